This design comes from an exercise in tuning for small area and a short achievable clock period on the open sky130 flow, not from production work.
RTL that was checked went through simulation tests only; none was proved equivalent to the original.
Order is by start time. A run may have started before the one above it ended, and the first run may already hold edits.
The series may have gaps, and a smaller design here may also do less where the tests do not look.
No functional check of the RTL was part of runs 2 to 4.
Power figures rest on the tool's default switching activity, not on a simulated workload.

**flow/constraint.sdc**
```tcl
create_clock -name core_clock -period 8.0 [get_ports {clk}]
set_input_delay 1.6000 -clock core_clock [delete_from_list [all_inputs] [get_ports {clk}]]
set_output_delay 1.6000 -clock core_clock [all_outputs]
set_load 0.01 [all_outputs]
```
**flow/run.sh**
```bash
#!/bin/bash
# synth_recipe.tcl (not shown) runs the flow's synth.tcl, then flattens the netlist and writes it again
# the make line also repeats each setting of config.mk as NAME=value (left out here)
make -C /OpenROAD-flow-scripts/flow DESIGN_CONFIG=/design/flow/config.mk WORK_HOME=/design/flow/orfs CLKGATE_MAP_FILE= SYNTH_SCRIPT=/design/flow/synth_recipe.tcl finish
```
**flow/design.v**
```verilog
module ring_buf #(
    parameter N  = 128,
    parameter IW = 7
) (
    input              clk,
    input              rst,
    input              push,
    input      [7:0]   push_data,
    input              pop,         
    output     [7:0]   head,        
    output             empty,
    output reg         full,
    output reg [IW-1:0] wr,
    output reg [IW-1:0] rd,
    output     [7:0]   count
);
    localparam [7:0] N8 = N;
    reg [7:0] mem [0:N-1];
    wire [IW-1:0] wr_next = (wr == N - 1) ? {IW{1'b0}} : wr + 1'b1;
    wire [IW-1:0] rd_next = (rd == N - 1) ? {IW{1'b0}} : rd + 1'b1;
    assign empty = (wr == rd) && !full;
    assign head  = mem[rd];
    assign count = full ? N8
                 : (wr >= rd) ? ({1'b0, wr} - {1'b0, rd})
                 : ({1'b0, wr} + N8 - {1'b0, rd});
    always @(posedge clk) begin
        if (rst) begin
            wr   <= {IW{1'b0}};
            rd   <= {IW{1'b0}};
            full <= 1'b0;
        end else if (push) begin
            wr <= wr_next;
            if (full)
                rd <= wr_next;
            else if (wr_next == rd)
                full <= 1'b1;
        end else if (pop && !empty) begin
            rd   <= rd_next;
            full <= 1'b0;
        end
    end
    always @(posedge clk) begin
        if (push)
            mem[wr] <= push_data;
    end
endmodule
module pkt_framer (
    input             clk,
    input             rst,
    input             op_valid,
    input      [15:0] op_word,
    output            op_ready,
    output reg        res_valid,
    output reg [7:0]  res_data,
    input             rx_valid,
    input      [7:0]  rx_data,
    output            rx_ready,
    input             tx_line_ready,
    output reg        tx_valid,
    output reg [7:0]  tx_data
);
    localparam N        = 128;
    localparam IW       = 7;
    localparam BODY_MAX = 7;
    localparam [7:0] HEADER = 8'h24;    
    localparam [7:0] ENDM   = 8'h23;    
    localparam [1:0] AH = 2'd0, AB = 2'd1, AD = 2'd2;
    reg        rxie, txie, tx_act;
    reg [4:0]  status;
    reg [1:0]  fst;
    reg [7:0]  body_len;
    reg [2:0]  cmd;
    reg [7:0]  width;
    reg [7:0]  body [0:BODY_MAX-1];
    wire rx_step   = rx_valid && rxie;
    wire txi_step  = !rx_step && tx_line_ready && txie && tx_act;
    assign rx_ready = rxie;
    assign op_ready = !rx_step && !txi_step;
    wire main_step = op_valid && op_ready;
    wire [7:0] d = op_word[7:0];
    wire op_push_tx  = op_word[15:8] == 8'h11;
    wire op_pop_rx   = op_word == 16'h2000;
    wire op_pop_tx   = op_word == 16'h2100;
    wire op_empty_rx = op_word == 16'h3000;
    wire op_empty_tx = op_word == 16'h3100;
    wire op_fr_step  = op_word == 16'h4000;
    wire op_fr_ack   = op_word == 16'h5000;
    wire op_fr_body  = op_word[15:8] == 8'h60;
    wire op_pump     = op_word == 16'h8000;
    wire op_ie_write = op_word[15:2] == 14'h2400;
    wire op_clr      = op_word[15:5] == 11'h500;
    wire op_rd_reg   = (op_word[15:4] == 12'hB00) && (op_word[3:0] != 4'hF);
    wire [7:0]    rx_head, tx_head, rx_count, tx_count;
    wire          rx_empty, tx_empty, rx_full, tx_full;
    wire [IW-1:0] rx_wr, rx_rd, tx_wr, tx_rd;
    wire fr_take  = main_step && op_fr_step && (fst != AD) && !rx_empty;
    wire rx_pop   = (main_step && op_pop_rx) || fr_take;
    wire pump_go  = main_step && op_pump && !tx_act && !tx_empty;
    wire txi_send = txi_step && !tx_empty;
    wire tx_pop   = (main_step && op_pop_tx) || pump_go || txi_send;
    wire tx_push  = main_step && op_push_tx;
    ring_buf #(.N(N), .IW(IW)) u_rx (
        .clk(clk), .rst(rst),
        .push(rx_step), .push_data(rx_data), .pop(rx_pop),
        .head(rx_head), .empty(rx_empty), .full(rx_full),
        .wr(rx_wr), .rd(rx_rd), .count(rx_count)
    );
    ring_buf #(.N(N), .IW(IW)) u_tx (
        .clk(clk), .rst(rst),
        .push(tx_push), .push_data(d), .pop(tx_pop),
        .head(tx_head), .empty(tx_empty), .full(tx_full),
        .wr(tx_wr), .rd(tx_rd), .count(tx_count)
    );
    wire [7:0] b       = rx_head;
    wire       b_hdr   = b == HEADER;
    wire       b_end   = b == ENDM;
    wire       frame_ok = (body_len >= 8'd3) && (width != 8'hFF) &&
                          (body_len == 8'd3 + width);
    reg [2:0] lk_cmd;
    reg [7:0] lk_width;
    always @(*) begin
        case ({body[0], body[1], b})
            24'h474F4F: begin lk_cmd = 3'd1; lk_width = 8'd4; end   
            24'h454E44: begin lk_cmd = 3'd2; lk_width = 8'd0; end   
            24'h535044: begin lk_cmd = 3'd3; lk_width = 8'd4; end   
            24'h414C54: begin lk_cmd = 3'd4; lk_width = 8'd4; end   
            24'h4D414E: begin lk_cmd = 3'd5; lk_width = 8'd2; end   
            24'h4C4544: begin lk_cmd = 3'd6; lk_width = 8'd2; end   
            default:    begin lk_cmd = 3'd7; lk_width = 8'hFF; end  
        endcase
    end
    wire fr_done = fr_take && (fst == AB) && b_end && frame_ok;
    wire fr_err  = fr_take && (fst == AB) && ((b_end && !frame_ok) || b_hdr);
    integer i;
    always @(posedge clk) begin
        if (rst) begin
            fst      <= AH;
            body_len <= 8'd0;
            cmd      <= 3'd0;
            width    <= 8'hFF;
        end else if (fr_take) begin
            case (fst)
                AH: begin
                    if (b_hdr) begin
                        fst      <= AB;
                        body_len <= 8'd0;
                        cmd      <= 3'd0;
                        width    <= 8'hFF;
                    end
                end
                AB: begin
                    if (b_end) begin
                        if (frame_ok) begin
                            fst <= AD;
                        end else begin
                            fst      <= AH;
                            body_len <= 8'd0;
                            cmd      <= 3'd0;
                            width    <= 8'hFF;
                        end
                    end else if (b_hdr) begin
                        body_len <= 8'd0;
                        cmd      <= 3'd0;
                        width    <= 8'hFF;
                    end else begin
                        if (body_len < BODY_MAX + 1)
                            body_len <= body_len + 8'd1;
                        if (body_len == 8'd2) begin
                            cmd   <= lk_cmd;
                            width <= lk_width;
                        end
                    end
                end
                default: ;
            endcase
        end else if (main_step && op_fr_ack && fst == AD) begin
            fst      <= AH;
            body_len <= 8'd0;
            cmd      <= 3'd0;
            width    <= 8'hFF;
        end
    end
    always @(posedge clk) begin
        if (fr_take && fst == AB && !b_end && !b_hdr && body_len < BODY_MAX) begin
            for (i = 0; i < BODY_MAX; i = i + 1)
                if (body_len == i)
                    body[i] <= b;
        end
    end
    always @(posedge clk) begin
        if (rst) begin
            rxie   <= 1'b0;
            txie   <= 1'b0;
            tx_act <= 1'b0;
            status <= 5'd0;
        end else begin
            if (main_step && op_ie_write) begin
                rxie <= d[0];
                txie <= d[1];
            end
            if (pump_go)
                tx_act <= 1'b1;
            else if (txi_step && tx_empty)
                tx_act <= 1'b0;
            if (main_step && op_clr)
                status <= status & ~d[4:0];
            else begin
                if (rx_step && rx_full)                      status[0] <= 1'b1;
                if (main_step && op_pop_rx && rx_empty)      status[1] <= 1'b1;
                if (tx_push && tx_full)                      status[2] <= 1'b1;
                if (main_step && op_pop_tx && tx_empty)      status[3] <= 1'b1;
                if (fr_err)                                  status[4] <= 1'b1;
            end
        end
    end
    reg [7:0] reg_val;
    always @(*) begin
        case (d[3:0])
            4'd0:    reg_val = {3'b0, status};
            4'd1:    reg_val = {5'b0, tx_act, txie, rxie};
            4'd2:    reg_val = {6'b0, fst};
            4'd3:    reg_val = body_len;
            4'd4:    reg_val = {5'b0, cmd};
            4'd5:    reg_val = width;
            4'd6:    reg_val = rx_count;
            4'd7:    reg_val = tx_count;
            4'd8:    reg_val = {1'b0, rx_wr};
            4'd9:    reg_val = {1'b0, rx_rd};
            4'd10:   reg_val = {1'b0, tx_wr};
            4'd11:   reg_val = {1'b0, tx_rd};
            4'd12:   reg_val = {6'b0, tx_full, rx_full};
            4'd13:   reg_val = 8'h00;           
            4'd14:   reg_val = N;               
            default: reg_val = 8'h00;
        endcase
    end
    wire [7:0] body_lim = (body_len < BODY_MAX) ? body_len : BODY_MAX;
    reg [7:0] result;
    always @(*) begin
        result = 8'h00;
        if (op_pop_rx)
            result = rx_empty ? 8'h00 : rx_head;
        else if (op_pop_tx)
            result = tx_empty ? 8'h00 : tx_head;
        else if (op_empty_rx)
            result = {7'b0, rx_empty};
        else if (op_empty_tx)
            result = {7'b0, tx_empty};
        else if (op_fr_step)
            result = {5'b0, fr_done, fr_err, fr_take};
        else if (op_fr_ack)
            result = {7'b0, fst == AD};
        else if (op_fr_body)
            result = (d < body_lim) ? body[d[2:0]] : 8'h00;
        else if (op_pump)
            result = {7'b0, !tx_act && !tx_empty};
        else if (op_rd_reg)
            result = reg_val;
    end
    always @(posedge clk) begin
        if (rst) begin
            res_valid <= 1'b0;
            res_data  <= 8'h00;
            tx_valid  <= 1'b0;
            tx_data   <= 8'h00;
        end else begin
            res_valid <= main_step;
            if (main_step)
                res_data <= result;
            tx_valid <= pump_go || txi_send;
            if (pump_go || txi_send)
                tx_data <= tx_head;
        end
    end
endmodule
```
**flow/config.mk**
```make
export PLATFORM = sky130hd
export DESIGN_NAME = pkt_framer
export DESIGN_NICKNAME = pkt_framer
export VERILOG_FILES = /design/flow/design.v
export SDC_FILE = /design/flow/constraint.sdc
export NUM_CORES = 4
export LEC_CHECK = 0
export CAP_MARGIN = 20
export CORE_MARGIN = 2
export CORE_UTILIZATION = 40
export SLEW_MARGIN = 20
```
==> metrics.yaml, run 1 <==
drt:
  drt-vias-per-instance: 5.77
  wl_per_cell_microns: 28.2
  dr.pass1.iters: 6
  wl_microns: 213000
  ant_nets: 0
  initialDrtViolationCount: 5539
  route.detailed.drc: 0
  vias: 43500
yosys:
  synth_edf_count: 2104
  async_reset_ff_frac: 0
  yosys.area_share.adder: 0.00489
  synth_cells: 4379
  synth_top_area_share: 0.723
  ys_ff_latch: 2190
  synth_area_sq_mm: 0.0874
  seq_area_frac_synth: 0.742
  synth_xor_area_frac: 0.00391
  ys_top_cells_by_area: "edfxtp_1, mux4_2, dfxtp_1, nor2_1, mux2i_1"
  yosys_most_used_dff: "edfxtp_1"
  synth_top_area_cell: "edfxtp_1"
  synth-warning-count: 3
  synthMuxAreaShare: 0.171
  yosys.area_share.simple: 0.0401
  synth_comb_area_leader: "multiplexers"
  netlist-cell-type-count: 82
  synth_compound_area_frac: 0.0245
  syn_area_per_cell_sq_um: 20.0
timing:
  drv_slew: 0
  fin_crit_sh: 0.778
  setup_tns_ns: 0
  slew_headroom: 0.253
  setup_viol: 0
  holdWs_ns: 0.484
  hold_violations: 0
  fmax_mhz: 161
  rsz0062_at_grt: "false"
  worst_pin_slew_ns: 1.12
  min_period_ns: 6.22
  fin_skew_ns: 0.0742
flow_run:
  max-cap-violations: 0
floorplan:
  ioPinCount: 49
  die_area_sq_mm: 0.222
  core_sq_mm: 0.217
  fp-row-count: 171
  start_util: 0.403
  die_x_microns: 472
  die_y_microns: 472
layout:
  final_cell_mix: "edfxtp_1, mux4_2, nor2_1, clkbuf_16, nand2_1"
  final_common_cell: "edfxtp_1"
  final_cell_area_sq_mm: 0.0986
  final_nets: 4565
  syn_to_final_growth_pct: 12.7
  fill_cells: 18100
  layout-drive-gt1-share: 0.228
clock_network:
  cts_hold_buf: 0
  path_clk_slew_ns: 0.06
  numCtsBuffers: 217
  cts_resized: 0
  postCtsSetupBuffers: 0
  cts_tree: "done"
  numClockSinks: 2190
  clockBufferDepth: 3
  cts-root-buf: "clkbuf_16"
  clkLatencyLatePin_ns: 0.88
  htree_levels: 4
grt:
  grtUsageTotal: 0.190
  antenna_found_initial: 10
  grt_overflow_total: 0
  grt_pass1_vias: 43200
  grt_first_pass_wirelength_microns: 308000
  grt_start_max_net_pins: 113
worst_setup_path:
  crit_path_max_fanout: 48
  rrSetupSlack_ns: 1.78
  startpoint_type: "register"
  crit_path_end_kind: "register"
  path_class: "reg2reg"
  worstPathRequired_ns: 8.45
  cp_data_arrival_time_ns: 6.68
place:
  dpl_cell_area_sq_mm: 0.0914
  dp.final_hpwl_microns: 131000
  routabilityCongestion: 0.904
  io_buffers: 48
hold_path:
  min_path_type: "reg2reg"
pwr:
  peakVddDrop_uv: 203
  p_per_area_mw_per_mm2: 234
  leakagePower_nw: 29.1
outcome:
  outcome: "timing/DRC/antenna clean"
## worst max-delay path: stages, from the launching register on
cell	delay, ns
dfxtp_4	0.64
buf_12	0.37
inv_1	0.46
buf_4	0.34
mux2_2	0.25
o22ai_1	0.10
nor4b_1	0.63
a41oi_1	0.14
nand3_1	0.74
nor3_1	0.25
a31oi_2	0.58
nand2b_1	0.26
nor4b_2	0.86
## synthesized netlist by cell type (all sizes together), types with 8 or more instances
cell / count
a211oi: 15
a21o: 12
a21oi: 63
a22oi: 50
a31oi: 17
and2: 18
and3: 24
buf: 114
clkbuf: 124
dfxtp: 86
edfxtp: 2104
ha: 31
inv: 38
mux2: 20
mux2i: 131
mux4: 595
nand2: 145
nand2b: 18
nand3: 74
nand4: 8
nor2: 376
nor2b: 25
nor3: 27
nor4: 18
o211ai: 13
o21ai: 60
o221ai: 8
o22ai: 13
xnor2: 28
xor2: 11
## through the flow
step | cells | utilization | setup slack [ns] | total power [W]
final | 7545 | 0.454 | 1.78 | 0.0230
after global routing | 7545 | 0.454 | 1.26 | 0.0237
after CTS | 7543 | 0.454 | 1.58 | 0.0232
after detailed placement | 7137 | 0.421 | 1.34 | 0.0131
after global placement | 7137 | 0.421 | 1.45 | 0.0131
after floorplan | 4383 | - | 2.39 | 0.0128
## sequential cells by signal, indices dropped and copies added, names as in the netlist, 5 cells and up, named ones only
name / cells
u_tx.rd: 7
u_tx.wr: 7
u_rx.rd: 7
u_rx.mem: 1024
body_len: 8
body: 56
u_rx.wr: 7
res_data: 8
u_tx.mem: 1024
status: 5
tx_data: 8
## power by group
group | internal [W] | leakage, nW | total [W] | switching [W]
logic | 0.0000430 | 6.01 | 0.000278 | 0.000235
registers | 0.0125 | 19.6 | 0.0125 | 0.00000184
clock network | 0.00580 | 3.46 | 0.0102 | 0.00440
## cell families (layout without fill, tap and decap cells)
logic type	count (synthesis)	count (layout)
flops	2190	2190
mux	746	746
fa+ha+maj	33	33
buf+inv	277	584
xor+xnor	39	39
compound gates	315	315
other cells	1	6
simple gates	778	778
## routing by layer
layer / global-route usage / up-vias / wire [microns]
met1: 0.281 / 23300 / 93500
met2: 0.291 / 1653 / 98700
li1: - / 18300 / -
met3: 0.0322 / 291 / 15000
met5: 0 / - / 27
met4: 0.0530 / 4 / 5350
## path summary, 6_finish.rpt
| kind | to | cells past startpoint | start |
|---|---|---|---|
| max reg2reg | body[0][6] | 12 | register |
| max | body[0][6] | 12 | register |
| min | status[4] | 2 | status[4] |
| min reg2reg | status[4] | 2 | status[4] |
## layout make-up
cell class                      count  area (sq um)  share of cell area
Sequential cell                  2190         64900               0.659
Multi-Input combinational cell   1916         21400               0.217
Clock buffer                      274          5680              0.0577
Tap cell                         2854          3570              0.0362
Clock inverter                    132          1480              0.0150
Timing Repair Buffer              139          1330              0.0135
Inverter                           39           146             0.00149
Antenna cell                        1          2.50           0.0000254
==> inputs of run 2 (changes only) <==
==> flow/design.v (replaced) <==
module dec3 (
    input  [2:0] a,
    output [7:0] y,
    output [7:0] y_n
);
    genvar g;
    generate
        for (g = 0; g < 8; g = g + 1) begin : d
            assign y[g]   = (a == g);
            assign y_n[g] = (a != g);
        end
    endgenerate
endmodule
module dec4e (
    input  [3:0]  a,
    input         en,
    output [15:0] y,
    output [15:0] y_n
);
    genvar g;
    generate
        for (g = 0; g < 16; g = g + 1) begin : d
            assign y[g]   = en && (a == g);
            assign y_n[g] = !(en && (a == g));
        end
    endgenerate
endmodule
module dec4n (
    input  [3:0]  a,
    output [15:0] y_n
);
    genvar g;
    generate
        for (g = 0; g < 16; g = g + 1) begin : d
            assign y_n[g] = (a != g);
        end
    endgenerate
endmodule
module nor2m  (input a, b, output y);       assign y = ~(a | b);         endmodule
module nand2m (input a, b, output y);       assign y = ~(a & b);         endmodule
module nand4m (input a, b, c, d, output y); assign y = ~(a & b & c & d); endmodule
module nand3m (input a, b, c, output y);    assign y = ~(a & b & c);     endmodule
module nor4m  (input a, b, c, d, output y); assign y = ~(a | b | c | d); endmodule
module nor3m  (input a, b, c, output y);    assign y = ~(a | b | c);     endmodule
module aoi222 (
    input  a0, a1, b0, b1, c0, c1,
    output y
);
    assign y = ~((a0 & a1) | (b0 & b1) | (c0 & c1));
endmodule
module aoi22 (
    input  a0, a1, b0, b1,
    output y
);
    assign y = ~((a0 & a1) | (b0 & b1));
endmodule
module hold1 (
    input  en,
    input  en_n,
    input  d,
    input  q,
    output y
);
    assign y = (en & d) | (en_n & q);
endmodule
module ring_wdec (
    input  [6:0]   wr,
    input          push,
    output [127:0] en,
    output [127:0] en_n
);
    wire [7:0]  p, p_n;
    wire [15:0] q, q_n;
    dec3  u_p (.a(wr[2:0]), .y(p), .y_n(p_n));
    dec4e u_q (.a(wr[6:3]), .en(push), .y(q), .y_n(q_n));
    genvar r;
    generate
        for (r = 0; r < 128; r = r + 1) begin : row
            nor2m  u_en  (.a(p_n[r % 8]), .b(q_n[r / 8]), .y(en[r]));
            nand2m u_enn (.a(p[r % 8]),   .b(q[r / 8]),   .y(en_n[r]));
        end
    endgenerate
endmodule
module ring_hold (
    input  [127:0]  en,
    input  [127:0]  en_n,
    input  [7:0]    d,
    input  [1023:0] q,
    output [1023:0] y
);
    genvar r, k;
    generate
        for (r = 0; r < 128; r = r + 1) begin : row
            for (k = 0; k < 8; k = k + 1) begin : bt
                hold1 u (.en(en[r]), .en_n(en_n[r]), .d(d[k]), .q(q[8*r + k]),
                         .y(y[8*r + k]));
            end
        end
    endgenerate
endmodule
module rmux_bit (
    input  [127:0] s,
    input  [127:0] m,
    output         y
);
    wire [42:0] t;      
    wire [10:0] u;      
    wire [2:0]  v;      
    genvar g;
    generate
        for (g = 0; g < 42; g = g + 1) begin : a
            aoi222 x (.a0(s[3*g]), .a1(m[3*g]), .b0(s[3*g+1]), .b1(m[3*g+1]),
                      .c0(s[3*g+2]), .c1(m[3*g+2]), .y(t[g]));
        end
        aoi22 x42 (.a0(s[126]), .a1(m[126]), .b0(s[127]), .b1(m[127]), .y(t[42]));
        for (g = 0; g < 10; g = g + 1) begin : b
            nand4m x (.a(t[4*g]), .b(t[4*g+1]), .c(t[4*g+2]), .d(t[4*g+3]), .y(u[g]));
        end
        nand3m x10 (.a(t[40]), .b(t[41]), .c(t[42]), .y(u[10]));
        nor4m  y0  (.a(u[0]), .b(u[1]), .c(u[2]), .d(u[3]), .y(v[0]));
        nor4m  y1  (.a(u[4]), .b(u[5]), .c(u[6]), .d(u[7]), .y(v[1]));
        nor3m  y2  (.a(u[8]), .b(u[9]), .c(u[10]), .y(v[2]));
        nand3m z   (.a(v[0]), .b(v[1]), .c(v[2]), .y(y));
    endgenerate
endmodule
module ring_rmux (
    input  [6:0]    rd,
    input  [1023:0] mem,
    output [7:0]    y
);
    wire [7:0]   p, p_n;
    wire [15:0]  q_n;
    wire [127:0] s;
    dec3  u_p (.a(rd[2:0]), .y(p), .y_n(p_n));
    dec4n u_q (.a(rd[6:3]), .y_n(q_n));
    genvar i, k;
    generate
        for (i = 0; i < 128; i = i + 1) begin : sel
            nor2m u (.a(p_n[(i + 127) % 8]), .b(q_n[((i + 127) % 128) / 8]), .y(s[i]));
        end
        for (k = 0; k < 8; k = k + 1) begin : bt
            wire [127:0] m;
            for (i = 0; i < 128; i = i + 1) begin : col
                assign m[i] = mem[8*i + k];
            end
            rmux_bit u (.s(s), .m(m), .y(y[k]));
        end
    endgenerate
endmodule
module pkt_framer (
    input             clk,
    input             rst,
    input             op_valid,
    input      [15:0] op_word,
    output            op_ready,
    output reg        res_valid,
    output reg [7:0]  res_data,
    input             rx_valid,
    input      [7:0]  rx_data,
    output            rx_ready,
    input             tx_line_ready,
    output reg        tx_valid,
    output reg [7:0]  tx_data
);
    localparam N        = 128;
    localparam IW       = 7;
    localparam BODY_MAX = 7;
    localparam [7:0] HEADER = 8'h24;    
    localparam [7:0] ENDM   = 8'h23;    
    localparam [1:0] AH = 2'd0, AB = 2'd1, AD = 2'd2;
    localparam [1:0] W00 = 2'd0, W02 = 2'd1, W04 = 2'd2, WFF = 2'd3;
    reg        rxie, txie, tx_act;
    reg [4:0]  status;
    reg [1:0]  fst;
    reg [3:0]  body_len;
    reg [2:0]  cmd;
    reg [1:0]  wcode;
    reg [7:0]  body [0:BODY_MAX-1];
    wire rx_step   = rx_valid && rxie;
    wire txi_step  = !rx_step && tx_line_ready && txie && tx_act;
    assign rx_ready = rxie;
    assign op_ready = !rx_step && !txi_step;
    wire main_step = op_valid && op_ready;
    wire [7:0] d = op_word[7:0];
    wire op_push_tx  = op_word[15:8] == 8'h11;
    wire op_pop_rx   = op_word == 16'h2000;
    wire op_pop_tx   = op_word == 16'h2100;
    wire op_empty_rx = op_word == 16'h3000;
    wire op_empty_tx = op_word == 16'h3100;
    wire op_fr_step  = op_word == 16'h4000;
    wire op_fr_ack   = op_word == 16'h5000;
    wire op_fr_body  = op_word[15:8] == 8'h60;
    wire op_pump     = op_word == 16'h8000;
    wire op_ie_write = op_word[15:2] == 14'h2400;
    wire op_clr      = op_word[15:5] == 11'h500;
    wire op_rd_reg   = (op_word[15:4] == 12'hB00) && (op_word[3:0] != 4'hF);
    wire fr_take;
    wire rx_push = rx_step;
    wire rx_pop  = (main_step && op_pop_rx) || fr_take;    
    wire tx_push = main_step && op_push_tx;
    wire pump_go, txi_send;
    wire tx_pop  = (main_step && op_pop_tx) || pump_go || txi_send;
    reg  [8*N-1:0] rx_mem, tx_mem;
    reg  [IW-1:0]  rx_wr, rx_rd, tx_wr, tx_rd;
    reg            rx_full, tx_full;
    reg  [7:0]     rx_head, tx_head;    
    wire rx_empty = (rx_wr == rx_rd) && !rx_full;
    wire tx_empty = (tx_wr == tx_rd) && !tx_full;
    wire [IW-1:0] rx_wr_n = rx_wr + 1'b1, rx_rd_n = rx_rd + 1'b1;
    wire [IW-1:0] tx_wr_n = tx_wr + 1'b1, tx_rd_n = tx_rd + 1'b1;
    wire [7:0] rx_count = rx_full ? 8'd128 : {1'b0, rx_wr - rx_rd};
    wire [7:0] tx_count = tx_full ? 8'd128 : {1'b0, tx_wr - tx_rd};
    wire rx_pop_ok = rx_pop && !rx_empty;
    wire tx_pop_ok = tx_pop && !tx_empty;
    always @(posedge clk) begin
        if (rst) begin
            rx_wr   <= {IW{1'b0}};
            rx_rd   <= {IW{1'b0}};
            rx_full <= 1'b0;
        end else if (rx_push) begin
            rx_wr <= rx_wr_n;
            if (rx_full)
                rx_rd <= rx_rd_n;
            else if (rx_wr_n == rx_rd)
                rx_full <= 1'b1;
        end else if (rx_pop_ok) begin
            rx_rd   <= rx_rd_n;
            rx_full <= 1'b0;
        end
    end
    always @(posedge clk) begin
        if (rst) begin
            tx_wr   <= {IW{1'b0}};
            tx_rd   <= {IW{1'b0}};
            tx_full <= 1'b0;
        end else if (tx_push) begin
            tx_wr <= tx_wr_n;
            if (tx_full)
                tx_rd <= tx_rd_n;
            else if (tx_wr_n == tx_rd)
                tx_full <= 1'b1;
        end else if (tx_pop_ok) begin
            tx_rd   <= tx_rd_n;
            tx_full <= 1'b0;
        end
    end
    wire [N-1:0]   rx_en, rx_en_n, tx_en, tx_en_n;
    wire [8*N-1:0] rx_mem_d, tx_mem_d;
    ring_wdec u_rx_wdec (.wr(rx_wr), .push(rx_push), .en(rx_en), .en_n(rx_en_n));
    ring_wdec u_tx_wdec (.wr(tx_wr), .push(tx_push), .en(tx_en), .en_n(tx_en_n));
    ring_hold u_rx_hold (.en(rx_en), .en_n(rx_en_n), .d(rx_data), .q(rx_mem), .y(rx_mem_d));
    ring_hold u_tx_hold (.en(tx_en), .en_n(tx_en_n), .d(d),       .q(tx_mem), .y(tx_mem_d));
    always @(posedge clk) begin
        rx_mem <= rx_mem_d;
        tx_mem <= tx_mem_d;
    end
    wire [7:0] rx_nxt, tx_nxt;
    ring_rmux u_rx_rmux (.rd(rx_rd), .mem(rx_mem), .y(rx_nxt));
    ring_rmux u_tx_rmux (.rd(tx_rd), .mem(tx_mem), .y(tx_nxt));
    always @(posedge clk) begin
        if (rx_push && rx_empty)
            rx_head <= rx_data;
        else if ((rx_push && rx_full) || rx_pop_ok)
            rx_head <= rx_nxt;
        if (tx_push && tx_empty)
            tx_head <= d;
        else if ((tx_push && tx_full) || tx_pop_ok)
            tx_head <= tx_nxt;
    end
    wire [7:0] b       = rx_head;
    wire       b_hdr   = b == HEADER;
    wire       b_end   = b == ENDM;
    assign fr_take  = main_step && op_fr_step && (fst != AD) && !rx_empty;
    assign pump_go  = main_step && op_pump && !tx_act && !tx_empty;
    assign txi_send = txi_step && !tx_empty;
    wire       frame_ok = (wcode != WFF) &&
                          (body_len == {1'b0, wcode, 1'b1} + 4'd2);
    reg [2:0] lk_cmd;
    reg [1:0] lk_w;
    always @(*) begin
        case ({body[0], body[1], b})
            24'h474F4F: begin lk_cmd = 3'd1; lk_w = W04; end   
            24'h454E44: begin lk_cmd = 3'd2; lk_w = W00; end   
            24'h535044: begin lk_cmd = 3'd3; lk_w = W04; end   
            24'h414C54: begin lk_cmd = 3'd4; lk_w = W04; end   
            24'h4D414E: begin lk_cmd = 3'd5; lk_w = W02; end   
            24'h4C4544: begin lk_cmd = 3'd6; lk_w = W02; end   
            default:    begin lk_cmd = 3'd7; lk_w = WFF; end   
        endcase
    end
    wire fr_done = fr_take && (fst == AB) && b_end && frame_ok;
    wire fr_err  = fr_take && (fst == AB) && ((b_end && !frame_ok) || b_hdr);
    always @(posedge clk) begin
        if (rst) begin
            fst      <= AH;
            body_len <= 4'd0;
            cmd      <= 3'd0;
            wcode    <= WFF;
        end else if (fr_take) begin
            case (fst)
                AH: begin
                    if (b_hdr) begin
                        fst      <= AB;
                        body_len <= 4'd0;
                        cmd      <= 3'd0;
                        wcode    <= WFF;
                    end
                end
                AB: begin
                    if (b_end) begin
                        if (frame_ok) begin
                            fst <= AD;
                        end else begin
                            fst      <= AH;
                            body_len <= 4'd0;
                            cmd      <= 3'd0;
                            wcode    <= WFF;
                        end
                    end else if (b_hdr) begin
                        body_len <= 4'd0;
                        cmd      <= 3'd0;
                        wcode    <= WFF;
                    end else begin
                        if (!body_len[3])
                            body_len <= body_len + 4'd1;
                        if (body_len == 4'd2) begin
                            cmd   <= lk_cmd;
                            wcode <= lk_w;
                        end
                    end
                end
                default: ;
            endcase
        end else if (main_step && op_fr_ack && fst == AD) begin
            fst      <= AH;
            body_len <= 4'd0;
            cmd      <= 3'd0;
            wcode    <= WFF;
        end
    end
    wire body_we = fr_take && fst == AB && !b_end && !b_hdr;
    genvar g;
    generate
        for (g = 0; g < BODY_MAX; g = g + 1) begin : bodyw
            always @(posedge clk)
                if (body_we && body_len == g)
                    body[g] <= b;
        end
    endgenerate
    always @(posedge clk) begin
        if (rst) begin
            rxie   <= 1'b0;
            txie   <= 1'b0;
            tx_act <= 1'b0;
            status <= 5'd0;
        end else begin
            if (main_step && op_ie_write) begin
                rxie <= d[0];
                txie <= d[1];
            end
            if (pump_go)
                tx_act <= 1'b1;
            else if (txi_step && tx_empty)
                tx_act <= 1'b0;
            if (main_step && op_clr)
                status <= status & ~d[4:0];
            else begin
                if (rx_step && rx_full)                      status[0] <= 1'b1;
                if (main_step && op_pop_rx && rx_empty)      status[1] <= 1'b1;
                if (tx_push && tx_full)                      status[2] <= 1'b1;
                if (main_step && op_pop_tx && tx_empty)      status[3] <= 1'b1;
                if (fr_err)                                  status[4] <= 1'b1;
            end
        end
    end
    wire [7:0] width = {{5{wcode == WFF}}, wcode[1], wcode[0], wcode == WFF};
    reg [7:0] reg_val;
    always @(*) begin
        case (d[3:0])
            4'd0:    reg_val = {3'b0, status};
            4'd1:    reg_val = {5'b0, tx_act, txie, rxie};
            4'd2:    reg_val = {6'b0, fst};
            4'd3:    reg_val = {4'b0, body_len};
            4'd4:    reg_val = {5'b0, cmd};
            4'd5:    reg_val = width;
            4'd6:    reg_val = rx_count;
            4'd7:    reg_val = tx_count;
            4'd8:    reg_val = {1'b0, rx_wr};
            4'd9:    reg_val = {1'b0, rx_rd};
            4'd10:   reg_val = {1'b0, tx_wr};
            4'd11:   reg_val = {1'b0, tx_rd};
            4'd12:   reg_val = {6'b0, tx_full, rx_full};
            4'd13:   reg_val = 8'h00;           
            4'd14:   reg_val = N;               
            default: reg_val = 8'h00;
        endcase
    end
    wire [3:0] body_lim = body_len[3] ? 4'd7 : body_len;
    reg [7:0] result;
    always @(*) begin
        result = 8'h00;
        if (op_pop_rx)
            result = rx_empty ? 8'h00 : rx_head;
        else if (op_pop_tx)
            result = tx_empty ? 8'h00 : tx_head;
        else if (op_empty_rx)
            result = {7'b0, rx_empty};
        else if (op_empty_tx)
            result = {7'b0, tx_empty};
        else if (op_fr_step)
            result = {5'b0, fr_done, fr_err, fr_take};
        else if (op_fr_ack)
            result = {7'b0, fst == AD};
        else if (op_fr_body)
            result = (d < {4'b0, body_lim}) ? body[d[2:0]] : 8'h00;
        else if (op_pump)
            result = {7'b0, !tx_act && !tx_empty};
        else if (op_rd_reg)
            result = reg_val;
    end
    always @(posedge clk) begin
        res_data <= result;
        tx_data  <= tx_head;
        if (rst) begin
            res_valid <= 1'b0;
            tx_valid  <= 1'b0;
        end else begin
            res_valid <= main_step;
            tx_valid  <= pump_go || txi_send;
        end
    end
endmodule
--- a/flow/config.mk
+++ b/flow/config.mk
@@ -9,3 +9,4 @@
 export CORE_MARGIN = 2
 export CORE_UTILIZATION = 40
 export SLEW_MARGIN = 20
+export SYNTH_HIERARCHICAL = 1
==> metrics.yaml, run 2 <==
outcome:
  outcome: "timing/DRC/antenna clean"
floorplan:
  core_sq_mm: 0.198
  fp-row-count: 163
  die_y_microns: 450
  ioPinCount: 49
  die_area_sq_mm: 0.203
  die_x_microns: 450
  start_util: 0.403
drt:
  initialDrtViolationCount: 12300
  route.detailed.drc: 0
  wl_microns: 295000
  ant_nets: 0
  dr.pass1.iters: 11
  vias: 69000
  drt-vias-per-instance: 6.95
  wl_per_cell_microns: 29.7
grt:
  antenna_found_initial: 7
  grtUsageTotal: 0.276
  grt_start_max_net_pins: 118
  grt_first_pass_wirelength_microns: 433000
  grt_overflow_total: 0
  grt_pass1_vias: 64400
clock_network:
  cts_tree: "done"
  postCtsSetupBuffers: 0
  cts_resized: 0
  clkLatencyLatePin_ns: 0.90
  cts-root-buf: "clkbuf_16"
  numCtsBuffers: 218
  htree_levels: 4
  numClockSinks: 2187
  clockBufferDepth: 3
  cts_hold_buf: 0
  path_clk_slew_ns: 0.06
timing:
  drv_slew: 0
  hold_violations: 0
  setup_tns_ns: 0
  rsz0062_at_grt: "false"
  min_period_ns: 5.17
  fin_crit_sh: 0.646
  setup_viol: 0
  slew_headroom: 0.177
  worst_pin_slew_ns: 1.23
  holdWs_ns: 0.438
  fmax_mhz: 193
  fin_skew_ns: 0.0513
layout:
  fill_cells: 17900
  multi_input_area_sq_mm: 0.0348
  final_nets: 7150
  top_regs: "rx_mem: 1024 flops, tx_mem: 1024 flops, body: 56 flops"
  final_cell_mix: "dfxtp_1, a22o_1, a222oi_1, nor2_1, nand2_1"
  final_cell_area_sq_mm: 0.0912
  seq_area_sq_mm: 0.0445
  final_common_cell: "dfxtp_1"
  final_cells: 9926
  syn_to_final_growth_pct: 14.4
  layout-drive-gt1-share: 0.0820
pwr:
  power.share.switching: 0.223
  p_per_area_mw_per_mm2: 237
  p_int_w: 0.0168
  p_switching_w: 0.00482
  seqPwrFrac: 0.505
  pwr-share-comb: 0.016
  peakVddDrop_uv: 194
  p_clk_frac: 0.479
  leakagePower_nw: 32.4
worst_setup_path:
  crit_path_max_fanout: 8
  crit_path_end_kind: "register"
  worstPathRequired_ns: 8.77
  cp_cell_sequence: "clkdlybuf4s50_1 -> nor4b_1 -> nand3_1 -> nor2_1 -> nand3b_1 -> nor3_2 -> nand2_1 -> a22o_1"
  slowest_delay_ns: 0.97
  startpoint_type: "input port"
  critPathSlowestCell: "nor3_2"
  path_class: "in2reg"
  cp_data_arrival_time_ns: 5.94
yosys:
  syn_area_per_cell_sq_um: 11.7
  synth_area_sq_mm: 0.0797
  synth_cells: 6800
  synth-warning-count: 8
place:
  routabilityCongestion: 0.953
  io_buffers: 48
  placedCellCount: 9516
  dpl_cell_area_sq_mm: 0.0839
  dp.final_hpwl_microns: 185000
hold_path:
  min_path_type: "reg2reg"
flow_run:
  max-cap-violations: 0
[run 2: through the flow]
step / power [W] / setup slack, ns / util
after floorplan: 0.0112 / 4.19 / -
after global placement: 0.0115 / 2.07 / 0.425
final: 0.0217 / 2.83 / 0.461
after detailed placement: 0.0115 / 2.08 / 0.425
after global routing: 0.0222 / 2.74 / 0.461
after CTS: 0.0217 / 3.03 / 0.461
[run 2: worst max-delay path, delay by kind of cell]
kind,cells,cell delay (ns)
compound gates,1,0.33
buf+inv,1,0.48
simple gates,6,3.51
[run 2: routing by layer]
metal,wire (microns),GRT usage,part of all wire
met1,127000,0.395,0.43
met2,122000,0.395,0.41
met3,34000,0.0711,0.12
met4,11900,0.101,0.041
met5,7,0,0.000024
[run 2: final timing paths]
check | startpoint | end | slack, ns | cells past startpoint
setup / recovery | op_word[9] | tx_mem[269] | 2.83 | 8
hold / removal | tx_head[7] | tx_data[7] | 0.44 | 0
setup reg to reg | rx_rd[1] | rx_head[6] | 2.90 | 8
hold reg to reg | tx_head[7] | tx_data[7] | 0.44 | 0
[run 2: final cells by class]
class / instances / area share
antenna: 2 / 0.0000549
clock buffer: 322 / 0.0698
clock inverter: 86 / 0.00993
inverter: 36 / 0.00148
multi-input combinational: 4521 / 0.382
sequential: 2187 / 0.488
tap: 2640 / 0.0362
timing repair buffer: 132 / 0.0127
[run 2: power groups by stage]
stage                     registers, W  clock network, W  logic [W]
after detailed placement        0.0112                 0   0.000339
final                           0.0109            0.0104   0.000348
after global routing            0.0109            0.0109   0.000357
after floorplan                 0.0112                 0  0.0000541
after CTS                       0.0109            0.0105   0.000340
after global placement          0.0112                 0   0.000339
==> inputs of run 3 (changes only) <==
--- a/flow/config.mk
+++ b/flow/config.mk
@@ -8,5 +8,6 @@
 export CAP_MARGIN = 20
 export CORE_MARGIN = 2
 export CORE_UTILIZATION = 40
+export SETUP_SLACK_MARGIN = 4.3
 export SLEW_MARGIN = 20
 export SYNTH_HIERARCHICAL = 1
==> metrics.yaml, run 3 <==
outcome:
  outcome: "timing/DRC/antenna clean"
worst_setup_path:
  crit_path_end_kind: "register"
  path_delay_family: "simple AND/OR/NAND/NOR gates"
  crit_path_max_fanout: 14
  path_class: "reg2reg"
  startpoint_type: "register"
  cp_data_arrival_time_ns: 4.49
  cpMostUsedCell: "nand3_2"
  path_buf_inv: 1
  worstPathRequired_ns: 8.65
  slowest_delay_ns: 0.78
  critPathSlowestCell: "nor4_4"
  cp_cell_sequence: "nand3_2 -> buf_6 -> nor2_1 -> a222oi_1 -> nand4_1 -> nor4_4 -> nand3_2 -> mux2_2"
timing:
  setup_tns_ns: 0
  drv_slew: 0
  fin_crit_sh: 0.480
  setup_viol: 0
  setup_slack_ns: 4.16
  hold_violations: 0
  fmax_mhz: 260
  rsz0062_at_grt: "true"
  worst_pin_slew_ns: 1.28
  slew_headroom: 0.148
  fin_skew_ns: 0.0749
  min_period_ns: 3.84
clock_network:
  cts-root-buf: "clkbuf_16"
  numCtsBuffers: 217
  numClockSinks: 2187
  cts_hold_buf: 0
  cts_tree: "done"
  path_clk_slew_ns: 0.07
  clockBufferDepth: 3
  clkLatencyLatePin_ns: 0.90
  htree_levels: 4
pwr:
  p_per_area_mw_per_mm2: 239
  peakVddDrop_uv: 225
  leakagePower_nw: 33.0
grt:
  grt_first_pass_wirelength_microns: 430000
  grt_start_max_net_pins: 89
  grtUsageTotal: 0.274
  grt_overflow_total: 0
  antenna_found_initial: 4
  grt_pass1_vias: 64000
place:
  dp.final_hpwl_microns: 183000
  routabilityCongestion: 0.953
  dpl_cell_area_sq_mm: 0.0839
  io_buffers: 48
  pre_cts_slack_ns: 2.13
  placedCellCount: 9517
yosys:
  synth_cells: 6800
  synth-warning-count: 8
  syn_area_per_cell_sq_um: 11.7
  synth_area_sq_mm: 0.0797
drt:
  drt-vias-per-instance: 6.93
  wl_per_cell_microns: 29.5
  wl_microns: 293000
  vias: 68900
  dr.pass1.iters: 14
  route.detailed.drc: 0
  initialDrtViolationCount: 11900
  ant_nets: 0
layout:
  multi_input_area_sq_mm: 0.0357
  final_cell_area_sq_mm: 0.0929
  final_cells: 9949
  fill_cells: 17600
  top_regs: "rx_mem: 1024 flops, tx_mem: 1024 flops, body: 56 flops"
  final_cell_mix: "dfxtp_1, a22o_1, a222oi_1, nor2_1, nand2_1"
  final_nets: 7174
  final_common_cell: "dfxtp_1"
  layout-drive-gt1-share: 0.113
  syn_to_final_growth_pct: 16.7
  seq_area_sq_mm: 0.0445
flow_run:
  max-cap-violations: 0
floorplan:
  ioPinCount: 49
  core_sq_mm: 0.198
  fp-row-count: 163
  die_area_sq_mm: 0.203
  die_x_microns: 450
  start_util: 0.403
  die_y_microns: 450
hold_path:
  min_path_type: "reg2reg"
run 3: metal layers:
layer / up-vias / track usage / routed length (microns)
met4: 6 / 0.111 / 12600
met3: 762 / 0.0718 / 35000
met1: 34100 / 0.389 / 125000
li1: 29500 / - / -
met5: - / 0 / 46
met2: 4509 / 0.393 / 121000
run 3: layout make-up:
| class | instances | share of cell area |
|---|---|---|
| Multi-Input combinational cell | 4521 | 0.384 |
| Clock inverter | 120 | 0.0176 |
| Inverter | 36 | 0.00145 |
| Antenna cell | 2 | 0.0000538 |
| Tap cell | 2640 | 0.0355 |
| Timing Repair Buffer | 157 | 0.0165 |
| Clock buffer | 286 | 0.0660 |
| Sequential cell | 2187 | 0.479 |
run 3: worst paths after layout:
path / startpoint / end / slack, ns / depth (start not counted)
setup / recovery: rx_rd[2] / rx_head[0] / 4.16 / 8
hold / removal: tx_head[0] / tx_data[0] / 0.39 / 0
setup reg to reg: rx_rd[2] / rx_head[0] / 4.16 / 8
hold reg to reg: tx_head[0] / tx_data[0] / 0.39 / 0
run 3: per-stage QoR:
stage          power [W]   util  hold WS (ns)
6_report          0.0222  0.470         0.386
3_3_place_gp      0.0115  0.425         0.385
3_5_place_dp      0.0115  0.425         0.377
5_1_grt           0.0228  0.470         0.401
4_1_cts           0.0223  0.467         0.386
2_1_floorplan     0.0112      -         0.348
run 3: where the power goes:
| group | internal (W) | switching (W) | total [W] |
|---|---|---|---|
| logic | 0.0000498 | 0.000302 | 0.000352 |
| clock network | 0.00632 | 0.00460 | 0.0109 |
| registers | 0.0109 | 0.00000137 | 0.0109 |
| total | 0.0173 | 0.00491 | 0.0222 |
run 3: timing repair:
item,4_1_cts,5_1_grt
setup buffers,8,15
pin swaps,17,31
gates resized for setup,148,123
setup endpoints to repair,1543,1084
run 3: worst reg2reg max path, cell delays in order, from the launching register on:
cell and delay [ns]:
dfxtp_2 0.41, nand3_2 0.21, buf_6 0.33, nor2_1 0.31, a222oi_1 0.66, nand4_1 0.36
nor4_4 0.78, nand3_2 0.26, mux2_2 0.34
==> inputs of run 4 (changes only) <==
--- a/flow/config.mk
+++ b/flow/config.mk
@@ -8,6 +8,8 @@
 export CAP_MARGIN = 20
 export CORE_MARGIN = 2
 export CORE_UTILIZATION = 40
-export SETUP_SLACK_MARGIN = 4.3
+export CTS_CLUSTER_DIAMETER = 100
+export CTS_CLUSTER_SIZE = 30
+export SETUP_SLACK_MARGIN = 4.4
 export SLEW_MARGIN = 20
 export SYNTH_HIERARCHICAL = 1
==> metrics.yaml, run 4 <==
grt:
  grt_first_pass_wirelength_microns: 423000
  grt_pass1_vias: 62600
  grt_start_max_net_pins: 92
  grtUsageTotal: 0.268
  antenna_found_initial: 5
  grt_overflow_total: 0
timing:
  worst_pin_slew_ns: 1.34
  fmax_mhz: 268
  min_period_ns: 3.74
  setup_tns_ns: 0
  setup_viol: 0
  fin_skew_ns: 0.0444
  drv_slew: 0
  fin_crit_sh: 0.467
  slew_headroom: 0.104
  hold_violations: 0
  rsz0062_at_grt: "true"
worst_setup_path:
  path_buf_inv: 1
  cp_data_arrival_time_ns: 4.28
  crit_path_max_fanout: 22
  path_class: "reg2reg"
  worstPathRequired_ns: 8.54
  slowest_delay_ns: 0.61
  startpoint_type: "register"
  critPathSlowestCell: "a222oi_1"
  crit_path_end_kind: "register"
  cp_cell_sequence: "buf_4 -> or4b_4 -> nor2_1 -> a222oi_1 -> nand4_1 -> nor4_4 -> nand3_1 -> mux2_2"
  path_delay_family: "simple AND/OR/NAND/NOR gates"
drt:
  initialDrtViolationCount: 11300
  dr.pass1.iters: 13
  wl_per_cell_microns: 29.7
  vias: 67500
  drt-vias-per-instance: 6.97
  route.detailed.drc: 0
  wl_microns: 287000
  ant_nets: 0
yosys:
  synth-warning-count: 8
  syn_area_per_cell_sq_um: 11.7
  synth_area_sq_mm: 0.0797
  synth_cells: 6800
floorplan:
  ioPinCount: 49
  start_util: 0.403
  die_x_microns: 450
  die_y_microns: 450
  fp-row-count: 163
  die_area_sq_mm: 0.203
  core_sq_mm: 0.198
layout:
  top_regs: "rx_mem: 1024 flops, tx_mem: 1024 flops, body: 56 flops"
  final_common_cell: "dfxtp_1"
  multi_input_area_sq_mm: 0.0363
  final_nets: 7077
  seq_area_sq_mm: 0.0445
  syn_to_final_growth_pct: 11.0
  fill_cells: 18000
  final_cell_area_sq_mm: 0.0884
  final_cell_mix: "dfxtp_1, a22o_1, a222oi_1, nor2_1, nand2_1"
  finalCoreUtilization: 0.447
  layout-drive-gt1-share: 0.0909
place:
  dp.final_hpwl_microns: 185000
  io_buffers: 48
  dpl_cell_area_sq_mm: 0.0840
  routabilityCongestion: 0.952
hold_path:
  min_path_type: "reg2reg"
flow_run:
  max-cap-violations: 0
clock_network:
  htree_levels: 3
  clkLatencyLatePin_ns: 0.78
  cts-root-buf: "clkbuf_16"
  path_clk_slew_ns: 0.12
  numClockSinks: 2187
  numCtsBuffers: 84
  cts_tree: "done"
  clockBufferDepth: 3
pwr:
  peakVddDrop_uv: 156
  p_total_w: 0.0168
  leakagePower_nw: 30.8
  p_per_area_mw_per_mm2: 189
outcome:
  outcome: "timing/DRC/antenna clean"
[run 4: metal layers]
metal  GRT usage  vias to the layer above  part of all wire
li1            -                    29100                 -
met1       0.389                    33700              0.43
met2       0.389                     4193              0.42
met3      0.0603                      551              0.12
met4      0.0879                        0             0.033
met5           0                        -                 0
[run 4: what timing repair did]
| action | 4_1_cts | 5_1_grt |
|---|---|---|
| pin swaps | 46 | 47 |
| setup endpoints to repair | 1904 | 1677 |
| setup buffers | 28 | 29 |
| hold buffers | 0 | 0 |
| resized for setup | 287 | 115 |
[run 4: path summary, 6_finish.rpt]
path | from | endpoint | slack, ns | depth (start not counted)
setup / recovery | rx_rd[3] | rx_head[7] | 4.26 | 8
hold / removal | tx_head[7] | tx_data[7] | 0.42 | 0
setup reg to reg | rx_rd[3] | rx_head[7] | 4.26 | 8
hold reg to reg | tx_head[7] | tx_data[7] | 0.42 | 0
[run 4: stage by stage]
step	hold slack (ns)	worst slack, ns	cells
final	0.421	4.26	9684
after global routing	0.438	4.26	9683
after CTS	0.424	4.20	9653
after detailed placement	0.399	2.59	9520
after global placement	0.381	2.55	9520
after floorplan	0.348	4.41	6800
[run 4: worst register-to-register path: stages (launching register included)]
cell      delay [ns]
dfxtp_1         0.33
buf_4           0.43
or4b_4          0.38
nor2_1          0.19
a222oi_1        0.61
nand4_1         0.42
nor4_4          0.49
nand3_1         0.31
mux2_2          0.37
[run 4: layout make-up]
cell class | instances | area share
multi-input combinational | 4521 | 0.410
clock buffer | 95 | 0.0247
inverter | 36 | 0.00157
timing repair buffer | 193 | 0.0212
antenna | 2 | 0.0000566
tap | 2640 | 0.0374
clock inverter | 10 | 0.00166
sequential | 2187 | 0.504
[run 4: report_power, final]
group / switching [W] / internal [W]
logic: 0.000296 / 0.0000522
registers: 0.00000117 / 0.0109
clock network: 0.00344 / 0.00203
total: 0.00374 / 0.0130
==> inputs of run 5 (changes only) <==
--- a/flow/design.v
+++ b/flow/design.v
@@ -42,6 +42,12 @@
 module nand3m (input a, b, c, output y);    assign y = ~(a & b & c);     endmodule
 module nor4m  (input a, b, c, d, output y); assign y = ~(a | b | c | d); endmodule
 module nor3m  (input a, b, c, output y);    assign y = ~(a | b | c);     endmodule
+module oai21 (
+    input  a1, a2, b1,
+    output y
+);
+    assign y = ~((a1 | a2) & b1);
+endmodule
 module aoi222 (
     input  a0, a1, b0, b1, c0, c1,
     output y
@@ -101,11 +107,12 @@
 module rmux_bit (
     input  [127:0] s,
     input  [127:0] m,
-    output         y
+    output         y_n
 );
     wire [42:0] t;      
     wire [10:0] u;      
-    wire [2:0]  v;      
+    wire [4:0]  v;      
+    wire [1:0]  w;      
     genvar g;
     generate
         for (g = 0; g < 42; g = g + 1) begin : a
@@ -117,16 +124,19 @@
             nand4m x (.a(t[4*g]), .b(t[4*g+1]), .c(t[4*g+2]), .d(t[4*g+3]), .y(u[g]));
         end
         nand3m x10 (.a(t[40]), .b(t[41]), .c(t[42]), .y(u[10]));
-        nor4m  y0  (.a(u[0]), .b(u[1]), .c(u[2]), .d(u[3]), .y(v[0]));
-        nor4m  y1  (.a(u[4]), .b(u[5]), .c(u[6]), .d(u[7]), .y(v[1]));
-        nor3m  y2  (.a(u[8]), .b(u[9]), .c(u[10]), .y(v[2]));
-        nand3m z   (.a(v[0]), .b(v[1]), .c(v[2]), .y(y));
+        for (g = 0; g < 4; g = g + 1) begin : c
+            nor2m x (.a(u[2*g]), .b(u[2*g+1]), .y(v[g]));
+        end
+        nor3m  y4 (.a(u[8]), .b(u[9]), .c(u[10]), .y(v[4]));
+        nand3m z0 (.a(v[0]), .b(v[1]), .c(v[2]), .y(w[0]));
+        nand2m z1 (.a(v[3]), .b(v[4]), .y(w[1]));
+        nor2m  o  (.a(w[0]), .b(w[1]), .y(y_n));
     endgenerate
 endmodule
 module ring_rmux (
     input  [6:0]    rd,
     input  [1023:0] mem,
-    output [7:0]    y
+    output [7:0]    y_n
 );
     wire [7:0]   p, p_n;
     wire [15:0]  q_n;
@@ -143,7 +153,7 @@
             for (i = 0; i < 128; i = i + 1) begin : col
                 assign m[i] = mem[8*i + k];
             end
-            rmux_bit u (.s(s), .m(m), .y(y[k]));
+            rmux_bit u (.s(s), .m(m), .y_n(y_n[k]));
         end
     endgenerate
 endmodule
@@ -170,6 +180,7 @@
     localparam [1:0] AH = 2'd0, AB = 2'd1, AD = 2'd2;
     localparam [1:0] W00 = 2'd0, W02 = 2'd1, W04 = 2'd2, WFF = 2'd3;
     reg        rxie, txie, tx_act;
+    reg        txi_en;      
     reg [4:0]  status;
     reg [1:0]  fst;
     reg [3:0]  body_len;
@@ -177,7 +188,7 @@
     reg [1:0]  wcode;
     reg [7:0]  body [0:BODY_MAX-1];
     wire rx_step   = rx_valid && rxie;
-    wire txi_step  = !rx_step && tx_line_ready && txie && tx_act;
+    wire txi_step  = !rx_step && tx_line_ready && txi_en;
     assign rx_ready = rxie;
     assign op_ready = !rx_step && !txi_step;
     wire main_step = op_valid && op_ready;
@@ -244,6 +255,7 @@
             tx_full <= 1'b0;
         end
     end
+    genvar g;
     wire [N-1:0]   rx_en, rx_en_n, tx_en, tx_en_n;
     wire [8*N-1:0] rx_mem_d, tx_mem_d;
     ring_wdec u_rx_wdec (.wr(rx_wr), .push(rx_push), .en(rx_en), .en_n(rx_en_n));
@@ -254,18 +266,27 @@
         rx_mem <= rx_mem_d;
         tx_mem <= tx_mem_d;
     end
-    wire [7:0] rx_nxt, tx_nxt;
-    ring_rmux u_rx_rmux (.rd(rx_rd), .mem(rx_mem), .y(rx_nxt));
-    ring_rmux u_tx_rmux (.rd(tx_rd), .mem(tx_mem), .y(tx_nxt));
+    wire [7:0] rx_nxt_n, tx_nxt_n;
+    ring_rmux u_rx_rmux (.rd(rx_rd), .mem(rx_mem), .y_n(rx_nxt_n));
+    ring_rmux u_tx_rmux (.rd(tx_rd), .mem(tx_mem), .y_n(tx_nxt_n));
+    wire rx_ld_din = rx_push && rx_empty;
+    wire rx_ld_nxt = (rx_push && rx_full) || rx_pop_ok;
+    wire tx_ld_din = tx_push && tx_empty;
+    wire tx_ld_nxt = (tx_push && tx_full) || tx_pop_ok;
+    wire [7:0] rx_oth_n = ~(({8{rx_ld_din}} & rx_data) |
+                            ({8{!rx_ld_din && !rx_ld_nxt}} & rx_head));
+    wire [7:0] tx_oth_n = ~(({8{tx_ld_din}} & d) |
+                            ({8{!tx_ld_din && !tx_ld_nxt}} & tx_head));
+    wire [7:0] rx_head_d, tx_head_d;
+    generate
+        for (g = 0; g < 8; g = g + 1) begin : hd
+            oai21 u_rx (.a1(rx_nxt_n[g]), .a2(!rx_ld_nxt), .b1(rx_oth_n[g]), .y(rx_head_d[g]));
+            oai21 u_tx (.a1(tx_nxt_n[g]), .a2(!tx_ld_nxt), .b1(tx_oth_n[g]), .y(tx_head_d[g]));
+        end
+    endgenerate
     always @(posedge clk) begin
-        if (rx_push && rx_empty)
-            rx_head <= rx_data;
-        else if ((rx_push && rx_full) || rx_pop_ok)
-            rx_head <= rx_nxt;
-        if (tx_push && tx_empty)
-            tx_head <= d;
-        else if ((tx_push && tx_full) || tx_pop_ok)
-            tx_head <= tx_nxt;
+        rx_head <= rx_head_d;
+        tx_head <= tx_head_d;
     end
     wire [7:0] b       = rx_head;
     wire       b_hdr   = b == HEADER;
@@ -339,7 +360,6 @@
         end
     end
     wire body_we = fr_take && fst == AB && !b_end && !b_hdr;
-    genvar g;
     generate
         for (g = 0; g < BODY_MAX; g = g + 1) begin : bodyw
             always @(posedge clk)
@@ -347,21 +367,22 @@
                     body[g] <= b;
         end
     endgenerate
+    wire ie_wr     = main_step && op_ie_write;
+    wire txie_nx   = ie_wr ? d[1] : txie;
+    wire tx_act_nx = pump_go ? 1'b1 : (txi_step && tx_empty) ? 1'b0 : tx_act;
     always @(posedge clk) begin
         if (rst) begin
             rxie   <= 1'b0;
             txie   <= 1'b0;
             tx_act <= 1'b0;
+            txi_en <= 1'b0;
             status <= 5'd0;
         end else begin
-            if (main_step && op_ie_write) begin
+            if (ie_wr)
                 rxie <= d[0];
-                txie <= d[1];
-            end
-            if (pump_go)
-                tx_act <= 1'b1;
-            else if (txi_step && tx_empty)
-                tx_act <= 1'b0;
+            txie   <= txie_nx;
+            tx_act <= tx_act_nx;
+            txi_en <= txie_nx && tx_act_nx;
             if (main_step && op_clr)
                 status <= status & ~d[4:0];
             else begin
--- a/flow/config.mk
+++ b/flow/config.mk
@@ -10,6 +10,7 @@
 export CORE_UTILIZATION = 40
 export CTS_CLUSTER_DIAMETER = 100
 export CTS_CLUSTER_SIZE = 30
+export PLACE_DENSITY = 0.45
 export SETUP_SLACK_MARGIN = 4.4
 export SLEW_MARGIN = 20
 export SYNTH_HIERARCHICAL = 1
==> metrics.yaml, run 5 <==
worst_setup_path:
  path_class: "reg2reg"
  crit_path_max_fanout: 15
  worstPathRequired_ns: 8.64
  crit_path_end_kind: "register"
  cp_data_arrival_time_ns: 4.43
  startpoint_type: "register"
  worstReg2RegStart: "rx_rd[6]"
  crit_start: "rx_rd[6]"
timing:
  setup_tns_ns: 0
  hold_violations: 0
  slew_headroom: 0.222
  drv_slew: 0
  fin_crit_sh: 0.473
  fmax_mhz: 264
  worst_pin_slew_ns: 1.17
  fin_skew_ns: 0.0319
  holdWs_ns: 0.482
  setup_viol: 0
  rsz0062_at_grt: "true"
  min_period_ns: 3.79
flow_run:
  max-cap-violations: 0
clock_network:
  cts_tree: "done"
  path_clk_slew_ns: 0.12
  cts-root-buf: "clkbuf_16"
  cts_hold_buf: 0
  htree_levels: 3
  clkLatencyLatePin_ns: 0.79
  clockBufferDepth: 3
  numCtsBuffers: 91
  numClockSinks: 2188
outcome:
  outcome: "timing/DRC/antenna clean"
layout:
  finalCoreUtilization: 0.449
  top_regs: "rx_mem: 1024 flops, tx_mem: 1024 flops, body: 56 flops"
  final_common_cell: "dfxtp_1"
  final_cell_mix: "dfxtp_1, a22o_1, a222oi_1, nor2_1, nand2_1"
  fill_cells: 18300
  layout-drive-gt1-share: 0.0878
  final_cell_area_sq_mm: 0.0887
  final_nets: 7182
  syn_to_final_growth_pct: 11.3
hold_path:
  min_path_type: "reg2reg"
  min-delay-start: "rx_mem[878]"
drt:
  wl_microns: 316000
  dr.pass1.iters: 12
  vias: 66900
  initialDrtViolationCount: 9718
  ant_nets: 0
  wl_per_cell_microns: 32.2
  route.detailed.drc: 0
  drt-vias-per-instance: 6.81
grt:
  grt_pass1_vias: 62100
  grtUsageTotal: 0.295
  antenna_found_initial: 2
  grt_overflow_total: 0
  grt_start_max_net_pins: 82
  grt_first_pass_wirelength_microns: 452000
place:
  io_buffers: 48
  routabilityCongestion: 0.913
  dpl_cell_area_sq_mm: 0.0841
  dp.final_hpwl_microns: 201000
yosys:
  synth_area_sq_mm: 0.0797
  synth_cells: 6909
  synth-warning-count: 8
  syn_area_per_cell_sq_um: 11.5
floorplan:
  die_area_sq_mm: 0.203
  die_y_microns: 450
  die_x_microns: 450
  core_sq_mm: 0.198
  fp-row-count: 163
  ioPinCount: 49
  start_util: 0.403
pwr:
  leakagePower_nw: 31.0
  p_per_area_mw_per_mm2: 196
  peakVddDrop_uv: 169
==> run 5: final timing paths <==
check,endpoint,slack (ns),depth (start not counted)
worst max-delay path,rx_head[7],4.21,9
worst min register to register,rx_mem[878],0.48,1
worst max register to register,rx_head[7],4.21,9
worst min-delay path,rx_mem[878],0.48,1
==> run 5: where the power goes <==
group	total [W]	internal (W)	switching, W
Clock	0.00604	0.00232	0.00372
Combinational	0.000377	0.0000590	0.000318
Sequential	0.0109	0.0109	0.00000823
Total	0.0174	0.0133	0.00404
==> run 5: layout make-up <==
cell class,count,area [sq um],share of cell area
Clock buffer,99,2400,0.0271
Sequential cell,2188,44400,0.500
Inverter,33,128,0.00144
Tap cell,2640,3300,0.0372
Clock inverter,30,400,0.00451
Multi-Input combinational cell,4624,36200,0.409
Antenna cell,13,32.5,0.000367
Timing Repair Buffer,190,1810,0.0204
==> run 5: routing by layer <==
layer / global-route usage / wire, microns / vias up
met1: 0.407 / 137000 / 33600
met3: 0.0379 / 21300 / 567
li1: - / - / 29400
met2: 0.469 / 144000 / 3262
met4: 0.115 / 13600 / 0
met5: 0 / 0 / -
==> run 5: worst max-delay path, stage by stage, from the launching register on <==
cell       delay [ns]
dfxtp_1          0.59
buf_4            0.39
nand4bb_2        0.35
nor2_1           0.21
a222oi_1         0.65
nand4_1          0.39
nor2_2           0.37
nand3_1          0.25
nor2_1           0.33
o21ai_1          0.09
==> run 5: repair_timing <==
action	CTS	global route
endpoints found under the setup margin	2141	1326
pin swaps	13	17
endpoints found under the hold margin	0	0
setup buffers	28	9
gates resized for setup	228	146
==> run 5: per-stage QoR <==
step,setup slack (ns),total power [W],cells
after detailed placement,2.91,0.0116,9638
after global placement,2.84,0.0116,9637
after CTS,4.22,0.0175,9795
final,4.21,0.0174,9817
after floorplan,4.25,0.0112,6909
after global routing,4.34,0.0179,9815
==> inputs of run 6 (changes only) <==
--- a/flow/design.v
+++ b/flow/design.v
@@ -190,8 +190,9 @@
     wire rx_step   = rx_valid && rxie;
     wire txi_step  = !rx_step && tx_line_ready && txi_en;
     assign rx_ready = rxie;
-    assign op_ready = !rx_step && !txi_step;
-    wire main_step = op_valid && op_ready;
+    aoi22 u_op_ready (.a0(rx_valid), .a1(rxie), .b0(tx_line_ready), .b1(txi_en),
+                      .y(op_ready));
+    wire main_step = op_valid && !rx_step && !txi_step;
     wire [7:0] d = op_word[7:0];
     wire op_push_tx  = op_word[15:8] == 8'h11;
     wire op_pop_rx   = op_word == 16'h2000;
==> flow/flow/run.sh (new file) <==
#!/bin/bash
# The standard layout (standard.sh), with the ports buffered by plain
# buffers instead of the delay cell that buffer_ports picks by default.
# standard.sh writes the ORFS logs under orfs/logs; its own output goes to
# standard.log here.
set -e
export BUFFER_PORTS_ARGS="-buffer_cell sky130_fd_sc_hd__buf_4"
bash standard.sh > standard.log 2>&1
==> flow/standard.sh (new file) <==
#!/bin/bash
# synth_recipe.tcl (not shown) runs the flow's synth.tcl, then flattens the netlist and writes it again
# the make line also repeats each setting of config.mk as NAME=value (left out here)
make -C /OpenROAD-flow-scripts/flow DESIGN_CONFIG=/design/flow/config.mk WORK_HOME=/design/flow/orfs CLKGATE_MAP_FILE= SYNTH_SCRIPT=/design/flow/synth_recipe.tcl "${@:-finish}"
--- a/flow/config.mk
+++ b/flow/config.mk
@@ -10,7 +10,6 @@
 export CORE_UTILIZATION = 40
 export CTS_CLUSTER_DIAMETER = 100
 export CTS_CLUSTER_SIZE = 30
-export PLACE_DENSITY = 0.45
 export SETUP_SLACK_MARGIN = 4.4
 export SLEW_MARGIN = 20
 export SYNTH_HIERARCHICAL = 1
removed: flow/run.sh
==> metrics.yaml, run 6 <==
outcome:
  outcome: "timing/DRC/antenna clean"
layout:
  fill_cells: 18300
  final_nets: 7146
  final_cell_mix: "dfxtp_1, a22o_1, a222oi_1, nor2_1, nand2_1"
  layout-drive-gt1-share: 0.0615
  seq_area_sq_mm: 0.0444
  final_cell_area_sq_mm: 0.0867
  multi_input_area_sq_mm: 0.0354
  syn_to_final_growth_pct: 8.75
  top_regs: "rx_mem: 1024 flops, tx_mem: 1024 flops, body: 56 flops"
  final_common_cell: "dfxtp_1"
pwr:
  leakagePower_nw: 30.4
  peakVddDrop_uv: 165
  p_per_area_mw_per_mm2: 192
  p_total_w: 0.0167
place:
  dpl_cell_area_sq_mm: 0.0840
  io_buffers: 48
  routabilityCongestion: 0.994
  dp.final_hpwl_microns: 185000
floorplan:
  start_util: 0.403
  fp-row-count: 163
  die_y_microns: 450
  ioPinCount: 49
  core_sq_mm: 0.198
  die_area_sq_mm: 0.203
  die_x_microns: 450
worst_setup_path:
  startpoint_type: "register"
  cp_cell_sequence: "or3_2 -> buf_4 -> nor2_1 -> a222oi_1 -> nand4_1 -> nor3_2 -> nand2_1 -> nor2_1 -> o21ai_1"
  cp_data_arrival_time_ns: 4.34
  crit_path_end_kind: "register"
  cpMostUsedCell: "nor2_1"
  slowest_delay_ns: 0.71
  worstPathRequired_ns: 8.66
  crit_path_max_fanout: 16
  critPathSlowestCell: "a222oi_1"
  path_class: "reg2reg"
timing:
  min_period_ns: 3.68
  fmax_mhz: 272
  setup_viol: 0
  worst_pin_slew_ns: 1.30
  setup_tns_ns: 0
  fin_skew_ns: 0.0240
  hold_violations: 0
  slew_headroom: 0.130
  fin_crit_sh: 0.460
  drv_slew: 0
  rsz0062_at_grt: "true"
grt:
  grt_overflow_total: 0
  grt_first_pass_wirelength_microns: 429000
  grtUsageTotal: 0.273
  antenna_found_initial: 6
  grt_pass1_vias: 63500
  grt_start_max_net_pins: 86
yosys:
  syn_area_per_cell_sq_um: 11.5
  synth-warning-count: 8
  synth_cells: 6919
  synth_area_sq_mm: 0.0797
clock_network:
  clockBufferDepth: 3
  path_clk_slew_ns: 0.12
  htree_levels: 3
  numCtsBuffers: 83
  cts-root-buf: "clkbuf_16"
  clkLatencyLatePin_ns: 0.77
  cts_tree: "done"
  numClockSinks: 2188
drt:
  ant_nets: 0
  dr.pass1.iters: 10
  initialDrtViolationCount: 11900
  wl_microns: 294000
  vias: 68100
  drt-vias-per-instance: 6.98
  route.detailed.drc: 0
  wl_per_cell_microns: 30.2
hold_path:
  min_path_type: "reg2reg"
flow_run:
  max-cap-violations: 0
==> run 6: cell types whose count changed in the layout (fill, tap and decap cells not counted), moves of 11 or more <==
cell,before,now
nor2_2,61,46
a21oi_1,51,63
nand2_2,43,11
buf_4,118,130
clkdlybuf4s50_1,24,0
nor2_4,91,8
clkbuf_16,96,84
buf_12,14,2
diode_2,13,2
nand2_1,307,353
nor2_1,541,645
==> run 6: path summary, 6_finish.rpt <==
kind / slack (ns) / cells after the start / start / to
worst min register to register: 0.41 / 0 / tx_head[0] / tx_data[0]
worst max-delay path: 4.32 / 9 / rx_rd[1] / rx_head[1]
worst max register to register: 4.32 / 9 / rx_rd[1] / rx_head[1]
worst min-delay path: 0.41 / 0 / tx_head[0] / tx_data[0]
==> run 6: layout make-up <==
cell class | instances | share of cell area
sequential | 2188 | 0.512
multi-input combinational | 4637 | 0.408
tap | 2640 | 0.0381
clock buffer | 89 | 0.0245
timing repair buffer | 155 | 0.0147
inverter | 27 | 0.00136
clock inverter | 8 | 0.00111
antenna | 2 | 0.0000577
==> run 6: stage by stage <==
stage | cells | hold slack, ns | setup slack, ns | util
2_1_floorplan | 6919 | 0.342 | 4.21 | -
3_3_place_gp | 9632 | 0.397 | 3.28 | 0.425
3_5_place_dp | 9632 | 0.386 | 3.27 | 0.425
4_1_cts | 9734 | 0.403 | 4.26 | 0.437
5_1_grt | 9745 | 0.418 | 4.26 | 0.439
6_report | 9746 | 0.411 | 4.32 | 0.439
==> run 6: routing by layer <==
layer	GRT usage	up-vias	share of wire
met5	0.00237	-	0.00020
li1	-	29400	-
met4	0.136	2	0.056
met1	0.366	33700	0.41
met2	0.424	4210	0.44
met3	0.0461	790	0.093
==> run 6: repair_timing <==
action	in CTS	in global routing
setup buffers	5	10
hold buffers	0	0
setup endpoints to repair	509	956
resized for setup	29	72
pin swaps	5	9
==> run 6: critical path, delay by kind of cell, from the launching register on <==
family	cells	cell delay (ns)
buffers and inverters	1	0.41
flip-flops	1	0.59
AND/OR/NAND/NOR	6	1.71
AO/OA/AOI/OAI	2	0.79
==> run 6: where the power goes <==
part           internal (W)  switching [W]
Combinational     0.0000557       0.000302
Clock               0.00194        0.00342
Sequential           0.0109     0.00000555
==> inputs of run 7 (changes only) <==
--- a/flow/design.v
+++ b/flow/design.v
@@ -25,6 +25,17 @@
         end
     endgenerate
 endmodule
+module dec3n (
+    input  [2:0] a,
+    output [7:0] y_n
+);
+    genvar g;
+    generate
+        for (g = 0; g < 8; g = g + 1) begin : d
+            assign y_n[g] = (a != g);
+        end
+    endgenerate
+endmodule
 module dec4n (
     input  [3:0]  a,
     output [15:0] y_n
@@ -110,8 +121,8 @@
     output         y_n
 );
     wire [42:0] t;      
-    wire [10:0] u;      
-    wire [4:0]  v;      
+    wire [11:0] u;      
+    wire [5:0]  v;      
     wire [1:0]  w;      
     genvar g;
     generate
@@ -120,16 +131,18 @@
                       .c0(s[3*g+2]), .c1(m[3*g+2]), .y(t[g]));
         end
         aoi22 x42 (.a0(s[126]), .a1(m[126]), .b0(s[127]), .b1(m[127]), .y(t[42]));
-        for (g = 0; g < 10; g = g + 1) begin : b
+        for (g = 0; g < 8; g = g + 1) begin : b
             nand4m x (.a(t[4*g]), .b(t[4*g+1]), .c(t[4*g+2]), .d(t[4*g+3]), .y(u[g]));
         end
-        nand3m x10 (.a(t[40]), .b(t[41]), .c(t[42]), .y(u[10]));
-        for (g = 0; g < 4; g = g + 1) begin : c
+        nand3m x8  (.a(t[32]), .b(t[33]), .c(t[34]), .y(u[8]));
+        nand3m x9  (.a(t[35]), .b(t[36]), .c(t[37]), .y(u[9]));
+        nand3m x10 (.a(t[38]), .b(t[39]), .c(t[40]), .y(u[10]));
+        nand2m x11 (.a(t[41]), .b(t[42]), .y(u[11]));
+        for (g = 0; g < 6; g = g + 1) begin : c
             nor2m x (.a(u[2*g]), .b(u[2*g+1]), .y(v[g]));
         end
-        nor3m  y4 (.a(u[8]), .b(u[9]), .c(u[10]), .y(v[4]));
         nand3m z0 (.a(v[0]), .b(v[1]), .c(v[2]), .y(w[0]));
-        nand2m z1 (.a(v[3]), .b(v[4]), .y(w[1]));
+        nand3m z1 (.a(v[3]), .b(v[4]), .c(v[5]), .y(w[1]));
         nor2m  o  (.a(w[0]), .b(w[1]), .y(y_n));
     endgenerate
 endmodule
@@ -138,15 +151,21 @@
     input  [1023:0] mem,
     output [7:0]    y_n
 );
-    wire [7:0]   p, p_n;
-    wire [15:0]  q_n;
+    wire [7:0]   p_n0, p_n1;
+    wire [15:0]  q_n0, q_n1;
     wire [127:0] s;
-    dec3  u_p (.a(rd[2:0]), .y(p), .y_n(p_n));
-    dec4n u_q (.a(rd[6:3]), .y_n(q_n));
+    dec3n u_p0 (.a(rd[2:0]), .y_n(p_n0));
+    dec3n u_p1 (.a(rd[2:0]), .y_n(p_n1));
+    dec4n u_q0 (.a(rd[6:3]), .y_n(q_n0));
+    dec4n u_q1 (.a(rd[6:3]), .y_n(q_n1));
     genvar i, k;
     generate
         for (i = 0; i < 128; i = i + 1) begin : sel
-            nor2m u (.a(p_n[(i + 127) % 8]), .b(q_n[((i + 127) % 128) / 8]), .y(s[i]));
+            if (i < 64) begin : lo
+                nor2m u (.a(p_n0[(i + 127) % 8]), .b(q_n0[((i + 127) % 128) / 8]), .y(s[i]));
+            end else begin : hi
+                nor2m u (.a(p_n1[(i + 127) % 8]), .b(q_n1[((i + 127) % 128) / 8]), .y(s[i]));
+            end
         end
         for (k = 0; k < 8; k = k + 1) begin : bt
             wire [127:0] m;
--- a/flow/config.mk
+++ b/flow/config.mk
@@ -10,6 +10,6 @@
 export CORE_UTILIZATION = 40
 export CTS_CLUSTER_DIAMETER = 100
 export CTS_CLUSTER_SIZE = 30
-export SETUP_SLACK_MARGIN = 4.4
+export SETUP_SLACK_MARGIN = 4.5
 export SLEW_MARGIN = 20
 export SYNTH_HIERARCHICAL = 1
==> metrics.yaml, run 7 <==
worst_setup_path:
  reg2reg_to: "tx_head[4]"
  cp_data_arrival_time_ns: 4.24
  crit_path_max_fanout: 16
  rrSetupSlack_ns: 4.40
  startpoint_type: "register"
  worstReg2RegStart: "tx_rd[1]"
  r2r_cells: 9
  worstPathRequired_ns: 8.63
  path_class: "reg2reg"
  crit_path_end_kind: "register"
drt:
  vias: 68300
  dr.pass1.iters: 14
  wl_microns: 291000
  route.detailed.drc: 0
  drt-vias-per-instance: 6.94
  wl_per_cell_microns: 29.6
  routed-wl-met2_microns: 128000
  met3_length_microns: 28000
  initialDrtViolationCount: 11600
  wl_met1_microns: 120000
  ant_nets: 0
  top_layer: "met5"
pwr:
  leakagePower_nw: 30.8
  power.share.switching: 0.224
  p_per_area_mw_per_mm2: 192
  pwr-share-comb: 0.021
  p_clk_frac: 0.325
  peakVddDrop_uv: 156
  p_int_w: 0.0130
  seqPwrFrac: 0.653
  p_switching_w: 0.00375
place:
  routabilityCongestion: 0.985
  dp.final_hpwl_microns: 184000
  dpl_cell_area_sq_mm: 0.0841
  io_buffers: 48
hold_path:
  hold_depth: 2
  min_path_type: "reg2reg"
  min_to: "status[0]"
  min-delay-start: "status[0]"
timing:
  slew_headroom: 0.170
  fin_skew_ns: 0.0336
  drv_slew: 0
  fmax_mhz: 277
  worst_pin_slew_ns: 1.24
  fin_crit_sh: 0.451
  rsz0062_at_grt: "true"
  min_period_ns: 3.60
  hold_violations: 0
  setup_viol: 0
  setup_tns_ns: 0
clock_network:
  cts_hold_buf: 0
  cts_tree: "done"
  clkLatencyLatePin_ns: 0.77
  numCtsBuffers: 84
  clockBufferDepth: 3
  cts-root-buf: "clkbuf_16"
  numClockSinks: 2188
  htree_levels: 3
  path_clk_slew_ns: 0.12
floorplan:
  core_sq_mm: 0.199
  fp-row-count: 164
  die_x_microns: 451
  die_y_microns: 451
  die_area_sq_mm: 0.203
  ioPinCount: 49
  start_util: 0.401
grt:
  grtUsageTotal: 0.269
  grt_pass1_vias: 63700
  grt_start_max_net_pins: 85
  grt_overflow_total: 0
  antenna_found_initial: 2
  grt_first_pass_wirelength_microns: 425000
layout:
  syn_to_final_growth_pct: 9.48
  final_cell_mix: "dfxtp_1, a22o_1, a222oi_1, nor2_1, nand2_1"
  top_regs: "rx_mem: 1024 flops, tx_mem: 1024 flops, body: 56 flops"
  final_common_cell: "dfxtp_1"
  layout-drive-gt1-share: 0.0688
  fill_cells: 18600
  finalCoreUtilization: 0.439
  final_cell_area_sq_mm: 0.0874
  final_nets: 7221
flow_run:
  max-cap-violations: 0
yosys:
  synth-warning-count: 8
  syn_area_per_cell_sq_um: 11.5
  synth_area_sq_mm: 0.0799
  synth_cells: 6973
outcome:
  outcome: "timing/DRC/antenna clean"
run 7: stage by stage:
stage | instances | hold WS (ns) | power (W) | setup WS, ns
3_5_place_dp | 9692 | 0.452 | 0.0115 | 3.41
6_report | 9843 | 0.477 | 0.0168 | 4.40
3_3_place_gp | 9692 | 0.447 | 0.0115 | 3.39
4_1_cts | 9819 | 0.468 | 0.0168 | 4.38
5_1_grt | 9839 | 0.477 | 0.0172 | 4.33
2_1_floorplan | 6973 | 0.342 | 0.0112 | 4.21
run 7: layout make-up:
class | instances | area (sq um) | share of cell area
Multi-Input combinational cell | 4690 | 35700 | 0.408
Clock buffer | 91 | 2190 | 0.0251
Timing Repair inverter | 1 | 6.26 | 0.0000715
Tap cell | 2656 | 3320 | 0.0380
Timing Repair Buffer | 175 | 1620 | 0.0186
Sequential cell | 2188 | 44400 | 0.507
Antenna cell | 5 | 12.5 | 0.000143
Clock inverter | 10 | 128 | 0.00146
Inverter | 27 | 118 | 0.00135
run 7: critical path: stages, from the launching register on:
cell	delay, ns
dfxtp_1	0.56
buf_4	0.31
or3b_4	0.38
nor2_1	0.22
a222oi_1	0.57
nand4_1	0.29
nor2_1	0.42
nand3_1	0.39
nor2_1	0.24
o21ai_1	0.07
run 7: worst max path at each step:
| stage | end | start | depth (start not counted) | slack, ns |
|---|---|---|---|---|
| after floorplan | body[4][0] | op_word[8] | 6 | 4.21 |
| after global placement | rx_rd[3] | op_word[2] | 10 | 3.39 |
| after detailed placement | rx_rd[3] | op_word[2] | 10 | 3.41 |
| after CTS | tx_mem[843] | op_word[9] | 9 | 4.38 |
| after global routing | tx_mem[508] | rx_valid | 9 | 4.33 |
| final | tx_head[4] | tx_rd[1] | 9 | 4.40 |
run 7: timing repair:
item	in CTS	in global routing
gates resized for setup	43	118
setup buffers	26	17
cloned	0	2
endpoints found under the setup margin	811	1085
pin swaps	6	12
run 7: power by group through the flow:
stage | combinational, W | sequential [W] | clock [W]
after CTS | 0.000349 | 0.0109 | 0.00553
after floorplan | 0.0000614 | 0.0112 | 0
after global placement | 0.000345 | 0.0112 | 0
after detailed placement | 0.000345 | 0.0112 | 0
final | 0.000360 | 0.0109 | 0.00545
after global routing | 0.000371 | 0.0109 | 0.00588
run 7: layer usage:
layer,up-vias,GRT usage
met5,-,0.000473
met4,2,0.125
met3,714,0.0497
met2,4113,0.414
met1,33900,0.364
li1,29600,-
==> inputs of run 8 (changes only) <==
--- a/flow/config.mk
+++ b/flow/config.mk
@@ -10,6 +10,7 @@
 export CORE_UTILIZATION = 40
 export CTS_CLUSTER_DIAMETER = 100
 export CTS_CLUSTER_SIZE = 30
+export PLACE_DENSITY = 0.7
 export SETUP_SLACK_MARGIN = 4.5
 export SLEW_MARGIN = 20
 export SYNTH_HIERARCHICAL = 1
==> metrics.yaml, run 8 <==
clock_network:
  clkLatencyLatePin_ns: 0.77
  cts-root-buf: "clkbuf_16"
  cts_tree: "done"
  cts_hold_buf: 0
  numCtsBuffers: 82
  path_clk_slew_ns: 0.12
  numClockSinks: 2188
  clockBufferDepth: 3
  htree_levels: 3
timing:
  worst_pin_slew_ns: 1.29
  rsz0062_at_grt: "true"
  fin_crit_sh: 0.452
  drv_slew: 0
  setup_viol: 0
  fmax_mhz: 276
  slew_headroom: 0.137
  min_period_ns: 3.62
  fin_skew_ns: 0.0373
  setup_tns_ns: 0
  holdWs_ns: 0.457
  setup_slack_ns: 4.38
  hold_violations: 0
layout:
  final_nets: 7201
  final_common_cell: "dfxtp_1"
  finalCoreUtilization: 0.436
  layout-drive-gt1-share: 0.0615
  fill_cells: 18400
  seq_area_sq_mm: 0.0444
  syn_to_final_growth_pct: 8.74
  top_regs: "rx_mem: 1024 flops, tx_mem: 1024 flops, body: 56 flops"
  final_cells: 9815
  final_cell_mix: "dfxtp_1, a22o_1, nor2_1, a222oi_1, nand2_1"
  multi_input_area_sq_mm: 0.0355
yosys:
  synth_cells: 6973
  synth-warning-count: 8
  syn_area_per_cell_sq_um: 11.5
  synth_area_sq_mm: 0.0799
worst_setup_path:
  slowest_delay_ns: 0.69
  crit_path_end_kind: "register"
  cp_cell_sequence: "buf_8 -> a22oi_2 -> nand3_1 -> or2_1 -> inv_8 -> nand3b_1 -> nor3_2 -> nand2_1 -> a22o_1"
  path_delay_family: "simple AND/OR/NAND/NOR gates"
  path_buf_inv: 2
  startpoint_type: "input port"
  cp_num_cells: 9
  r2r_cells: 9
  crit_start: "rx_valid"
  worstPathRequired_ns: 8.66
  crit_path_max_fanout: 15
  worstReg2RegStart: "tx_rd[4]"
  cp_data_arrival_time_ns: 4.27
  critPathSlowestCell: "nor3_2"
  path_class: "in2reg"
place:
  routabilityCongestion: 0.960
  dp.final_hpwl_microns: 177000
  io_buffers: 48
  placedCellCount: 9678
  pre_cts_slack_ns: 3.58
flow_run:
  max-cap-violations: 0
grt:
  use_met3: 0.0602
  top_usage_layer: "met2"
  grt_first_pass_wirelength_microns: 414000
  grt_use_met1: 0.349
  grt_start_max_net_pins: 124
  grt_overflow_total: 0
  grt_use_met2: 0.388
  grtUsageTotal: 0.259
  antenna_found_initial: 5
  grt_pass1_vias: 64200
floorplan:
  die_area_sq_mm: 0.203
  die_x_microns: 451
  fp-row-count: 164
  ioPinCount: 49
  start_util: 0.401
  core_sq_mm: 0.199
  die_y_microns: 451
drt:
  ant_nets: 0
  wl_per_cell_microns: 28.6
  route.detailed.drc: 0
  initialDrtViolationCount: 12300
  drt-vias-per-instance: 7.00
  dr.pass1.iters: 12
  wl_microns: 281000
  vias: 68700
pwr:
  leakagePower_nw: 30.6
  p_per_area_mw_per_mm2: 191
  peakVddDrop_uv: 170
hold_path:
  min-delay-start: "tx_head[2]"
  hold_depth: 0
  min_path_type: "reg2reg"
outcome:
  outcome: "timing/DRC/antenna clean"
[run 8: stage by stage]
stage | total power, W | cell area [sq um]
final | 0.0166 | 86800
after global routing | 0.0170 | 86800
after CTS | 0.0166 | 86400
after floorplan | 0.0112 | 80000
after global placement | 0.0115 | 84000
after detailed placement | 0.0115 | 84000
[run 8: timing repair]
action                     CTS  global route
resized for setup           20            71
setup endpoints to repair  251           950
setup buffers               17            22
gates cloned                 0             1
pin swaps                    2             5
[run 8: power by group]
group,switching (W),internal [W],total [W]
clock,0.00332,0.00196,0.00527
combinational,0.000295,0.0000553,0.000350
sequential,0.00000766,0.0109,0.0109
[run 8: final timing paths]
path | endpoint | slack (ns)
worst max-delay path | tx_mem[553] | 4.38
worst min-delay path | tx_data[2] | 0.46
worst max register to register | tx_head[4] | 4.43
worst min register to register | tx_data[2] | 0.46
[run 8: final cells by class]
class	instances	area share
Multi-Input combinational cell	4689	0.408
Antenna cell	3	0.0000864
Timing Repair inverter	1	0.0000576
Inverter	27	0.00134
Sequential cell	2188	0.511
Clock inverter	1	0.000187
Timing Repair Buffer	158	0.0158
Clock buffer	92	0.0250
Tap cell	2656	0.0383
[run 8: routing by layer]
metal  routed length [microns]  up-vias
met1                    112000    33700
met3                     32000      864
met2                    120000     4680
li1                          -    29500
met5                        34        -
met4                     16100        6
==> inputs of run 9 (changes only) <==
--- a/flow/design.v
+++ b/flow/design.v
@@ -13,15 +13,16 @@
 endmodule
 module dec4e (
     input  [3:0]  a,
-    input         en,
+    input         en_a,
+    input         en_b,
     output [15:0] y,
     output [15:0] y_n
 );
     genvar g;
     generate
         for (g = 0; g < 16; g = g + 1) begin : d
-            assign y[g]   = en && (a == g);
-            assign y_n[g] = !(en && (a == g));
+            assign y[g]   = en_a && en_b && (a == g);
+            assign y_n[g] = !(en_a && en_b && (a == g));
         end
     endgenerate
 endmodule
@@ -82,14 +83,15 @@
 endmodule
 module ring_wdec (
     input  [6:0]   wr,
-    input          push,
+    input          push_a,
+    input          push_b,
     output [127:0] en,
     output [127:0] en_n
 );
     wire [7:0]  p, p_n;
     wire [15:0] q, q_n;
     dec3  u_p (.a(wr[2:0]), .y(p), .y_n(p_n));
-    dec4e u_q (.a(wr[6:3]), .en(push), .y(q), .y_n(q_n));
+    dec4e u_q (.a(wr[6:3]), .en_a(push_a), .en_b(push_b), .y(q), .y_n(q_n));
     genvar r;
     generate
         for (r = 0; r < 128; r = r + 1) begin : row
@@ -278,8 +280,14 @@
     genvar g;
     wire [N-1:0]   rx_en, rx_en_n, tx_en, tx_en_n;
     wire [8*N-1:0] rx_mem_d, tx_mem_d;
-    ring_wdec u_rx_wdec (.wr(rx_wr), .push(rx_push), .en(rx_en), .en_n(rx_en_n));
-    ring_wdec u_tx_wdec (.wr(tx_wr), .push(tx_push), .en(tx_en), .en_n(tx_en_n));
+    wire tx_push_a = op_valid && op_push_tx;
+    wire tx_push_b;
+    aoi22 u_tx_push_b (.a0(rx_valid), .a1(rxie), .b0(tx_line_ready), .b1(txi_en),
+                       .y(tx_push_b));
+    ring_wdec u_rx_wdec (.wr(rx_wr), .push_a(rx_valid), .push_b(rxie),
+                         .en(rx_en), .en_n(rx_en_n));
+    ring_wdec u_tx_wdec (.wr(tx_wr), .push_a(tx_push_a), .push_b(tx_push_b),
+                         .en(tx_en), .en_n(tx_en_n));
     ring_hold u_rx_hold (.en(rx_en), .en_n(rx_en_n), .d(rx_data), .q(rx_mem), .y(rx_mem_d));
     ring_hold u_tx_hold (.en(tx_en), .en_n(tx_en_n), .d(d),       .q(tx_mem), .y(tx_mem_d));
     always @(posedge clk) begin
--- a/flow/config.mk
+++ b/flow/config.mk
@@ -10,7 +10,6 @@
 export CORE_UTILIZATION = 40
 export CTS_CLUSTER_DIAMETER = 100
 export CTS_CLUSTER_SIZE = 30
-export PLACE_DENSITY = 0.7
 export SETUP_SLACK_MARGIN = 4.5
 export SLEW_MARGIN = 20
 export SYNTH_HIERARCHICAL = 1
==> metrics.yaml, run 9 <==
outcome:
  outcome: "timing/DRC/antenna clean"
yosys:
  synth_cells: 6965
  synth-warning-count: 8
  syn_area_per_cell_sq_um: 11.5
  synth_area_sq_mm: 0.0798
timing:
  min_period_ns: 3.83
  rsz0062_at_grt: "true"
  fmax_mhz: 261
  worst_pin_slew_ns: 1.22
  drv_slew: 0
  hold_violations: 0
  setup_slack_ns: 4.17
  fin_skew_ns: 0.0481
  setup_tns_ns: 0
  slew_headroom: 0.184
  fin_crit_sh: 0.479
  setup_viol: 0
clock_network:
  cts-root-buf: "clkbuf_16"
  clockBufferDepth: 3
  numCtsBuffers: 85
  clkLatencyLatePin_ns: 0.77
  path_clk_slew_ns: 0.12
  numClockSinks: 2188
  htree_levels: 3
  cts_hold_buf: 0
  cts_tree: "done"
place:
  dp.final_hpwl_microns: 188000
  pre_cts_slack_ns: 3.20
  io_buffers: 48
  routabilityCongestion: 0.941
hold_path:
  min_path_type: "reg2reg"
  min-delay-start: "cmd[2]"
drt:
  vias: 68300
  ant_nets: 0
  dr.pass1.iters: 13
  wl_microns: 297000
  wl_per_cell_microns: 30.2
  drt-vias-per-instance: 6.95
  route.detailed.drc: 0
  initialDrtViolationCount: 11700
layout:
  top_regs: "rx_mem: 1024 flops, tx_mem: 1024 flops, body: 56 flops"
  layout-drive-gt1-share: 0.0846
  syn_to_final_growth_pct: 10.3
  final_common_cell: "dfxtp_1"
  final_nets: 7223
  final_cell_mix: "dfxtp_1, a22o_1, a222oi_1, nor2_1, nand2_1"
floorplan:
  ioPinCount: 49
  fp-row-count: 163
  die_x_microns: 451
  start_util: 0.403
  die_area_sq_mm: 0.203
  core_sq_mm: 0.198
  die_y_microns: 451
worst_setup_path:
  path_class: "in2out"
  path_buf_inv: 2
  cp_data_arrival_time_ns: 2.23
  path_delay_family: "compound AO/OA/AOI/OAI gates"
  critPathSlowestCell: "a22oi_2"
  worstPathRequired_ns: 6.40
  crit_start: "rx_valid"
  cp_cell_sequence: "buf_12 -> a22oi_2 -> buf_4"
  crit_path_max_fanout: 2
  worstReg2RegStart: "tx_rd[0]"
  startpoint_type: "input port"
  crit_path_end_kind: "output port"
  slowest_delay_ns: 0.33
pwr:
  peakVddDrop_uv: 196
  p_per_area_mw_per_mm2: 192
  leakagePower_nw: 31.4
grt:
  grt_first_pass_wirelength_microns: 431000
  grt_start_max_net_pins: 81
  grt_pass1_vias: 64200
  grt_overflow_total: 0
  antenna_found_initial: 8
  grtUsageTotal: 0.275
flow_run:
  max-cap-violations: 0
## run 9: changes by cell type in the layout (fill, tap and decap cells not counted), moves of 25 or more
cell     delta
buf_4      +25
nand2_1    -77
nand2_2    +28
nand2_4    +32
nor2_1     -66
nor2_2     +53
nor2_4     +26
## run 9: area by class of cell
class / instances / area, sq um
fill: 18500 / 110000
sequential: 2188 / 44400
multi-input combinational: 4676 / 36100
clock inverter: 10 / 165
timing repair buffer: 187 / 1650
antenna: 1 / 2.50
tap: 2640 / 3300
clock buffer: 96 / 2270
inverter: 31 / 116
## run 9: path summary, 6_finish.rpt
kind	to	cells past startpoint	slack, ns
worst max register to register	tx_head[2]	8	4.36
worst max-delay path	op_ready	3	4.17
worst min-delay path	cmd[2]	2	0.46
worst min register to register	cmd[2]	2	0.46
## run 9: repair_timing
item | CTS | global route
setup endpoints to repair | 1102 | 1025
setup buffers | 36 | 22
pin swaps | 12 | 17
resized for setup | 92 | 105
## run 9: tightest hold or removal path, cell delays in order, from the launching register on
cell	delay, ns
dfxtp_1	0.33
nand2_1	0.05
nand2_1	0.04
## run 9: report_power, final
part / internal (W) / switching, W / total (W) / leakage, nW
Combinational: 0.0000576 / 0.000306 / 0.000364 / 12.4
Sequential: 0.0109 / 0.00000787 / 0.0109 / 17.8
Clock: 0.00213 / 0.00346 / 0.00559 / 1.19
## run 9: metrics by stage
step           total power [W]   util  cell area [sq um]  hold slack (ns)  cells
3_3_place_gp            0.0115  0.427              84400            0.434   9664
5_1_grt                 0.0173  0.445              88000            0.476   9828
4_1_cts                 0.0170  0.442              87500            0.458   9806
3_5_place_dp            0.0115  0.427              84400            0.441   9664
6_report                0.0169  0.445              88000            0.455   9829
2_1_floorplan           0.0112      -              80400            0.344   6965
## run 9: metal layers
layer	global-route usage	part of all wire	vias to the layer above
li1	-	-	29500
met1	0.367	0.41	34000
met2	0.433	0.44	4020
met3	0.0497	0.093	750
met4	0.124	0.053	2
met5	0	0.000044	-
==> inputs of run 10 (changes only) <==
--- a/flow/design.v
+++ b/flow/design.v
@@ -3,26 +3,28 @@
     output [7:0] y,
     output [7:0] y_n
 );
+    wire [2:0] a_n = ~a;
     genvar g;
     generate
         for (g = 0; g < 8; g = g + 1) begin : d
-            assign y[g]   = (a == g);
-            assign y_n[g] = (a != g);
+            nand3m u_n (.a(g & 1 ? a[0] : a_n[0]), .b(g & 2 ? a[1] : a_n[1]),
+                        .c(g & 4 ? a[2] : a_n[2]), .y(y_n[g]));
+            nor3m  u_p (.a(g & 1 ? a_n[0] : a[0]), .b(g & 2 ? a_n[1] : a[1]),
+                        .c(g & 4 ? a_n[2] : a[2]), .y(y[g]));
         end
     endgenerate
 endmodule
 module dec4e (
     input  [3:0]  a,
-    input         en_a,
-    input         en_b,
+    input         en,
     output [15:0] y,
     output [15:0] y_n
 );
     genvar g;
     generate
         for (g = 0; g < 16; g = g + 1) begin : d
-            assign y[g]   = en_a && en_b && (a == g);
-            assign y_n[g] = !(en_a && en_b && (a == g));
+            assign y[g]   = en && (a == g);
+            assign y_n[g] = !(en && (a == g));
         end
     endgenerate
 endmodule
@@ -30,10 +32,12 @@
     input  [2:0] a,
     output [7:0] y_n
 );
+    wire [2:0] a_n = ~a;
     genvar g;
     generate
         for (g = 0; g < 8; g = g + 1) begin : d
-            assign y_n[g] = (a != g);
+            nand3m u (.a(g & 1 ? a[0] : a_n[0]), .b(g & 2 ? a[1] : a_n[1]),
+                      .c(g & 4 ? a[2] : a_n[2]), .y(y_n[g]));
         end
     endgenerate
 endmodule
@@ -41,10 +45,12 @@
     input  [3:0]  a,
     output [15:0] y_n
 );
+    wire [3:0] a_n = ~a;
     genvar g;
     generate
         for (g = 0; g < 16; g = g + 1) begin : d
-            assign y_n[g] = (a != g);
+            nand4m u (.a(g & 1 ? a[0] : a_n[0]), .b(g & 2 ? a[1] : a_n[1]),
+                      .c(g & 4 ? a[2] : a_n[2]), .d(g & 8 ? a[3] : a_n[3]), .y(y_n[g]));
         end
     endgenerate
 endmodule
@@ -83,15 +89,14 @@
 endmodule
 module ring_wdec (
     input  [6:0]   wr,
-    input          push_a,
-    input          push_b,
+    input          push,
     output [127:0] en,
     output [127:0] en_n
 );
     wire [7:0]  p, p_n;
     wire [15:0] q, q_n;
     dec3  u_p (.a(wr[2:0]), .y(p), .y_n(p_n));
-    dec4e u_q (.a(wr[6:3]), .en_a(push_a), .en_b(push_b), .y(q), .y_n(q_n));
+    dec4e u_q (.a(wr[6:3]), .en(push), .y(q), .y_n(q_n));
     genvar r;
     generate
         for (r = 0; r < 128; r = r + 1) begin : row
@@ -280,14 +285,8 @@
     genvar g;
     wire [N-1:0]   rx_en, rx_en_n, tx_en, tx_en_n;
     wire [8*N-1:0] rx_mem_d, tx_mem_d;
-    wire tx_push_a = op_valid && op_push_tx;
-    wire tx_push_b;
-    aoi22 u_tx_push_b (.a0(rx_valid), .a1(rxie), .b0(tx_line_ready), .b1(txi_en),
-                       .y(tx_push_b));
-    ring_wdec u_rx_wdec (.wr(rx_wr), .push_a(rx_valid), .push_b(rxie),
-                         .en(rx_en), .en_n(rx_en_n));
-    ring_wdec u_tx_wdec (.wr(tx_wr), .push_a(tx_push_a), .push_b(tx_push_b),
-                         .en(tx_en), .en_n(tx_en_n));
+    ring_wdec u_rx_wdec (.wr(rx_wr), .push(rx_push), .en(rx_en), .en_n(rx_en_n));
+    ring_wdec u_tx_wdec (.wr(tx_wr), .push(tx_push), .en(tx_en), .en_n(tx_en_n));
     ring_hold u_rx_hold (.en(rx_en), .en_n(rx_en_n), .d(rx_data), .q(rx_mem), .y(rx_mem_d));
     ring_hold u_tx_hold (.en(tx_en), .en_n(tx_en_n), .d(d),       .q(tx_mem), .y(tx_mem_d));
     always @(posedge clk) begin
==> metrics.yaml, run 10 <==
outcome:
  outcome: "timing/DRC/antenna clean"
clock_network:
  path_clk_slew_ns: 0.11
  cts-root-buf: "clkbuf_16"
  htree_levels: 3
  numClockSinks: 2188
  numCtsBuffers: 84
  clkLatencyLatePin_ns: 0.78
  cts_tree: "done"
  clockBufferDepth: 3
  cts_hold_buf: 0
timing:
  fmax_mhz: 277
  fin_skew_ns: 0.0463
  setup_viol: 0
  fin_crit_sh: 0.451
  hold_violations: 0
  setup_slack_ns: 4.39
  min_period_ns: 3.61
  rsz0062_at_grt: "true"
  setup_tns_ns: 0
  drv_slew: 0
  worst_pin_slew_ns: 1.18
  slew_headroom: 0.208
yosys:
  synth_cells: 6985
  syn_area_per_cell_sq_um: 11.4
  synth_area_sq_mm: 0.0796
  synth-warning-count: 8
pwr:
  leakagePower_nw: 30.7
  peakVddDrop_uv: 166
  p_int_w: 0.0130
  seqPwrFrac: 0.652
  power.share.switching: 0.224
  p_per_area_mw_per_mm2: 192
  p_clk_frac: 0.326
  pwr-share-comb: 0.022
  p_switching_w: 0.00376
worst_setup_path:
  worstPathRequired_ns: 6.40
  path_class: "in2out"
  startpoint_type: "input port"
  cp_data_arrival_time_ns: 2.01
  slowest_delay_ns: 0.15
  worstReg2RegStart: "rx_rd[6]"
  crit_path_max_fanout: 3
  rrSetupSlack_ns: 4.43
  critPathSlowestCell: "a22oi_2"
  r2r_cells: 10
  reg2reg_to: "rx_head[5]"
  crit_path_end_kind: "output port"
  cp_cell_sequence: "buf_12 -> a22oi_2 -> buf_4"
grt:
  antenna_found_initial: 6
  top_usage_layer: "met2"
  grt_pass1_vias: 63600
  grt_start_max_net_pins: 82
  grt_first_pass_wirelength_microns: 425000
  use_met3: 0.0487
  grt_overflow_total: 0
  grt_use_met1: 0.366
  grtUsageTotal: 0.270
  grt_use_met2: 0.416
layout:
  syn_to_final_growth_pct: 9.75
  fill_cells: 18300
  final_cell_area_sq_mm: 0.0874
  final_common_cell: "dfxtp_1"
  top_regs: "rx_mem: 1024 flops, tx_mem: 1024 flops, body: 56 flops"
  final_nets: 7238
  final_cell_mix: "dfxtp_1, a22o_1, a222oi_1, nor2_1, nand2_1"
  layout-drive-gt1-share: 0.0682
place:
  routabilityCongestion: 0.958
  dpl_cell_area_sq_mm: 0.0841
  pre_cts_slack_ns: 3.37
  io_buffers: 48
  dp.final_hpwl_microns: 186000
drt:
  wl_per_cell_microns: 29.5
  drt-vias-per-instance: 6.88
  vias: 67700
  dr.pass1.iters: 10
  route.detailed.drc: 0
  ant_nets: 0
  wl_microns: 291000
  initialDrtViolationCount: 11500
hold_path:
  min-delay-start: "tx_head[0]"
  hold_depth: 0
  min_to: "tx_data[0]"
  min_path_type: "reg2reg"
flow_run:
  max-cap-violations: 0
floorplan:
  ioPinCount: 49
  die_y_microns: 450
  die_x_microns: 450
  fp-row-count: 163
  start_util: 0.403
  core_sq_mm: 0.198
  die_area_sq_mm: 0.203
-- run 10: how the worst max path moves through the flow --
stage	start	end	slack (ns)	cells past startpoint
finish	rx_valid	op_ready	4.39	3
global route	rx_valid	op_ready	4.37	3
CTS	rx_valid	tx_mem[103]	4.35	9
detailed placement	rx_valid	tx_mem[194]	3.37	9
global placement	rx_valid	tx_mem[197]	3.39	9
floorplan	op_word[8]	body[4][0]	4.21	6
-- run 10: timing repair --
item	CTS	global route
pin swaps	5	20
resized for setup	93	66
cloned	0	1
setup endpoints to repair	1197	1035
setup buffers	9	21
-- run 10: power groups by stage --
stage | sequential [W] | combinational (W) | clock, W
2_1_floorplan | 0.0112 | 0.0000614 | 0
4_1_cts | 0.0109 | 0.000353 | 0.00555
3_5_place_dp | 0.0112 | 0.000352 | 0
5_1_grt | 0.0109 | 0.000374 | 0.00591
3_3_place_gp | 0.0112 | 0.000350 | 0
6_report | 0.0109 | 0.000362 | 0.00547
-- run 10: routing by layer --
metal  vias up  wire [microns]
li1      29600               -
met1     33600          121000
met2      3851          128000
met3       694           26600
met4        10           15000
met5         -              70
-- run 10: area by class of cell --
cell class | count | area, sq um | share of cell area
antenna | 1 | 2.50 | 0.0000286
clock buffer | 94 | 2210 | 0.0253
clock inverter | 9 | 134 | 0.00153
inverter | 61 | 239 | 0.00273
multi-input combinational | 4690 | 35700 | 0.408
sequential | 2188 | 44400 | 0.508
tap | 2640 | 3300 | 0.0378
timing repair buffer | 159 | 1440 | 0.0164
-- run 10: critical path, delay by kind of cell --
kind / cells / cell delay, ns
AO/OA/AOI/OAI: 1 / 0.15
buffers and inverters: 2 / 0.26
-- run 10: through the flow --
step / power [W] / std cells / utilization / hold slack, ns
6_report: 0.0168 / 9842 / 0.442 / 0.472
5_1_grt: 0.0172 / 9842 / 0.442 / 0.476
4_1_cts: 0.0168 / 9819 / 0.440 / 0.474
3_5_place_dp: 0.0115 / 9707 / 0.425 / 0.451
3_3_place_gp: 0.0115 / 9707 / 0.425 / 0.451
2_1_floorplan: 0.0112 / 6985 / - / 0.342
==> inputs of run 11 (changes only) <==
==> flow/flow/run.sh (replaced) <==
#!/bin/bash
# The standard layout (standard.sh), with two changes:
#  - the ports are buffered by plain buffers instead of the delay cell that
#    buffer_ports picks by default;
#  - the ports rx_valid, op_ready and tx_line_ready (the only combinational
#    input-to-output path) are placed next to each other (flow/pins.tcl,
#    sourced by ORFS before place_pins).
# standard.sh writes the ORFS logs under orfs/logs; its own output goes to
# standard.log here.
set -e
export BUFFER_PORTS_ARGS="-buffer_cell sky130_fd_sc_hd__buf_4"
export PRE_IO_PLACEMENT_TCL="$PWD/flow/pins.tcl"
bash standard.sh > standard.log 2>&1
==> flow/flow/pins.tcl (new file) <==
# Keep the ports of the one combinational input-to-output path (rx_valid,
# tx_line_ready -> op_ready) next to each other on the die edge.
set_io_pin_constraint -pin_names {rx_valid op_ready tx_line_ready} -group -order
--- a/flow/config.mk
+++ b/flow/config.mk
@@ -10,6 +10,7 @@
 export CORE_UTILIZATION = 40
 export CTS_CLUSTER_DIAMETER = 100
 export CTS_CLUSTER_SIZE = 30
+export PLACE_DENSITY = 0.7
 export SETUP_SLACK_MARGIN = 4.5
 export SLEW_MARGIN = 20
 export SYNTH_HIERARCHICAL = 1
==> metrics.yaml, run 11 <==
pwr:
  leakagePower_nw: 30.7
  peakVddDrop_uv: 179
  p_per_area_mw_per_mm2: 193
yosys:
  syn_area_per_cell_sq_um: 11.4
  synth-warning-count: 8
  synth_cells: 6985
  synth_area_sq_mm: 0.0796
clock_network:
  cts-root-buf: "clkbuf_16"
  cts_hold_buf: 0
  numCtsBuffers: 85
  numClockSinks: 2188
  cts_tree: "done"
  path_clk_slew_ns: 0.11
  clockBufferDepth: 3
  htree_levels: 3
  clkLatencyLatePin_ns: 0.78
worst_setup_path:
  cp_cell_sequence: "inv_1 -> nand3_2 -> nor2_1 -> a222oi_1 -> nand4_1 -> nor2_1 -> nand3_1 -> nor2_1 -> o21ai_1"
  critPathSlowestCell: "dfxtp_2"
  crit_path_max_fanout: 19
  worstPathRequired_ns: 8.67
  crit_path_end_kind: "register"
  slowest_delay_ns: 0.69
  cpMostUsedCell: "nor2_1"
  startpoint_type: "register"
  r2r_cells: 9
  cp_data_arrival_time_ns: 4.33
  path_class: "reg2reg"
grt:
  grtUsageTotal: 0.259
  grt_pass1_vias: 64000
  grt_first_pass_wirelength_microns: 414000
  grt_start_max_net_pins: 80
  grt_overflow_total: 0
  antenna_found_initial: 2
layout:
  final_cell_area_sq_mm: 0.0872
  layout-drive-gt1-share: 0.0663
  multi_input_area_sq_mm: 0.0355
  seq_area_sq_mm: 0.0444
  finalCoreUtilization: 0.441
  final_common_cell: "dfxtp_1"
  fill_cells: 18200
  top_regs: "rx_mem: 1024 flops, tx_mem: 1024 flops, body: 56 flops"
  syn_to_final_growth_pct: 9.55
  final_nets: 7236
  final_cell_mix: "dfxtp_1, a22o_1, a222oi_1, nor2_1, nand2_1"
hold_path:
  min_path_type: "reg2reg"
  hold_depth: 2
drt:
  drt-vias-per-instance: 7.03
  initialDrtViolationCount: 12700
  dr.pass1.iters: 12
  ant_nets: 0
  wl_microns: 280000
  route.detailed.drc: 0
  wl_per_cell_microns: 28.5
  vias: 69100
timing:
  fin_skew_ns: 0.0498
  drv_slew: 0
  setup_tns_ns: 0
  setup_viol: 0
  worst_pin_slew_ns: 1.17
  holdWs_ns: 0.471
  setup_slack_ns: 4.34
  slew_headroom: 0.217
  fmax_mhz: 273
  hold_violations: 0
  rsz0062_at_grt: "true"
  min_period_ns: 3.66
  fin_crit_sh: 0.458
place:
  dpl_cell_area_sq_mm: 0.0841
  io_buffers: 48
  pre_cts_slack_ns: 3.46
  dp.final_hpwl_microns: 181000
  routabilityCongestion: 0.984
floorplan:
  core_sq_mm: 0.198
  die_x_microns: 450
  die_area_sq_mm: 0.203
  start_util: 0.403
  ioPinCount: 49
  die_y_microns: 450
  fp-row-count: 163
flow_run:
  max-cap-violations: 0
outcome:
  outcome: "timing/DRC/antenna clean"
[run 11: area by class of cell]
class	count	share of cell area
Sequential cell	2188	0.509
Multi-Input combinational cell	4689	0.407
Tap cell	2640	0.0379
Clock buffer	93	0.0257
Timing Repair Buffer	157	0.0156
Inverter	61	0.00281
Clock inverter	9	0.00192
Antenna cell	3	0.0000861
[run 11: report_power, final]
group	switching, W	internal [W]
Clock	0.00342	0.00208
Combinational	0.000295	0.0000543
Sequential	0.0000104	0.0109
[run 11: final timing paths]
kind	from	endpoint	slack (ns)
min	status[0]	status[0]	0.47
min reg2reg	status[0]	status[0]	0.47
max	tx_rd[2]	tx_head[3]	4.34
max reg2reg	tx_rd[2]	tx_head[3]	4.34
[run 11: routing by layer]
layer / wire (microns) / GRT usage / up-vias / share of wire
li1: - / - / 29600 / -
met1: 112000 / 0.353 / 34000 / 0.40
met2: 121000 / 0.395 / 4689 / 0.43
met3: 31900 / 0.0494 / 838 / 0.11
met4: 15400 / 0.125 / 2 / 0.055
met5: 13 / 0.00142 / - / 0.000046
[run 11: critical path, delay by kind of cell (launching register included)]
kind | cells | cell delay [ns]
simple gates | 6 | 2.00
flops | 1 | 0.69
compound gates | 2 | 0.55
buf+inv | 1 | 0.28
[run 11: timing repair]
item	in CTS	in global routing
setup buffers	5	21
setup endpoints to repair	445	1139
gates cloned	0	0
pin swaps	3	15
gates resized for setup	40	82
[run 11: metrics by stage]
stage                     total power (W)  cells
after floorplan                    0.0112   6985
after global placement             0.0115   9709
after detailed placement           0.0115   9709
after CTS                          0.0168   9816
after global routing               0.0172   9837
final                              0.0168   9840

## port drivers added, routing unchanged
How much do the figures lean on ideal ports? The routed layouts below were timed once more, with nothing changed but the port constraints. Step 1, drivers: a clkbuf_16 drives clk and a buf_2 each remaining input, both assumed. Step 2 moves the port delays by t, midway between the first and last clock arrival at a register: inputs arrive t later, outputs are due t later. That takes back most of the time a late clock gives input paths. Three values: ideal ports, drivers, drivers and shift; two values: the first two.
run	t (ns)	setup WS [ns]	worst setup path at the end
run 1	0.929	1.777 / 1.777 / 1.293	input to register
run 2	0.949	2.829 / 2.880 / 1.931	input to register
run 3	0.944	4.159 / 4.159 / 3.421	input to register
run 4	0.839	4.264 / 4.264 / 3.527	input to register
run 5	0.863	4.213 / 4.213 / 3.673	input to register
run 6	0.853	4.323 / 4.323 / 3.561	input to register
run 7	0.839	4.395 / 4.372 / 3.630	input to register
run 8	0.845	4.382 / 4.381 / 3.593	input to register
run 9	0.836	4.166 / 4.060 / 3.665	input to register
run 10	0.841	4.388 / 4.340 / 3.677	input to register
run 11	0.836	4.336 / 4.336 / 3.598	input to register
After both steps setup and hold are still met in every run listed. For run 2, which loses most, drivers alone change the setup slack by +0.051 ns; drivers and shift together by -0.898 ns.
